Source: an optimization exercise on an open RTL-to-GDS flow (aim: small area, a short achievable clock period and few clock cycles). Production flows keep margins and buffers that such runs may drop.
At most, simulation tests tie the RTL to the original design; equivalence was not proved.
The runs stand in the order in which they began. Some may have run side by side, so a run need not build on the results above it, and the first need not be the original design.
The series may have gaps, and a smaller design here may also do less where the tests do not look.
The RTL of runs 2 and 3 was laid out without a check of its function.

$ cat flow/run.sh
#!/bin/bash
# synth_recipe.tcl (not shown) runs the flow's synth.tcl, then flattens the netlist and writes it again
# the make line also repeats each setting of config.mk as NAME=value (left out here)
make -C /OpenROAD-flow-scripts/flow DESIGN_CONFIG=/design/flow/config.mk WORK_HOME=/design/flow/orfs CLKGATE_MAP_FILE= SYNTH_SCRIPT=/design/flow/synth_recipe.tcl finish
$ cat flow/config.mk
export PLATFORM = sky130hd
export DESIGN_NAME = jenkins_lookup3_mixer
export DESIGN_NICKNAME = jenkins_lookup3_mixer
export VERILOG_FILES = /design/flow/design.v
export SDC_FILE = /design/flow/constraint.sdc
export NUM_CORES = 4
export LEC_CHECK = 0
export CAP_MARGIN = 20
export CORE_MARGIN = 2
export CORE_UTILIZATION = 40
export SLEW_MARGIN = 20
$ cat flow/constraint.sdc
create_clock -name core_clock -period 6.0 [get_ports {clk}]
set_input_delay 1.2000 -clock core_clock [delete_from_list [all_inputs] [get_ports {clk}]]
set_output_delay 1.2000 -clock core_clock [all_outputs]
set_load 0.01 [all_outputs]
$ cat flow/design.v
module jenkins_lookup3_mixer (
    input  wire        clk,
    input  wire        rst,         
    input  wire        cmd_valid,
    output wire        cmd_ready,
    input  wire [35:0] cmd_data,
    output wire        rsp_valid,
    input  wire        rsp_ready,
    output wire [35:0] rsp_data,
    output wire        done
);
    localparam [31:0] GOLDEN = 32'h9e3779b9;
    localparam [3:0] OP_NOP    = 4'h0;
    localparam [3:0] OP_STARTZ = 4'h1;
    localparam [3:0] OP_STARTN = 4'h2;
    localparam [3:0] OP_PUSHB  = 4'h3;
    localparam [3:0] OP_PUSHW  = 4'h4;
    localparam [3:0] OP_FINISH = 4'h5;
    localparam [3:0] OP_READ   = 4'h6;
    localparam [3:0] OP_STATUS = 4'h7;
    localparam [3:0] OP_CLEAR  = 4'h8;
    localparam [3:0] RC_OK    = 4'd0;
    localparam [3:0] RC_E_OP  = 4'd1;
    localparam [3:0] RC_E_ARG = 4'd2;
    localparam [3:0] RC_E_SEQ = 4'd3;
    localparam [1:0] PH_IDLE   = 2'd0;
    localparam [1:0] PH_ABSORB = 2'd1;
    localparam [1:0] PH_DONE   = 2'd2;
    localparam [2:0] S_CMD  = 3'd0;    
    localparam [2:0] S_BYTE = 3'd1;    
    localparam [2:0] S_MIX  = 3'd2;    
    localparam [2:0] S_TAIL = 3'd3;    
    localparam [2:0] S_FIN  = 3'd4;    
    localparam [2:0] S_RSP  = 3'd5;    
    function [31:0] rotl;
        input [31:0] x;
        input [4:0]  k;
        begin
            rotl = (x << k) | (x >> (6'd32 - {1'b0, k}));
        end
    endfunction
    reg [31:0] a_q, b_q, c_q;
    reg [7:0]  buf_q [0:11];
    reg [3:0]  n_q;
    reg [1:0]  ph_q;
    reg        z_q;
    reg [1:0]  err_q;
    reg [2:0]  state_q;
    reg [2:0]  round_q;      
    reg [31:0] word_q;       
    reg [2:0]  bytes_q;      
    reg [35:0] rsp_q;
    assign cmd_ready = (state_q == S_CMD);
    assign rsp_valid = (state_q == S_RSP);
    assign rsp_data  = rsp_q;
    assign done      = (ph_q == PH_DONE);
    wire [3:0]  op  = cmd_data[35:32];
    wire [31:0] arg = cmd_data[31:0];
    reg [3:0] chk_code;
    always @(*) begin
        chk_code = RC_OK;
        if (op > OP_CLEAR)
            chk_code = RC_E_OP;
        else if ((op == OP_NOP || op == OP_FINISH || op == OP_READ ||
                  op == OP_STATUS || op == OP_CLEAR) && arg != 32'd0)
            chk_code = RC_E_ARG;
        else if (op == OP_PUSHB && arg[31:8] != 24'd0)
            chk_code = RC_E_ARG;
        else if ((op == OP_PUSHB || op == OP_PUSHW || op == OP_FINISH) &&
                 (ph_q == PH_IDLE || (ph_q == PH_DONE && !z_q)))
            chk_code = RC_E_SEQ;
        else if (op == OP_READ && ph_q != PH_DONE)
            chk_code = RC_E_SEQ;
    end
    wire [31:0] status_word = {22'd0, err_q, n_q, 1'b0, z_q, ph_q};
    wire [7:0] cur_byte = word_q[7:0];
    reg  [7:0] nbuf [0:11];
    integer i;
    always @(*) begin
        for (i = 0; i < 12; i = i + 1)
            nbuf[i] = (n_q == i[3:0]) ? cur_byte : buf_q[i];
    end
    wire [31:0] w0 = {nbuf[3],  nbuf[2],  nbuf[1], nbuf[0]};
    wire [31:0] w1 = {nbuf[7],  nbuf[6],  nbuf[5], nbuf[4]};
    wire [31:0] w2 = {nbuf[11], nbuf[10], nbuf[9], nbuf[8]};
    reg [7:0] tbyte [0:11];
    always @(*) begin
        for (i = 0; i < 12; i = i + 1)
            tbyte[i] = (i[3:0] < n_q) ? buf_q[i] : 8'd0;
    end
    wire [31:0] rem_a = {tbyte[3],  tbyte[2],  tbyte[1], tbyte[0]};
    wire [31:0] rem_b = {tbyte[7],  tbyte[6],  tbyte[5], tbyte[4]};
    wire [31:0] rem_c = {tbyte[11], tbyte[10], tbyte[9], tbyte[8]};
    reg [31:0] mix_a, mix_b, mix_c;
    always @(*) begin
        mix_a = a_q;
        mix_b = b_q;
        mix_c = c_q;
        case (round_q)
            3'd0: begin mix_a = (a_q - c_q) ^ rotl(c_q, 5'd4);  mix_c = c_q + b_q; end
            3'd1: begin mix_b = (b_q - a_q) ^ rotl(a_q, 5'd6);  mix_a = a_q + c_q; end
            3'd2: begin mix_c = (c_q - b_q) ^ rotl(b_q, 5'd8);  mix_b = b_q + a_q; end
            3'd3: begin mix_a = (a_q - c_q) ^ rotl(c_q, 5'd16); mix_c = c_q + b_q; end
            3'd4: begin mix_b = (b_q - a_q) ^ rotl(a_q, 5'd19); mix_a = a_q + c_q; end
            default: begin mix_c = (c_q - b_q) ^ rotl(b_q, 5'd4); mix_b = b_q + a_q; end
        endcase
    end
    reg [31:0] fin_a, fin_b, fin_c;
    always @(*) begin
        fin_a = a_q;
        fin_b = b_q;
        fin_c = c_q;
        case (round_q)
            3'd0: fin_c = (c_q ^ b_q) - rotl(b_q, 5'd14);
            3'd1: fin_a = (a_q ^ c_q) - rotl(c_q, 5'd11);
            3'd2: fin_b = (b_q ^ a_q) - rotl(a_q, 5'd25);
            3'd3: fin_c = (c_q ^ b_q) - rotl(b_q, 5'd16);
            3'd4: fin_a = (a_q ^ c_q) - rotl(c_q, 5'd4);
            3'd5: fin_b = (b_q ^ a_q) - rotl(a_q, 5'd14);
            default: fin_c = (c_q ^ b_q) - rotl(b_q, 5'd24);
        endcase
    end
    always @(posedge clk) begin
        if (rst) begin
            state_q <= S_CMD;
            ph_q    <= PH_IDLE;
            n_q     <= 4'd0;
            z_q     <= 1'b0;
            err_q   <= 2'd0;
            round_q <= 3'd0;
            bytes_q <= 3'd0;
        end else begin
            case (state_q)
            S_CMD: if (cmd_valid) begin
                rsp_q   <= {RC_OK, 32'd0};
                round_q <= 3'd0;
                if (chk_code != RC_OK) begin
                    rsp_q <= {chk_code, 32'd0};
                    if (err_q == 2'd0)
                        err_q <= chk_code[1:0];
                    state_q <= S_RSP;
                end else begin
                    state_q <= S_RSP;
                    case (op)
                    OP_STARTZ, OP_STARTN: begin
                        a_q  <= GOLDEN;
                        b_q  <= GOLDEN;
                        c_q  <= arg;
                        n_q  <= 4'd0;
                        z_q  <= (op == OP_STARTZ);
                        ph_q <= PH_ABSORB;
                    end
                    OP_PUSHB: if (ph_q == PH_ABSORB) begin
                        word_q  <= arg;
                        bytes_q <= 3'd1;
                        state_q <= S_BYTE;
                    end
                    OP_PUSHW: if (ph_q == PH_ABSORB) begin
                        word_q  <= arg;
                        bytes_q <= 3'd4;
                        state_q <= S_BYTE;
                    end
                    OP_FINISH: if (ph_q == PH_ABSORB)
                        state_q <= S_TAIL;
                    OP_READ:
                        rsp_q <= {RC_OK, c_q};
                    OP_STATUS:
                        rsp_q <= {RC_OK, status_word};
                    OP_CLEAR: begin
                        ph_q  <= PH_IDLE;
                        n_q   <= 4'd0;
                        z_q   <= 1'b0;
                        err_q <= 2'd0;
                    end
                    default: ;   
                    endcase
                end
            end
            S_BYTE: begin
                word_q  <= {8'd0, word_q[31:8]};
                bytes_q <= bytes_q - 3'd1;
                if (z_q && cur_byte == 8'd0) begin
                    bytes_q <= 3'd0;
                    state_q <= S_TAIL;
                end else if (n_q == 4'd11) begin
                    a_q     <= a_q + w0;
                    b_q     <= b_q + w1;
                    c_q     <= c_q + w2;
                    n_q     <= 4'd0;
                    round_q <= 3'd0;
                    state_q <= S_MIX;
                end else begin
                    buf_q[n_q] <= cur_byte;
                    n_q        <= n_q + 4'd1;
                    if (bytes_q == 3'd1)
                        state_q <= S_RSP;
                end
            end
            S_MIX: begin
                a_q     <= mix_a;
                b_q     <= mix_b;
                c_q     <= mix_c;
                round_q <= round_q + 3'd1;
                if (round_q == 3'd5)
                    state_q <= (bytes_q == 3'd0) ? S_RSP : S_BYTE;
            end
            S_TAIL: begin
                a_q     <= a_q + rem_a;
                b_q     <= b_q + rem_b;
                c_q     <= c_q + rem_c;
                n_q     <= 4'd0;
                round_q <= 3'd0;
                state_q <= S_FIN;
            end
            S_FIN: begin
                a_q     <= fin_a;
                b_q     <= fin_b;
                c_q     <= fin_c;
                round_q <= round_q + 3'd1;
                if (round_q == 3'd6) begin
                    ph_q    <= PH_DONE;
                    state_q <= S_RSP;
                end
            end
            S_RSP: if (rsp_ready)
                state_q <= S_CMD;
            default: state_q <= S_CMD;
            endcase
        end
    end
endmodule
==> metrics.md, run 1 <==
| Metric | Value |
|---|---|
| Result of the run | `finished clean` |
| Post-synth top area share | `a little over a fifth` |
| Total grt overflow | `0` |
| Residual DRC count | `0` |
| Iter 0 DRT Violations | `4792` |
| Vias/cell | `roughly 6.5` |
| Largest net degree at the start of global routing | `46` |
| Dpl hpwl | `roughly 130 mm` |
| Top Usage Layer GRT | `met2` |
| Max Cap Viol | `0` |
| Fin. Hold Viols | `0` |
| Area of the mapped netlist | `~36000 sq um` |
| WP data arrival | `around 5.6 ns` |
| Share of layout cells above drive strength 1 | `6.417%` |
| Cts repair resizes | `0` |
| Top post-synthesis cells by area | `edfxtp_1 (22%), ha_1 (14%), xnor2_1 (7.4%)` |
| Most frequent cell after synthesis | `a21oi_1` |
| Full die area | `91940 sq um` |
| Vias in the first global route | `roughly 34000` |
| GPL Wtd Cong | `1.043` |
| Synth area leader | `edfxtp_1` |
| Post-layout util | `44.95%` |
| CTS H-tree depth | `2` |
| Post-CTS Hold Buffers | `0` |
| Non-Filler Instances | `5689` |
| Top cells by count, synth | `a21oi_1 (434), ha_1 (393), nand2_1 (364)` |
| Detail Route Antenna Nets | `0` |
| Synth-to-Final Area Change | `11.10%` |
| Routed WL | `~170 mm` |
| Met3 GRT Util | `7.810%` |
| I/O pins | `79` |
| Fmax | `188.2 MHz` |
| Synth Register Bits | `~280` |
| DR WL/cell | `29.12 um` |
| Total vias in the final route | `37080` |
| R2R Setup Slk | `0.69 ns` |
| CP required | `6.29 ns` |
| Initial Utilization | `40.46%` |
| CP Max Fanout | `23` |
| Minimum clock period | `about 5.3 ns` |
| End point of the critical path | `b_q[21]$_DFFE_PP_` |
| Setup TNS | `0 ns` |
| GRT Total Usage | `34.98%` |
| Row cnt | `109` |
| Clk sinks | `between 200 and 300` |
| Crit start category | `register` |
| Setup repair bufs after CTS | `0` |
| Worst r2r path cells | `14` |
| CTS buffer count | `38` |
| RSZ-0062 raised after global routing | `false` |
| RR Startpoint | `n_q[0]$_SDFFE_PP0P_` |
| Global-route wire length before repair | `236.1 mm` |
| DP Cell Count | `5613` |
| Max transition margin | `25.62%` |
| Synth Flop Type | `edfxtp_1` |
| Period utilization | `88.54%` |
| Clk slew on worst S/H paths | `around 0.060 ns` |
| FFs w/ async S/R, synth | `0%` |
| Mean Syn Cell Area | `8.082 sq um` |
| FF-to-FF End | `b_q[21]$_DFFE_PP_` |
| Nets | `approximately 4900` |
| Number of flops mapped to enable cells by yosys | `258` |
| Critical path class | `register to register` |
| Sequential-to-total area share from yosys stat | `22.64%` |
| Syn. warnings | `3` |
| Worst Setup SP | `n_q[0]$_SDFFE_PP0P_` |
| Cells after synthesis | `4431` |
| Maximum clock path buffer count | `3` |
| Die W | `303.2 um` |
| PortBufs | `76` |
| HP Class | `register to register` |
| Clock latency on the worst-skew pair | `approximately 0.6 ns` |
| Pre-antenna DRT Iters | `9` |
| Height of the die | `between 300 and 400 um` |
| Initial antenna violation count | `4` |
| Grt met2 use | `51.03%` |
| Kind of end point of the critical path | `register` |
| Clock skew | `0.03934 ns` |
| Core ar. | `88510 sq um` |
| Count of different cell masters after synthesis | `100` |
| Worst-Margin Slew | `approximately 1.1 ns` |
| Clk root buf | `clkbuf_16` |
| Met1 Usage GRT | `47.77%` |
| CTS tree | `built` |
| Count of final setup violators | `0` |
| Max Slew Vio Count | `0` |
-- worst min-delay path by stage --
| stage | start | endpoint | slack (ns) | cells after the start |
|---|---|---|---|---|
| 2_1_floorplan | ph_q[1]$_SDFFE_PP0P_ | ph_q[1]$_SDFFE_PP0P_ | 0.46 | 2 |
| 3_3_place_gp | round_q[1]$_SDFFE_PP0P_ | round_q[1]$_SDFFE_PP0P_ | 0.48 | 2 |
| 3_5_place_dp | ph_q[1]$_SDFFE_PP0P_ | ph_q[1]$_SDFFE_PP0P_ | 0.49 | 2 |
| 4_1_cts | ph_q[1]$_SDFFE_PP0P_ | ph_q[1]$_SDFFE_PP0P_ | 0.50 | 2 |
| 5_1_grt | word_q[27]$_SDFFCE_PP0P_ | word_q[19]$_DFFE_PP_ | 0.53 | 2 |
| 6_report | ph_q[1]$_SDFFE_PP0P_ | ph_q[1]$_SDFFE_PP0P_ | 0.51 | 2 |
-- critical path, stage by stage, from the launching register on --
cell	delay, ns
dfxtp_1	0.40
inv_1	0.16
ha_1	0.72
a31oi_1	0.17
or2_2	0.45
a22o_1	0.22
ha_1	0.36
a21o_1	0.20
a21o_1	0.19
a2111oi_0	0.55
o311ai_1	0.31
a31o_1	0.28
a21o_1	0.24
o21ai_0	0.55
o211ai_1	0.17
-- per-layer routing --
metal  share of wire, %  routed length (um)
met5              0.021                  35
met4                6.7               11130
met3                 12               20140
met2                 41               67200
met1                 41               67140
-- per-stage QoR --
| stage | hold slack [ns] | cell area, sq um | setup slack [ns] |
|---|---|---|---|
| finish | 0.5072 | 39790 | 0.6876 |
| global route | 0.5295 | 39770 | 0.4122 |
| CTS | 0.5003 | 39730 | 0.9179 |
| detailed placement | 0.4921 | 38510 | 0.9678 |
| global placement | 0.4823 | 38490 | 1.020 |
| floorplan | 0.4604 | 35850 | 0.01957 |
-- state kept, by name, summed over array words and instances, names as in the netlist --
name / flops
c_q: 32
a_q: 32
b_q: 32
buf_q: 96
n_q: 4
bytes_q: 3
round_q: 3
state_q: 3
ph_q: 2
rsp_q: 34
err_q: 2
z_q: 1
word_q: 32
-- logic make-up (layout without fill, tap and decap cells) --
| family | count (synthesis) | in the layout | synth area share, % |
|---|---|---|---|
| buffers and inverters | 482 | 561 | 5.150 |
| AND/OR/NAND/NOR | 1175 | 1175 | 15.54 |
| AO/OA/AOI/OAI | 1572 | 1572 | 29.05 |
| flip-flops | 276 | 276 | 22.64 |
| XOR/XNOR | 380 | 380 | 9.294 |
| multiplexers | 140 | 140 | 3.917 |
| adder cells (fa/ha/maj) | 405 | 405 | 14.40 |
| other | 1 | 15 | 0.01047 |
-- layout make-up --
| class | count | area (sq um) |
|---|---|---|
| fill | 8860 | 48730 |
| multi-input combinational | 3682 | 26050 |
| sequential | 276 | 8109 |
| timing repair buffer | 231 | 1953 |
| tap | 1165 | 1458 |
| clock buffer | 47 | 1025 |
| inverter | 261 | 979.7 |
| clock inverter | 22 | 201.4 |
| antenna | 5 | 12.51 |
-- cells in the final DEF (no fill, tap or decap), types with 15 or more instances in the layout --
| cell | n |
|---|---|
| a211oi_1 | 45 |
| a21o_1 | 144 |
| a21oi_1 | 433 |
| a221oi_1 | 24 |
| a22o_1 | 117 |
| a22oi_1 | 51 |
| a31oi_1 | 62 |
| and2_1 | 32 |
| and3_1 | 40 |
| buf_4 | 152 |
| clkbuf_16 | 38 |
| clkdlybuf4s50_1 | 76 |
| clkinv_1 | 16 |
| dfxtp_1 | 17 |
| edfxtp_1 | 258 |
| ha_1 | 392 |
| inv_1 | 242 |
| mux2i_1 | 139 |
| nand2_1 | 359 |
| nand2b_1 | 54 |
| nand3_1 | 69 |
| nand4_1 | 31 |
| nor2_1 | 306 |
| nor2b_1 | 51 |
| nor3_1 | 90 |
| nor4_1 | 32 |
| o211ai_1 | 62 |
| o21a_1 | 30 |
| o21ai_0 | 262 |
| o21ai_1 | 35 |
| o21bai_1 | 56 |
| o221ai_1 | 16 |
| o22ai_1 | 28 |
| o31a_1 | 16 |
| o31ai_1 | 25 |
| o41ai_1 | 15 |
| or3_1 | 27 |
| xnor2_1 | 302 |
| xor2_1 | 77 |
Testbench counts, summed over its fixed seeds: cycles 16,135.
Power of run 1 is not shown: the default activity estimate is doubtful for this run.
==> run 2, diff against run 1 <==
==> flow/design.v (replaced) <==
module jenkins_lookup3_mixer (
    input  wire        clk,
    input  wire        rst,         
    input  wire        cmd_valid,
    output wire        cmd_ready,
    input  wire [35:0] cmd_data,
    output wire        rsp_valid,
    input  wire        rsp_ready,
    output wire [35:0] rsp_data,
    output wire        done
);
    localparam [31:0] GOLDEN = 32'h9e3779b9;
    localparam [3:0] OP_NOP    = 4'h0;
    localparam [3:0] OP_STARTZ = 4'h1;
    localparam [3:0] OP_STARTN = 4'h2;
    localparam [3:0] OP_PUSHB  = 4'h3;
    localparam [3:0] OP_PUSHW  = 4'h4;
    localparam [3:0] OP_FINISH = 4'h5;
    localparam [3:0] OP_READ   = 4'h6;
    localparam [3:0] OP_STATUS = 4'h7;
    localparam [3:0] OP_CLEAR  = 4'h8;
    localparam [1:0] PH_IDLE   = 2'd0;
    localparam [1:0] PH_ABSORB = 2'd1;
    localparam [1:0] PH_DONE   = 2'd2;
    localparam [1:0] J_START = 2'd0;
    localparam [1:0] J_ABS   = 2'd1;
    localparam [1:0] J_FIN   = 2'd2;
    localparam [1:0] D_ZERO   = 2'd0;
    localparam [1:0] D_READ   = 2'd1;
    localparam [1:0] D_STATUS = 2'd2;
    reg [1:0]  ph_q;
    reg        z_q;
    reg [3:0]  n_q;
    reg [1:0]  err_q;
    reg [23:0] h_q;         
    reg        hold_q;      
    reg        pf_q;        
    reg [1:0]  pfs_q;       
    reg        jv_q;
    reg [1:0]  jt_q;
    reg [31:0] p_q;
    reg        jmix_q;
    reg [1:0]  jst_q;
    reg        en_q;        
    reg        sst_q;       
    reg        sab_q;       
    reg [5:0]  mx_q;        
    reg [6:0]  fn_q;        
    reg        first_q;     
    reg        mixa_q;      
    reg        fina_q;      
    reg [1:0]  rc_q;        
    reg        selp_q, sb0_q, mix_q, fin_q, sub_q;
    reg        sm4_q, sm6_q, sm8_q, sm16_q, sm19_q;
    reg        sf14_q, sf11_q, sf25_q, sf16_q, sf4_q, sf24_q;
    reg [31:0] r0, r1, r2;
    reg [1:0]  cnt_q;
    reg [3:0]  q0_q, q1_q;
    reg        stp_q;       
    wire slot_free = !jv_q || first_q;
    wire hold_eff  = hold_q && !fn_q[6];
    assign cmd_ready = slot_free && !hold_eff && !pf_q && (cnt_q != 2'd2) && !stp_q;
    assign rsp_valid = (cnt_q != 2'd0);
    assign done      = (ph_q == PH_DONE);
    wire [31:0] status_word = {22'd0, err_q, n_q, 1'b0, z_q, ph_q};
    wire [31:0] rsp_word = (q0_q[1:0] == D_READ)   ? r1 :
                           (q0_q[1:0] == D_STATUS) ? status_word : 32'd0;
    assign rsp_data = {2'b00, q0_q[3:2], rsp_word};
    wire [3:0]  op  = cmd_data[35:32];
    wire [31:0] arg = cmd_data[31:0];
    wire        fire = cmd_valid && cmd_ready;
    reg [1:0] code;
    always @(*) begin
        code = 2'd0;
        if (op > OP_CLEAR)
            code = 2'd1;
        else if ((op == OP_NOP || op == OP_FINISH || op == OP_READ ||
                  op == OP_STATUS || op == OP_CLEAR) && arg != 32'd0)
            code = 2'd2;
        else if (op == OP_PUSHB && arg[31:8] != 24'd0)
            code = 2'd2;
        else if ((op == OP_PUSHB || op == OP_PUSHW || op == OP_FINISH) &&
                 (ph_q == PH_IDLE || (ph_q == PH_DONE && !z_q)))
            code = 2'd3;
        else if (op == OP_READ && ph_q != PH_DONE)
            code = 2'd3;
    end
    wire ok = (code == 2'd0);
    wire [1:0] k = n_q[1:0];
    wire [1:0] j = n_q[3:2];
    wire       is_w = (op == OP_PUSHW);
    wire [3:0] nz = {|arg[31:24], |arg[23:16], |arg[15:8], |arg[7:0]};
    wire [3:0] inb = is_w ? 4'b1111 : 4'b0001;
    wire [3:0] vb;
    assign vb[0] = inb[0] && (!z_q || nz[0]);
    assign vb[1] = inb[1] && vb[0] && (!z_q || nz[1]);
    assign vb[2] = inb[2] && vb[1] && (!z_q || nz[2]);
    assign vb[3] = inb[3] && vb[2] && (!z_q || nz[3]);
    wire       term = z_q && ((inb & nz) != inb);
    wire [2:0] t = {2'd0, vb[0]} + {2'd0, vb[1]} + {2'd0, vb[2]} + {2'd0, vb[3]};
    reg [31:0] rw;
    reg [3:0]  vr;
    always @(*) begin
        case (k)
            2'd0: begin rw = arg;                       vr = vb; end
            2'd1: begin rw = {arg[23:0], arg[31:24]};   vr = {vb[2:0], vb[3]}; end
            2'd2: begin rw = {arg[15:0], arg[31:16]};   vr = {vb[1:0], vb[3:2]}; end
            default: begin rw = {arg[7:0], arg[31:8]};  vr = {vb[0], vb[3:1]}; end
        endcase
    end
    wire [3:0] ge = (k == 2'd0) ? 4'b1111 : (k == 2'd1) ? 4'b1110 :
                    (k == 2'd2) ? 4'b1100 : 4'b1000;
    wire [3:0] mge = vr & ge;
    wire [3:0] mlt = vr & ~ge;
    wire [31:0] wd  = {8'd0, h_q} |
                      (rw & {{8{mge[3]}}, {8{mge[2]}}, {8{mge[1]}}, {8{mge[0]}}});
    wire [23:0] lft = rw[23:0] & {{8{mlt[2]}}, {8{mlt[1]}}, {8{mlt[0]}}};
    wire        cmpl = vr[3];                   
    wire [3:0]  nt = n_q + {1'b0, t};
    wire [3:0]  n_next = (nt >= 4'd12) ? nt - 4'd12 : nt;
    function [1:0] fsteps;
        input [1:0] fj;
        input       fk;       
        begin
            case (fj)
                2'd0:    fsteps = 2'd2;
                2'd1:    fsteps = 2'd1;
                default: fsteps = fk ? 2'd3 : 2'd0;
            endcase
        end
    endfunction
    wire [1:0] j_after = (j == 2'd2) ? 2'd0 : j + 2'd1;
    wire       k_after = |mlt;                  
    reg        cj;          
    reg [1:0]  cjt;
    reg [31:0] cjp;
    reg        cjmix;
    reg [1:0]  cjst;
    always @(*) begin
        cj = 1'b0; cjt = J_ABS; cjp = wd; cjmix = (j == 2'd2); cjst = 2'd0;
        if (ok) begin
            if (op == OP_STARTZ || op == OP_STARTN) begin
                cj = 1'b1; cjt = J_START; cjp = arg;
            end else if (ph_q == PH_ABSORB && (op == OP_PUSHB || op == OP_PUSHW)) begin
                if (cmpl) begin
                    cj = 1'b1; cjt = J_ABS;
                end else if (term) begin
                    cj = 1'b1; cjt = J_FIN; cjst = fsteps(j, |vr);
                    if (vr == 4'd0) cjst = fsteps(j, k != 2'd0);
                end
            end else if (ph_q == PH_ABSORB && op == OP_FINISH) begin
                cj = 1'b1; cjt = J_FIN; cjp = {8'd0, h_q};
                cjst = fsteps(j, k != 2'd0);
            end
        end
    end
    wire pf_load = pf_q && slot_free;
    wire ld_cmd  = fire && cj;
    wire ld      = ld_cmd || pf_load;
    wire [1:0]  ldt  = pf_load ? J_FIN : cjt;
    wire        ldmx = cjmix;
    wire [1:0]  ldst = pf_load ? pfs_q : cjst;
    wire [3:0] ent = ok ? {2'b00, (op == OP_READ) ? D_READ :
                                  (op == OP_STATUS) ? D_STATUS : D_ZERO}
                        : {code, D_ZERO};
    wire pop = rsp_valid && rsp_ready;
    reg [1:0] cnt_n;
    reg [3:0] q0_n, q1_n;
    always @(*) begin
        cnt_n = cnt_q; q0_n = q0_q; q1_n = q1_q;
        if (fire && !pop) begin
            cnt_n = cnt_q + 2'd1;
            if (cnt_q == 2'd0) q0_n = ent; else q1_n = ent;
        end else if (!fire && pop) begin
            cnt_n = cnt_q - 2'd1;
            q0_n = q1_q;
        end else if (fire && pop) begin
            if (cnt_q == 2'd1) q0_n = ent;
            else begin q0_n = q1_q; q1_n = ent; end
        end
    end
    wire rd_after = (fire && op == OP_READ) ||
                    (cnt_q != 2'd0 && q0_q[1:0] == D_READ && !rsp_ready) ||
                    (cnt_q == 2'd2 && q1_q[1:0] == D_READ);
    wire cur_rot = en_q && !sst_q && !sab_q && !(|mx_q) && !(|fn_q);
    wire cont = (sab_q && mixa_q) || ((sab_q || cur_rot) && fina_q) ||
                (|mx_q[4:0]) || (|fn_q[5:0]);
    wire        nj_v  = (jv_q && !first_q) ? 1'b1 : ld;
    wire [1:0]  nj_t  = (jv_q && !first_q) ? jt_q : ldt;
    wire        nj_mx = (jv_q && !first_q) ? jmix_q : ldmx;
    wire [1:0]  nj_st = (jv_q && !first_q) ? jst_q : ldst;
    reg        en_n, sst_n, sab_n, first_n, mixa_n, fina_n;
    reg [5:0]  mx_n;
    reg [6:0]  fn_n;
    reg [1:0]  rc_n;
    always @(*) begin
        en_n = 1'b0; sst_n = 1'b0; sab_n = 1'b0; first_n = 1'b0;
        mixa_n = 1'b0; fina_n = 1'b0; mx_n = 6'd0; fn_n = 7'd0; rc_n = 2'd0;
        if (cont) begin
            en_n = 1'b1;
            if (|mx_q[4:0]) mx_n = {mx_q[4:0], 1'b0};
            else if (|fn_q[5:0]) fn_n = {fn_q[5:0], 1'b0};
            else if (sab_q && mixa_q) mx_n = 6'd1;
            else if (rc_q != 2'd0) begin fina_n = 1'b1; rc_n = rc_q - 2'd1; end
            else fn_n = 7'd1;
        end else if (nj_v && !rd_after) begin
            en_n = 1'b1; first_n = 1'b1;
            case (nj_t)
                J_START: sst_n = 1'b1;
                J_ABS:   begin sab_n = 1'b1; mixa_n = nj_mx; end
                default: if (nj_st != 2'd0) begin
                             sab_n = 1'b1; fina_n = 1'b1; rc_n = nj_st - 2'd1;
                         end else
                             fn_n = 7'd1;
            endcase
        end
    end
    function [31:0] rotl;
        input [31:0] x;
        input integer s;
        begin
            rotl = (x << s) | (x >> (32 - s));
        end
    endfunction
    wire [31:0] nr1  = ~r1;
    wire [31:0] rotm = ({32{sm4_q}}  & rotl(r1, 4))  |
                       ({32{sm6_q}}  & rotl(r1, 6))  |
                       ({32{sm8_q}}  & rotl(r1, 8))  |
                       ({32{sm16_q}} & rotl(r1, 16)) |
                       ({32{sm19_q}} & rotl(r1, 19));
    wire [31:0] opb  = ({32{selp_q}} & p_q)            |
                       ({32{sb0_q}}  & nr1)            |
                       ({32{sf14_q}} & rotl(nr1, 14))  |
                       ({32{sf11_q}} & rotl(nr1, 11))  |
                       ({32{sf25_q}} & rotl(nr1, 25))  |
                       ({32{sf16_q}} & rotl(nr1, 16))  |
                       ({32{sf4_q}}  & rotl(nr1, 4))   |
                       ({32{sf24_q}} & rotl(nr1, 24));
    wire [31:0] opa = (r0 & {32{~sst_q}}) ^ (r1 & {32{fin_q}});
    wire [31:0] sum = opa + opb + {31'd0, sub_q};
    wire [31:0] u   = sum ^ rotm;
    wire [31:0] s2  = r1 + (r2 & {32{mix_q}});
    always @(posedge clk) begin
        if (en_q) begin
            r1 <= u;
            r0 <= sst_q ? GOLDEN : r2;
            r2 <= sst_q ? GOLDEN : s2;
        end
    end
    always @(posedge clk) begin
        if (ld) begin
            p_q    <= pf_load ? {8'd0, h_q} : cjp;
            jt_q   <= ldt;
            jmix_q <= ldmx;
            jst_q  <= ldst;
        end
        if (rst) begin
            ph_q <= PH_IDLE; z_q <= 1'b0; n_q <= 4'd0; err_q <= 2'd0;
            h_q <= 24'd0; hold_q <= 1'b0; pf_q <= 1'b0; pfs_q <= 2'd0;
            jv_q <= 1'b0;
            en_q <= 1'b0; sst_q <= 1'b0; sab_q <= 1'b0; mx_q <= 6'd0;
            fn_q <= 7'd0; first_q <= 1'b0; mixa_q <= 1'b0; fina_q <= 1'b0;
            rc_q <= 2'd0;
            selp_q <= 1'b0; sb0_q <= 1'b0; mix_q <= 1'b0; fin_q <= 1'b0;
            sub_q <= 1'b0; sm4_q <= 1'b0; sm6_q <= 1'b0; sm8_q <= 1'b0;
            sm16_q <= 1'b0; sm19_q <= 1'b0; sf14_q <= 1'b0; sf11_q <= 1'b0;
            sf25_q <= 1'b0; sf16_q <= 1'b0; sf4_q <= 1'b0; sf24_q <= 1'b0;
            cnt_q <= 2'd0; q0_q <= 4'd0; q1_q <= 4'd0; stp_q <= 1'b0;
        end else begin
            en_q <= en_n; sst_q <= sst_n; sab_q <= sab_n; mx_q <= mx_n;
            fn_q <= fn_n; first_q <= first_n; mixa_q <= mixa_n;
            fina_q <= fina_n; rc_q <= rc_n;
            selp_q <= sst_n | sab_n;
            sb0_q  <= |mx_n;  mix_q <= |mx_n;  fin_q <= |fn_n;
            sub_q  <= (|mx_n) | (|fn_n);
            sm4_q  <= mx_n[0] | mx_n[5]; sm6_q <= mx_n[1]; sm8_q <= mx_n[2];
            sm16_q <= mx_n[3]; sm19_q <= mx_n[4];
            sf14_q <= fn_n[0] | fn_n[5]; sf11_q <= fn_n[1]; sf25_q <= fn_n[2];
            sf16_q <= fn_n[3]; sf4_q <= fn_n[4]; sf24_q <= fn_n[6];
            jv_q <= ld ? 1'b1 : (first_q ? 1'b0 : jv_q);
            if (pf_load) pf_q <= 1'b0;
            if (fn_q[6]) hold_q <= 1'b0;
            cnt_q <= cnt_n; q0_q <= q0_n; q1_q <= q1_n;
            if (pop && q0_q[1:0] == D_STATUS) stp_q <= 1'b0;
            if (fire) begin
                if (!ok) begin
                    if (err_q == 2'd0) err_q <= code;
                end else begin
                    case (op)
                    OP_STARTZ, OP_STARTN: begin
                        ph_q <= PH_ABSORB; z_q <= (op == OP_STARTZ);
                        n_q <= 4'd0; h_q <= 24'd0;
                    end
                    OP_PUSHB, OP_PUSHW: if (ph_q == PH_ABSORB) begin
                        if (term) begin
                            ph_q <= PH_DONE; n_q <= 4'd0; hold_q <= 1'b1;
                            if (cmpl) begin
                                h_q <= lft; pf_q <= 1'b1;
                                pfs_q <= fsteps(j_after, k_after);
                            end else
                                h_q <= 24'd0;
                        end else begin
                            n_q <= n_next;
                            h_q <= cmpl ? lft : wd[23:0];
                        end
                    end
                    OP_FINISH: if (ph_q == PH_ABSORB) begin
                        ph_q <= PH_DONE; n_q <= 4'd0; h_q <= 24'd0;
                        hold_q <= 1'b1;
                    end
                    OP_STATUS: stp_q <= 1'b1;
                    OP_CLEAR: begin
                        ph_q <= PH_IDLE; n_q <= 4'd0; z_q <= 1'b0;
                        err_q <= 2'd0; h_q <= 24'd0;
                    end
                    default: ;
                    endcase
                end
            end
        end
    end
endmodule
--- a/flow/config.mk
+++ b/flow/config.mk
@@ -9,3 +9,4 @@
 export CORE_MARGIN = 2
 export CORE_UTILIZATION = 40
+export SETUP_SLACK_MARGIN = 2.5
 export SLEW_MARGIN = 20
==> run 2 against run 1 <==
  * Worst hold slack lost 0.052 ns
  * Maximum frequency up 38%
  * Critical path depth is the same
  * Largest cell class unchanged
  * First-iteration DRC count is 56% lower
  * Wire length is 63% lower
  * Final cell count is 55% lower
  * Critical path type unchanged
  * Clock skew decreased by 0.019 ns
  * Sequential cell count is 67 lower
  * Synthesized area decreased by 55%
  * Synthesized cell count decreased by 57%
  * Core utilization grew 6.4 points
==> metrics.md, run 2 <==
| Metric | Value |
|---|---|
| Count of different cell masters after synthesis | `90 (-10%)` |
| Mean Syn Cell Area | `8.579 sq um (+6.2%)` |
| DP Cell Count | `2387 (-57%)` |
| CP Depth | `14 (unchanged)` |
| Filler Cells Inserted | `3791 (-57%)` |
| Diodes inserted | `0 (-5)` |
| Top delay family on crit path | `compound AO/OA/AOI/OAI gates` |
| Row cnt | `73 (-33%)` |
| Adder-Cell Fraction of Synth Area | `5.926% (-8.5 points)` |
| Synth Flop Type | `edfxtp_1` |
| CTS buffer count | `25 (-34%)` |
| Sequential-to-total area share from yosys stat | `34.10% (+11 points)` |
| Result of the run | `finished clean` |
| Crit path largest cell delay | `0.53 ns (-0.19 ns)` |
| Share of layout cells above drive strength 1 | `23.60% (+17 points)` |
| Xor/xnor share of the synthesized area | `6.770% (-2.5 points)` |
| WP data arrival | `4.13 ns (-1.47 ns)` |
| GRT Total Usage | `27.93% (-7.0 points)` |
| Routed WL | `60.48 mm (-63%)` |
| Maximum clock path buffer count | `3 (unchanged)` |
| Total grt overflow | `0 (unchanged)` |
| Crit start category | `register` |
| Most frequent cells in the layout | `nand2_1 (179), nor2_1 (161), buf_4 (148)` |
| Largest net degree at the start of global routing | `69 (+50%)` |
| Crit path cell chain | `inv_1 > a221oi_2 > nand2_2 > ha_4 > and3_1 > nor3b_1 > o31ai_2 > nand2_1 > or4_4 > a31o_4 > a311o_1 > a31o_2 > a21oi_2 > xnor2_1` |
| Vias/cell | `6.236 (-4.3%)` |
| Fmax | `260.5 MHz (+38%)` |
| Global-route wire length before repair | `90.69 mm (-62%)` |
| Setup TNS | `0 ns (unchanged)` |
| Post-synth top area share | `24.70% (+3.1 points)` |
| Area of the mapped netlist | `16170 sq um (-55%)` |
| Most common cell after layout, fill and taps aside | `nand2_1` |
| Synth Register Bits | `209 (-24%)` |
| Simple-Gate Fraction of Synth Area | `19.54% (+4.0 points)` |
| Clk slew on worst S/H paths | `0.06 ns (about the same)` |
| Full die area | `42050 sq um (-54%)` |
| Final Cell Area | `20440 sq um (-49%)` |
| PortBufs | `76 (unchanged)` |
| Number of flops mapped to enable cells by yosys | `133 (-48%)` |
| Post-synthesis compound-gate area fraction | `25.28% (-3.8 points)` |
| Iter 0 DRT Violations | `2096 (-56%)` |
| Non-Filler Instances | `2576 (-55%)` |
| Critical path class | `register to register` |
| DR WL/cell | `23.48 um (-19%)` |
| Core ar. | `39820 sq um (-55%)` |
| Dpl hpwl | `38.66 mm (-70%)` |
| GPL Wtd Cong | `0.9577 (-8.2%)` |
| Top post-synthesis cells by area | `edfxtp_1 (25%), dfxtp_1 (9.4%), ha_1 (5.2%)` |
| CTS H-tree depth | `1 (-1)` |
| Worst Hold Path EP | `fn_q[1]$_SDFF_PP0_` |
| FFs w/ async S/R, synth | `0% (unchanged)` |
| R2R Setup Slk | `2.16 ns (+1.47 ns)` |
| CP Max Fanout | `6 (-74%)` |
| Post-CTS Hold Buffers | `0 (unchanged)` |
| Synth-to-Final Area Change | `26.41%` |
| Clock latency on the worst-skew pair | `0.55 ns (-0.06 ns)` |
| CTS tree | `built` |
| Clk root buf | `clkbuf_16` |
| Initial Utilization | `40.61% (+0.15 points)` |
| Detail Route Antenna Nets | `0 (unchanged)` |
| Max transition margin | `27.83% (+2.2 points)` |
| Max Slew Vio Count | `0 (unchanged)` |
| HP Class | `register to register` |
| Clock skew | `0.02050 ns (-0.01884 ns)` |
| Buffers plus inverters on the worst setup path | `1 (unchanged)` |
| Largest family of logic cells by synthesized area | `compound AO/OA/AOI/OAI gates` |
| Kind of end point of the critical path | `register` |
| I/O pins | `79 (unchanged)` |
| Hold Path Origin | `fn_q[0]$_SDFF_PP0_` |
| Top cells by count, synth | `nand2_1 (188), nor2_1 (166), edfxtp_1 (133)` |
| Worst r2r path cells | `14 (unchanged)` |
| Max Cap Viol | `0 (unchanged)` |
| Final WS setup | `2.161 ns (+1.473 ns)` |
| Fin. Hold Viols | `0 (unchanged)` |
| Total vias in the final route | `16070 (-57%)` |
| RSZ-0062 raised after global routing | `true` |
| Hold path depth | `1 (-1)` |
| Die W | `205.1 um (-32%)` |
| CP required | `6.29 ns (about the same)` |
| Period utilization | `63.98% (-25 points)` |
| Cells after synthesis | `1885 (-57%)` |
| Worst-Margin Slew | `1.083 ns (-0.03196 ns)` |
| RR Startpoint | `r1[16]$_DFFE_PP_` |
| Initial antenna violation count | `0 (-4)` |
| Mux contribution to synthesized area | `3.164% (-0.75 points)` |
| Vias in the first global route | `15290 (-55%)` |
| FF-to-FF End | `r1[30]$_DFFE_PP_` |
| Nets | `2145 (-57%)` |
| Most frequent cell after synthesis | `nand2_1` |
| Slowest stage cell, crit path | `edfxtp_1` |
| Residual DRC count | `0 (unchanged)` |
| Pre-antenna DRT Iters | `10 (+1)` |
| Count of final setup violators | `0 (unchanged)` |
| DP Worst Slack | `1.037 ns (+0.06958 ns)` |
| Synth area leader | `edfxtp_1` |
| Minimum clock period | `3.839 ns (-1.473 ns)` |
| Syn. warnings | `1 (-2)` |
| Height of the die | `205.1 um (-32%)` |
| Clk sinks | `209 (-24%)` |
| Area after DPL | `17600 sq um (-54%)` |
==> run 2: cell count changes in the layout (fill, tap and decap cells not counted), moves of 125 or more <==
cell and change:
a21oi_1 -345, edfxtp_1 -125, ha_1 -343, inv_1 -186, nand2_1 -180, nor2_1 -145
o21ai_0 -198, xnor2_1 -208
==> run 2: timing repair <==
item | 4_1_cts | 5_1_grt
pin swaps | 56 | 40
endpoints found under the setup margin | 152 | 98
gates resized for setup | 233 | 146
setup buffers | 112 | 24
gates cloned | 6 | 1
==> run 2: layer usage <==
metal	share of wire [%]	GRT usage, %	vias up	routed length, um
li1	-	-	7280	-
met1	40	36.23	7643	24410
met2	46	45.85	904	27780
met3	8.7	4.963	238	5283
met4	5.0	11.41	0	2999
met5	0	0.3571	-	0
==> run 2: stage by stage <==
stage / hold WS (ns) / utilization [%]
global placement: 0.4373 / 44.19
global route: 0.4763 / 51.33
floorplan: 0.4305 / -
finish: 0.4549 / 51.33
detailed placement: 0.4401 / 44.19
CTS: 0.4535 / 49.88
==> run 2: worst register-to-register path, stage by stage, from the launching register on <==
cell,delay (ns)
edfxtp_1,0.53
inv_1,0.25
a221oi_2,0.35
nand2_2,0.17
ha_4,0.28
and3_1,0.18
nor3b_1,0.15
o31ai_2,0.07
nand2_1,0.13
or4_4,0.47
a31o_4,0.26
a311o_1,0.34
a31o_2,0.22
a21oi_2,0.12
xnor2_1,0.07
==> run 2: worst max-delay path by stage <==
stage / slack [ns] / startpoint / to
after floorplan: 2.21 / sb0_q$_SDFF_PP0_ / r1[30]$_DFFE_PP_
after global placement: 1.14 / cmd_data[33] / n_q[2]$_SDFFE_PP0P_
after detailed placement: 1.04 / cmd_data[33] / h_q[12]$_SDFFE_PP0P_
after CTS: 2.22 / r1[22]$_DFFE_PP_ / r1[31]$_DFFE_PP_
after global routing: 2.08 / r1[13]$_DFFE_PP_ / r1[30]$_DFFE_PP_
final: 2.16 / r1[16]$_DFFE_PP_ / r1[30]$_DFFE_PP_
==> run 2: logic make-up after synthesis <==
group / count (synthesis)
and+or+nand+nor: 639
DFF: 209
xor gates and xnor gates: 125
other: 1
AOI/OAI and AO/OA: 571
buffers and inverters: 217
adders and majority gates: 73
muxes: 50
==> run 2: final cells by class <==
class	count	area [sq um]	share of cell area, %
Sequential cell	209	5548	27.14
Clock buffer	36	750.7	3.672
Clock inverter	10	62.56	0.3060
Timing Repair Buffer	259	2268	11.10
Tap cell	525	656.9	3.213
Timing Repair inverter	3	18.77	0.09181
Inverter	71	295.3	1.444
Multi-Input combinational cell	1463	10840	53.04
Power of run 2 is not shown: the default activity estimate is doubtful for this run.
==> run 3, diff against run 2 <==
--- a/flow/design.v
+++ b/flow/design.v
@@ -11,4 +11,5 @@
 );
     localparam [31:0] GOLDEN = 32'h9e3779b9;
+    localparam integer ADD_KIND = 1;    
     localparam [3:0] OP_NOP    = 4'h0;
     localparam [3:0] OP_STARTZ = 4'h1;
@@ -89,14 +90,22 @@
     wire [1:0] k = n_q[1:0];
     wire [1:0] j = n_q[3:2];
+    wire       is_s = (op == OP_STARTZ) || (op == OP_STARTN);
+    wire       is_b = (op == OP_PUSHB);
     wire       is_w = (op == OP_PUSHW);
+    wire       is_f = (op == OP_FINISH);
+    wire       argz  = (arg == 32'd0);
+    wire       arghz = (arg[31:8] == 24'd0);
+    wire       absorb = (ph_q == PH_ABSORB);
     wire [3:0] nz = {|arg[31:24], |arg[23:16], |arg[15:8], |arg[7:0]};
-    wire [3:0] inb = is_w ? 4'b1111 : 4'b0001;
+    wire       z0 = !z_q || nz[0];
+    wire       z1 = !z_q || nz[1];
+    wire       z2 = !z_q || nz[2];
+    wire       z3 = !z_q || nz[3];
     wire [3:0] vb;
-    assign vb[0] = inb[0] && (!z_q || nz[0]);
-    assign vb[1] = inb[1] && vb[0] && (!z_q || nz[1]);
-    assign vb[2] = inb[2] && vb[1] && (!z_q || nz[2]);
-    assign vb[3] = inb[3] && vb[2] && (!z_q || nz[3]);
-    wire       term = z_q && ((inb & nz) != inb);
-    wire [2:0] t = {2'd0, vb[0]} + {2'd0, vb[1]} + {2'd0, vb[2]} + {2'd0, vb[3]};
+    assign vb[0] = !pf_q && (is_w || is_b) && z0;
+    assign vb[1] = !pf_q && is_w && z0 && z1;
+    assign vb[2] = !pf_q && is_w && z0 && z1 && z2;
+    assign vb[3] = !pf_q && is_w && z0 && z1 && z2 && z3;
+    wire       term = z_q && (is_w ? !(nz[0] && nz[1] && nz[2] && nz[3]) : !nz[0]);
     reg [31:0] rw;
     reg [3:0]  vr;
@@ -117,9 +126,9 @@
     wire [23:0] lft = rw[23:0] & {{8{mlt[2]}}, {8{mlt[1]}}, {8{mlt[0]}}};
     wire        cmpl = vr[3];                   
-    wire [3:0]  nt = n_q + {1'b0, t};
-    wire [3:0]  n_next = (nt >= 4'd12) ? nt - 4'd12 : nt;
+    wire [3:0]  n_p1 = (n_q == 4'd11) ? 4'd0 : n_q + 4'd1;
+    wire [3:0]  n_p4 = (n_q >= 4'd8) ? n_q - 4'd8 : n_q + 4'd4;
     function [1:0] fsteps;
         input [1:0] fj;
-        input       fk;       
+        input       fk;
         begin
             case (fj)
@@ -132,29 +141,12 @@
     wire [1:0] j_after = (j == 2'd2) ? 2'd0 : j + 2'd1;
     wire       k_after = |mlt;                  
-    reg        cj;          
-    reg [1:0]  cjt;
-    reg [31:0] cjp;
-    reg        cjmix;
-    reg [1:0]  cjst;
-    always @(*) begin
-        cj = 1'b0; cjt = J_ABS; cjp = wd; cjmix = (j == 2'd2); cjst = 2'd0;
-        if (ok) begin
-            if (op == OP_STARTZ || op == OP_STARTN) begin
-                cj = 1'b1; cjt = J_START; cjp = arg;
-            end else if (ph_q == PH_ABSORB && (op == OP_PUSHB || op == OP_PUSHW)) begin
-                if (cmpl) begin
-                    cj = 1'b1; cjt = J_ABS;
-                end else if (term) begin
-                    cj = 1'b1; cjt = J_FIN; cjst = fsteps(j, |vr);
-                    if (vr == 4'd0) cjst = fsteps(j, k != 2'd0);
-                end
-            end else if (ph_q == PH_ABSORB && op == OP_FINISH) begin
-                cj = 1'b1; cjt = J_FIN; cjp = {8'd0, h_q};
-                cjst = fsteps(j, k != 2'd0);
-            end
-        end
-    end
+    wire        pushok = absorb && (is_w || (is_b && arghz));
+    wire        cj  = is_s || (pushok && (cmpl || term)) || (absorb && is_f && argz);
+    wire [1:0]  cjt = is_s ? J_START : (cmpl && !is_f) ? J_ABS : J_FIN;
+    wire [31:0] cjp = is_s ? arg : wd;
+    wire        cjmix = (j == 2'd2);
+    wire [1:0]  cjst = fsteps(j, (k != 2'd0) || vb[0]);
     wire pf_load = pf_q && slot_free;
-    wire ld_cmd  = fire && cj;
+    wire ld_cmd  = fire && ok && cj;
     wire ld      = ld_cmd || pf_load;
     wire [1:0]  ldt  = pf_load ? J_FIN : cjt;
@@ -238,7 +230,8 @@
                        ({32{sf24_q}} & rotl(nr1, 24));
     wire [31:0] opa = (r0 & {32{~sst_q}}) ^ (r1 & {32{fin_q}});
-    wire [31:0] sum = opa + opb + {31'd0, sub_q};
+    wire [31:0] sum, s2;
+    pfx_add #(.KIND(ADD_KIND)) u_add (.a(opa), .b(opb), .ci(sub_q), .s(sum));
+    pfx_add #(.KIND(ADD_KIND)) u_add2 (.a(r1), .b(r2 & {32{mix_q}}), .ci(1'b0), .s(s2));
     wire [31:0] u   = sum ^ rotm;
-    wire [31:0] s2  = r1 + (r2 & {32{mix_q}});
     always @(posedge clk) begin
         if (en_q) begin
@@ -249,6 +242,6 @@
     end
     always @(posedge clk) begin
-        if (ld) begin
-            p_q    <= pf_load ? {8'd0, h_q} : cjp;
+        if (slot_free) begin
+            p_q    <= cjp;
             jt_q   <= ldt;
             jmix_q <= ldmx;
@@ -293,18 +286,14 @@
                     end
                     OP_PUSHB, OP_PUSHW: if (ph_q == PH_ABSORB) begin
+                        h_q <= cmpl ? lft : wd[23:0];
                         if (term) begin
                             ph_q <= PH_DONE; n_q <= 4'd0; hold_q <= 1'b1;
-                            if (cmpl) begin
-                                h_q <= lft; pf_q <= 1'b1;
-                                pfs_q <= fsteps(j_after, k_after);
-                            end else
-                                h_q <= 24'd0;
-                        end else begin
-                            n_q <= n_next;
-                            h_q <= cmpl ? lft : wd[23:0];
-                        end
+                            pf_q <= cmpl;
+                            pfs_q <= fsteps(j_after, k_after);
+                        end else
+                            n_q <= is_w ? n_p4 : n_p1;
                     end
                     OP_FINISH: if (ph_q == PH_ABSORB) begin
-                        ph_q <= PH_DONE; n_q <= 4'd0; h_q <= 24'd0;
+                        ph_q <= PH_DONE; n_q <= 4'd0;
                         hold_q <= 1'b1;
                     end
@@ -312,5 +301,5 @@
                     OP_CLEAR: begin
                         ph_q <= PH_IDLE; n_q <= 4'd0; z_q <= 1'b0;
-                        err_q <= 2'd0; h_q <= 24'd0;
+                        err_q <= 2'd0;
                     end
                     default: ;
@@ -321,2 +310,40 @@
     end
 endmodule
+module pfx_add #(parameter integer KIND = 1) (
+    input  wire [31:0] a,
+    input  wire [31:0] b,
+    input  wire        ci,
+    output wire [31:0] s
+);
+    wire [31:0] p0 = a ^ b;
+    wire [31:0] g0 = a & b;
+    wire [31:0] G [0:5];
+    wire [31:0] P [0:5];
+    assign G[0] = {g0[31:1], g0[0] | (p0[0] & ci)};
+    assign P[0] = p0;
+    genvar l, i;
+    generate
+        for (l = 0; l < 5; l = l + 1) begin : lv
+            for (i = 0; i < 32; i = i + 1) begin : bt
+                if (KIND == 0) begin : ks
+                    if (i >= (1 << l)) begin : op
+                        assign G[l+1][i] = G[l][i] | (P[l][i] & G[l][i - (1 << l)]);
+                        assign P[l+1][i] = P[l][i] & P[l][i - (1 << l)];
+                    end else begin : pass
+                        assign G[l+1][i] = G[l][i];
+                        assign P[l+1][i] = P[l][i];
+                    end
+                end else begin : sk
+                    if ((i >> l) & 1) begin : op
+                        assign G[l+1][i] = G[l][i] | (P[l][i] & G[l][((i >> l) << l) - 1]);
+                        assign P[l+1][i] = P[l][i] & P[l][((i >> l) << l) - 1];
+                    end else begin : pass
+                        assign G[l+1][i] = G[l][i];
+                        assign P[l+1][i] = P[l][i];
+                    end
+                end
+            end
+        end
+    endgenerate
+    assign s = p0 ^ {G[5][30:0], ci};
+endmodule
--- a/flow/config.mk
+++ b/flow/config.mk
@@ -9,4 +9,4 @@
 export CORE_MARGIN = 2
 export CORE_UTILIZATION = 40
-export SETUP_SLACK_MARGIN = 2.5
+export SETUP_SLACK_MARGIN = 3.0
 export SLEW_MARGIN = 20
==> run 3 against run 2 <==
  * Synthesized cell count fell by 8.2%
  * Setup slack improved by 0.17 ns
  * Critical endpoint is now r1[17]$_DFFE_PP_
  * Global-route usage rose by 1.4 points
  * Largest cell class unchanged
  * Final area fell by 1.4%
  * Critical path type unchanged
  * Clock skew rose by 0.0063 ns
==> metrics.md, run 3 <==
| Metric | Value |
|---|---|
| Share of layout cells above drive strength 1 | `27.54% (+3.9 points)` |
| Met3 GRT Util | `7.477% (+2.5 points)` |
| HP Class | `register to register` |
| Final Cell Area | `20150 sq um (-1.4%)` |
| Worst-Margin Slew | `0.9287 ns (-0.1538 ns)` |
| FFs w/ async S/R, synth | `0% (unchanged)` |
| Area after DPL | `16520 sq um (-6.1%)` |
| Slowest stage cell, crit path | `edfxtp_1` |
| Fin. Hold Viols | `0 (unchanged)` |
| Top post-synthesis cells by area | `edfxtp_1 (26%), dfxtp_1 (10%), ha_1 (5.6%)` |
| Result of the run | `finished clean` |
| Crit start category | `register` |
| CP Max Fanout | `3 (-3)` |
| Top Usage Layer GRT | `met2` |
| Most frequent cells in the layout | `nand2_1 (182), buf_4 (170), edfxtp_1 (133)` |
| Crit path largest cell delay | `0.43 ns (-0.10 ns)` |
| I/O pins | `79 (unchanged)` |
| Crit path cell chain | `clkinvlp_4 > a221oi_4 > nand2_1 > fa_2 > inv_2 > fa_2 > nor2b_2 > o31a_1 > o21bai_4 > nand2_2 > a21bo_2 > fa_2 > xnor2_1 > xnor2_1` |
| Post-synthesis compound-gate area fraction | `25.15% (-0.13 points)` |
| Grt met2 use | `46.62% (+0.77 points)` |
| Core ar. | `37490 sq um (-5.9%)` |
| Count of final setup violators | `0 (unchanged)` |
| Detail Route Antenna Nets | `0 (unchanged)` |
| WP data arrival | `3.94 ns (-0.19 ns)` |
| Synth Flop Type | `edfxtp_1` |
| Met1 Usage GRT | `37.38% (+1.1 points)` |
| Mux contribution to synthesized area | `0.5940% (-2.6 points)` |
| Buffers plus inverters on the worst setup path | `2 (+1)` |
| Most common cell after layout, fill and taps aside | `nand2_1` |
| Xor/xnor share of the synthesized area | `6.526% (-0.24 points)` |
| Most frequent cell after synthesis | `nand2_1` |
| Max transition margin | `38.08% (+10 points)` |
| Mean Syn Cell Area | `8.761 sq um (+2.1%)` |
| Die W | `198.7 um (-3.1%)` |
| Non-Filler Instances | `2457 (-4.6%)` |
| Sequential-to-total area share from yosys stat | `36.37% (+2.3 points)` |
| Largest family of logic cells by synthesized area | `compound AO/OA/AOI/OAI gates` |
| Global-route wire length before repair | `88.14 mm (-2.8%)` |
| Synth-to-Final Area Change | `32.86%` |
| Setup TNS | `0 ns (unchanged)` |
| Vias in the first global route | `14360 (-6.1%)` |
| Clk sinks | `209 (unchanged)` |
| Largest net degree at the start of global routing | `67 (-2.9%)` |
| Synth Register Bits | `209 (unchanged)` |
| Post-CTS Hold Buffers | `0 (unchanged)` |
| GRT Total Usage | `29.33% (+1.4 points)` |
| Top cells by count, synth | `nand2_1 (192), edfxtp_1 (133), clkbuf_1 (132)` |
| CP required | `6.28 ns (about the same)` |
| Diodes inserted | `0 (unchanged)` |
| Initial Utilization | `40.45% (-0.15 points)` |
| Synth area leader | `edfxtp_1` |
| Pre-antenna DRT Iters | `13 (+3)` |
| Clk slew on worst S/H paths | `0.06 ns (about the same)` |
| Cells after synthesis | `1731 (-8.2%)` |
| CTS H-tree depth | `1 (unchanged)` |
| Count of different cell masters after synthesis | `67 (-26%)` |
| PortBufs | `76 (unchanged)` |
| CTS buffer count | `25 (unchanged)` |
| Clock skew | `0.02684 ns (+0.006341 ns)` |
| Height of the die | `198.7 um (-3.1%)` |
| Full die area | `39490 sq um (-6.1%)` |
| Row cnt | `71 (-2.7%)` |
| DR WL/cell | `24.18 um (+3.0%)` |
| Period utilization | `61.07% (-2.9 points)` |
| Max Cap Viol | `0 (unchanged)` |
| Iter 0 DRT Violations | `2487 (+19%)` |
| RSZ-0062 raised after global routing | `true` |
| Kind of end point of the critical path | `register` |
| Post-synth top area share | `26.33% (+1.6 points)` |
| Vias/cell | `6.219 (-0.27%)` |
| Simple-Gate Fraction of Synth Area | `18.79% (-0.74 points)` |
| Total vias in the final route | `15280 (-4.9%)` |
| Area of the mapped netlist | `15170 sq um (-6.2%)` |
| CP dominant cell by count | `fa_2` |
| Dpl hpwl | `35.43 mm (-8.4%)` |
| Clk root buf | `clkbuf_16` |
| DP Cell Count | `2209 (-7.5%)` |
| Adder-Cell Fraction of Synth Area | `7.062% (+1.1 points)` |
| Routed WL | `59.40 mm (-1.8%)` |
| GPL Wtd Cong | `0.9467 (-1.1%)` |
| Initial antenna violation count | `0 (unchanged)` |
| Total grt overflow | `0 (unchanged)` |
| Nets | `2046 (-4.6%)` |
| Number of flops mapped to enable cells by yosys | `133 (unchanged)` |
| Max Slew Vio Count | `0 (unchanged)` |
| Syn. warnings | `2 (+1)` |
| Critical path class | `register to register` |
| Clock latency on the worst-skew pair | `0.55 ns (about the same)` |
| Maximum clock path buffer count | `3 (unchanged)` |
| Fmax | `272.9 MHz (+4.8%)` |
| Top delay family on crit path | `compound AO/OA/AOI/OAI gates` |
| CTS tree | `built` |
| Residual DRC count | `0 (unchanged)` |
| Minimum clock period | `3.664 ns (-0.1747 ns)` |
[run 3: changes by cell type in the layout (fill, tap and decap cells not counted), sizes merged, moves of 22 or more]
cell and change:
a222oi +32, buf +51, clkdlybuf4s50 -33, mux2i -32, a21oi -22, dlygate4sd2 +24
nor2 -60
[run 3: final cells by class]
type	instances	area, sq um
timing repair buffer	309	2894
inverter	69	300.3
timing repair inverter	1	7.507
multi-input combinational	1312	9958
tap	511	639.4
sequential	209	5558
clock inverter	19	158.9
fill	3423	17340
clock buffer	27	633.1
[run 3: logic make-up after synthesis]
| logic type | Yosys count |
|---|---|
| DFF | 209 |
| other | 1 |
| and+or+nand+nor | 576 |
| buffers and inverters | 215 |
| muxes | 9 |
| adders and majority gates | 79 |
| xor gates and xnor gates | 113 |
| AOI/OAI and AO/OA | 529 |
[run 3: timing repair]
action                     in CTS  in global routing
setup buffers                 160                 30
setup endpoints to repair     182                118
cloned                          7                  5
gates resized for setup       406                129
pin swaps                      59                 58
[run 3: routing by layer]
layer	share of wire (%)	up-vias
li1	-	6831
met1	39	7250
met2	45	915
met3	9.8	283
met4	6.0	2
met5	0.052	-
[run 3: per-stage QoR]
| stage | util, % | setup WS, ns | hold WS [ns] |
|---|---|---|---|
| global route | 53.75 | 2.275 | 0.4801 |
| floorplan | - | 2.199 | 0.4222 |
| finish | 53.75 | 2.336 | 0.4609 |
| detailed placement | 44.07 | 1.107 | 0.4466 |
| CTS | 51.68 | 2.532 | 0.4618 |
| global placement | 44.03 | 1.180 | 0.4333 |
[run 3: final timing paths]
check                           slack, ns                 end          startpoint  cells past startpoint
worst max-delay path                 2.34    r1[17]$_DFFE_PP_    r1[16]$_DFFE_PP_                     14
worst min-delay path                 0.46  rc_q[0]$_SDFF_PP0_  rc_q[0]$_SDFF_PP0_                      1
worst max register to register       2.34    r1[17]$_DFFE_PP_    r1[16]$_DFFE_PP_                     14
worst min register to register       0.46  rc_q[0]$_SDFF_PP0_  rc_q[0]$_SDFF_PP0_                      1
[run 3: worst register-to-register path, delay by kind of cell, from the launching register on]
kind / cells / cell delay [ns]
buffers and inverters: 2 / 0.31
XOR/XNOR: 2 / 0.31
flip-flops: 1 / 0.43
adder cells (fa/ha/maj): 3 / 0.90
AO/OA/AOI/OAI: 4 / 1.15
AND/OR/NAND/NOR: 3 / 0.30
Power of run 3 is not shown: the default activity estimate is doubtful for this run.
==> run 4, diff against run 3 <==
--- a/flow/design.v
+++ b/flow/design.v
@@ -55,4 +55,8 @@
     reg        sm4_q, sm6_q, sm8_q, sm16_q, sm19_q;
     reg        sf14_q, sf11_q, sf25_q, sf16_q, sf4_q, sf24_q;
+    reg        kill_q;      
+    reg        xen_q;       
+    reg        h2_q;        
+    reg        mh_q;        
     reg [31:0] r0, r1, r2;
     reg [1:0]  cnt_q;
@@ -148,5 +152,5 @@
     wire [1:0]  cjst = fsteps(j, (k != 2'd0) || vb[0]);
     wire pf_load = pf_q && slot_free;
-    wire ld_cmd  = fire && ok && cj;
+    wire ld_cmd  = fire && cj;      
     wire ld      = ld_cmd || pf_load;
     wire [1:0]  ldt  = pf_load ? J_FIN : cjt;
@@ -229,15 +233,14 @@
                        ({32{sf4_q}}  & rotl(nr1, 4))   |
                        ({32{sf24_q}} & rotl(nr1, 24));
-    wire [31:0] opa = (r0 & {32{~sst_q}}) ^ (r1 & {32{fin_q}});
+    wire [31:0] opa = (r0 & {32{~kill_q}}) ^ (r1 & {32{xen_q}});
     wire [31:0] sum, s2;
     pfx_add #(.KIND(ADD_KIND)) u_add (.a(opa), .b(opb), .ci(sub_q), .s(sum));
-    pfx_add #(.KIND(ADD_KIND)) u_add2 (.a(r1), .b(r2 & {32{mix_q}}), .ci(1'b0), .s(s2));
+    pfx_add #(.KIND(ADD_KIND)) u_add2 (.a(r1 & {32{~h2_q}}), .b(r2 & {32{mh_q}}), .ci(1'b0), .s(s2));
     wire [31:0] u   = sum ^ rotm;
     always @(posedge clk) begin
-        if (en_q) begin
-            r1 <= u;
+        r1 <= u;
+        r2 <= sst_q ? GOLDEN : s2;
+        if (en_q)
             r0 <= sst_q ? GOLDEN : r2;
-            r2 <= sst_q ? GOLDEN : s2;
-        end
     end
     always @(posedge clk) begin
@@ -259,4 +262,5 @@
             sm16_q <= 1'b0; sm19_q <= 1'b0; sf14_q <= 1'b0; sf11_q <= 1'b0;
             sf25_q <= 1'b0; sf16_q <= 1'b0; sf4_q <= 1'b0; sf24_q <= 1'b0;
+            kill_q <= 1'b1; xen_q <= 1'b1; h2_q <= 1'b1; mh_q <= 1'b1;
             cnt_q <= 2'd0; q0_q <= 4'd0; q1_q <= 4'd0; stp_q <= 1'b0;
         end else begin
@@ -271,4 +275,6 @@
             sf14_q <= fn_n[0] | fn_n[5]; sf11_q <= fn_n[1]; sf25_q <= fn_n[2];
             sf16_q <= fn_n[3]; sf4_q <= fn_n[4]; sf24_q <= fn_n[6];
+            kill_q <= sst_n | !en_n;  xen_q <= (|fn_n) | !en_n;
+            h2_q   <= !en_n;          mh_q  <= (|mx_n) | !en_n;
             jv_q <= ld ? 1'b1 : (first_q ? 1'b0 : jv_q);
             if (pf_load) pf_q <= 1'b0;
--- a/flow/config.mk
+++ b/flow/config.mk
@@ -9,4 +9,5 @@
 export CORE_MARGIN = 2
 export CORE_UTILIZATION = 40
+export PLACE_DENSITY = 0.45
 export SETUP_SLACK_MARGIN = 3.0
 export SLEW_MARGIN = 20
==> run 4 against run 3 <==
  * Largest cell class unchanged
  * Clock skew grew 0.010 ns
  * Synthesized area shrank 2.6%
  * Final cell count up 0.53%
  * Wire length rose by 13%
  * Maximum frequency rose by 7.5%
  * Final area grew 0.16%
  * Sequential share of layout area fell by 2.5 points
  * Via count grew 2.9%
  * Still clean
  * Critical path depth up 2
  * Global-route usage is 4.8 points higher
==> metrics.md, run 4 <==
| Metric | Value |
|---|---|
| Result of the run | `finished clean` |
| RR Startpoint | `fn_q[1]$_SDFF_PP0_` |
| Max Cap Viol | `0 (unchanged)` |
| Initial Utilization | `40.45% (about the same)` |
| Mux contribution to synthesized area | `0.4150% (-0.18 points)` |
| Synth-to-Final Area Change | `36.63%` |
| Max transition margin | `48.68% (+11 points)` |
| Kind of end point of the critical path | `register` |
| FF-to-FF End | `r1[29]$_DFF_P_` |
| Detail Route Antenna Nets | `0 (unchanged)` |
| Largest family of logic cells by synthesized area | `compound AO/OA/AOI/OAI gates` |
| Post-synth top area share | `19.38% (-7.0 points)` |
| Most frequent cell after synthesis | `nand2_1` |
| Number of flops mapped to enable cells by yosys | `69 (-48%)` |
| Period utilization | `56.79% (-4.3 points)` |
| CTS buffer count | `28 (+12%)` |
| Max Slew Vio Count | `0 (unchanged)` |
| Post-layout util | `55.26% (+1.5 points)` |
| Synth area leader | `dfxtp_1` |
| Fin. Hold Viols | `0 (unchanged)` |
| Largest net degree at the start of global routing | `54 (-19%)` |
| Synth Register Bits | `212 (+1.4%)` |
| GRT Total Usage | `34.16% (+4.8 points)` |
| Area of the mapped netlist | `14770 sq um (-2.6%)` |
| Maximum clock path buffer count | `3 (unchanged)` |
| I/O pins | `79 (unchanged)` |
| Iter 0 DRT Violations | `2608 (+4.9%)` |
| Critical path class | `register to register` |
| Height of the die | `196.2 um (-1.3%)` |
| Residual DRC count | `0 (unchanged)` |
| Crit path largest cell delay | `0.41 ns (-0.02 ns)` |
| Post-synthesis compound-gate area fraction | `26.43% (+1.3 points)` |
| Xor/xnor share of the synthesized area | `7.115% (+0.59 points)` |
| Buffers plus inverters on the worst setup path | `3 (+1)` |
| GPL Wtd Cong | `0.9701 (+2.5%)` |
| Nets | `2098 (+2.5%)` |
| Clk sinks | `212 (+1.4%)` |
| Clock latency on the worst-skew pair | `0.58 ns (+0.03 ns)` |
| Fmax | `293.5 MHz (+7.5%)` |
| Crit path cell chain | `buf_12 > clkinvlp_4 > o22ai_1 > a221oi_2 > nand2_1 > ha_1 > and4_1 > o21ai_0 > o21bai_4 > a2111oi_4 > nor2_2 > o21ai_2 > buf_6 > a31oi_4 > nor2b_4 > xnor2_1` |
| Count of different cell masters after synthesis | `80 (+19%)` |
| Initial antenna violation count | `1 (+1)` |
| Worst Hold Path EP | `h_q[18]$_SDFFE_PP0P_` |
| Full die area | `38480 sq um (-2.5%)` |
| R2R Setup Slk | `2.59 ns (+0.26 ns)` |
| Core ar. | `36520 sq um (-2.6%)` |
| DP Cell Count | `2217 (+0.36%)` |
| Die W | `196.2 um (-1.3%)` |
| Routed WL | `66.99 mm (+13%)` |
| Total vias in the final route | `15730 (+2.9%)` |
| Adder-Cell Fraction of Synth Area | `7.251% (+0.19 points)` |
| Filler Cells Inserted | `3356 (-2.0%)` |
| Minimum clock period | `3.407 ns (-0.2569 ns)` |
| Slowest stage cell, crit path | `ha_1` |
| Pre-antenna DRT Iters | `12 (-1)` |
| Count of final setup violators | `0 (unchanged)` |
| Non-Filler Instances | `2470 (+0.53%)` |
| PortBufs | `76 (unchanged)` |
| Crit start category | `register` |
| Sequential-to-total area share from yosys stat | `33.41% (-3.0 points)` |
| Dpl hpwl | `42.14 mm (+19%)` |
| Mean Syn Cell Area | `8.289 sq um (-5.4%)` |
| CP required | `6.45 ns (+0.17 ns)` |
| Hold path depth | `2 (+1)` |
| Most common cell after layout, fill and taps aside | `nand2_1` |
| Cells after synthesis | `1782 (+2.9%)` |
| Top delay family on crit path | `compound AO/OA/AOI/OAI gates` |
| CP Max Fanout | `6 (+3)` |
| CTS H-tree depth | `1 (unchanged)` |
| Row cnt | `70 (-1.4%)` |
| CTS tree | `built` |
| Setup TNS | `0 ns (unchanged)` |
| WP data arrival | `3.86 ns (-0.08 ns)` |
| DR WL/cell | `27.12 um (+12%)` |
| Simple-Gate Fraction of Synth Area | `19.44% (+0.65 points)` |
| Clk root buf | `clkbuf_16` |
| Clock skew | `0.03693 ns (+0.01009 ns)` |
| Total grt overflow | `0 (unchanged)` |
| Worst-Margin Slew | `0.7699 ns (-0.1589 ns)` |
| Syn. warnings | `2 (unchanged)` |
| Vias/cell | `6.368 (+2.4%)` |
| Worst r2r path cells | `16 (+2)` |
| FFs w/ async S/R, synth | `0% (unchanged)` |
| RSZ-0062 raised after global routing | `true` |
| Global-route wire length before repair | `98.17 mm (+11%)` |
| HP Class | `register to register` |
| Top cells by count, synth | `nand2_1 (201), dfxtp_1 (143), nor2_1 (128)` |
| Vias in the first global route | `14830 (+3.3%)` |
| Top post-synthesis cells by area | `dfxtp_1 (19%), edfxtp_1 (14%), ha_1 (5.8%)` |
| Share of layout cells above drive strength 1 | `32.18% (+4.6 points)` |
| Hold Path Origin | `h_q[18]$_SDFFE_PP0P_` |
| Clk slew on worst S/H paths | `0.06 ns (about the same)` |
| Synth Flop Type | `dfxtp_1` |
| Most frequent cells in the layout | `nand2_1 (180), buf_4 (174), nor2_1 (113)` |
-- run 4: changes by cell type after synthesis, moves of 13 or more --
cell and change:
a21oi_1 +23, a22o_1 -15, and2_1 -27, dfxtp_1 +67, edfxtp_1 -64, nor2_1 +21
nor3_1 +13
-- run 4: logic make-up after synthesis --
family,after synthesis
xor+xnor,120
simple gates,589
fa+ha+maj,79
flops,212
mux,6
compound gates,551
buf+inv,224
other cells,1
-- run 4: how the worst max path moves through the flow --
stage	start	endpoint	cells past startpoint
detailed placement	cmd_data[5]	h_q[12]$_SDFFE_PP0P_	9
floorplan	cmd_data[12]	h_q[10]$_SDFFE_PP0P_	10
finish	fn_q[1]$_SDFF_PP0_	r1[29]$_DFF_P_	16
global placement	cmd_data[5]	h_q[13]$_SDFFE_PP0P_	9
CTS	fn_q[1]$_SDFF_PP0_	r1[30]$_DFF_P_	16
global route	r1[18]$_DFF_P_	r1[30]$_DFF_P_	15
-- run 4: area by class of cell --
cell class	count	area [sq um]	share of cell area (%)
Inverter	74	389.1	1.928
Timing Repair Buffer	311	2882	14.28
Multi-Input combinational cell	1349	10310	51.10
Antenna cell	1	2.502	0.01240
Clock buffer	39	834.6	4.135
Clock inverter	13	85.08	0.4216
Timing Repair inverter	3	18.77	0.09299
Sequential cell	212	5071	25.13
Tap cell	468	585.6	2.901
-- run 4: worst min-delay path, delay by kind of cell, from the launching register on --
kind | cells | cell delay [ns]
compound gates | 1 | 0.05
simple gates | 1 | 0.05
flops | 1 | 0.31
-- run 4: layer usage --
metal	vias to the layer above	routed length, um	GRT usage [%]
met1	7521	29010	48.60
met4	4	3016	10.61
met5	-	53	0
li1	6988	-	-
met3	243	7769	10.33
met2	972	27140	49.36
-- run 4: repair_timing --
item | CTS | global route
pin swaps | 79 | 78
hold buffers | 0 | 0
setup buffers | 151 | 39
gates resized for setup | 573 | 166
gates cloned | 8 | 2
setup endpoints to repair | 183 | 127
-- run 4: stage by stage --
| stage | area, sq um | worst slack (ns) | hold slack [ns] |
|---|---|---|---|
| floorplan | 15010 | 2.766 | 0.4199 |
| global placement | 15980 | 1.272 | 0.4358 |
| detailed placement | 15980 | 1.188 | 0.4393 |
| CTS | 19390 | 2.725 | 0.4528 |
| global route | 20180 | 2.548 | 0.4725 |
| finish | 20180 | 2.593 | 0.4508 |
Testbench counts for the RTL of run 4, summed over its fixed seeds: cycles 6,729.
Power of run 4 is not shown: the default activity estimate is doubtful for this run.
==> run 5, diff against run 4 <==
--- a/flow/config.mk
+++ b/flow/config.mk
@@ -9,5 +9,4 @@
 export CORE_MARGIN = 2
 export CORE_UTILIZATION = 40
-export PLACE_DENSITY = 0.45
 export SETUP_SLACK_MARGIN = 3.0
 export SLEW_MARGIN = 20
==> run 5 against run 4 <==
  * Die area unchanged
  * Core utilization shrank 0.85 points
  * Final area decreased by 1.5%
  * Final cell count shrank 0.93%
  * Synthesized cell count did not move
  * Critical path type unchanged
  * Sequential share of layout area rose by 0.38 points
  * Wire length shrank 7.1%
  * Largest cell class unchanged
  * Clock skew is 0.017 ns lower
  * Count of clock-buffer cells in the layout fell by 10
  * Register-to-register slack barely moved
  * Synthesized area is the same
==> metrics.md, run 5 <==
| Metric | Value |
|---|---|
| I/O pins | `79 (unchanged)` |
| Synth Register Bits | `212 (unchanged)` |
| CTS H-tree depth | `1 (unchanged)` |
| Die W | `196.2 um (unchanged)` |
| Register area | `5070 sq um (about the same)` |
| WP data arrival | `3.89 ns (+0.03 ns)` |
| Final WS setup | `2.582 ns (-0.01073 ns)` |
| Period utilization | `56.97% (+0.18 points)` |
| Count of different cell masters after synthesis | `80 (unchanged)` |
| Number of flops mapped to enable cells by yosys | `69 (unchanged)` |
| Total grt overflow | `0 (unchanged)` |
| Dpl hpwl | `38.48 mm (-8.7%)` |
| Mean Syn Cell Area | `8.289 sq um (unchanged)` |
| Crit path largest cell delay | `0.49 ns (+0.08 ns)` |
| Synth area leader | `dfxtp_1` |
| CTS tree | `built` |
| Top post-synthesis cells by area | `dfxtp_1 (19%), edfxtp_1 (14%), ha_1 (5.8%)` |
| Fin. Hold Viols | `0 (unchanged)` |
| Iter 0 DRT Violations | `2957 (+13%)` |
| Clk root buf | `clkbuf_16` |
| CP required | `6.47 ns (+0.02 ns)` |
| Most frequent cell after synthesis | `nand2_1` |
| Most common cell after layout, fill and taps aside | `nand2_1` |
| Height of the die | `196.2 um (unchanged)` |
| Diodes inserted | `0 (-1)` |
| Initial antenna violation count | `0 (-1)` |
| CP Max Fanout | `5 (-1)` |
| Post-synth top area share | `19.38% (unchanged)` |
| Total vias in the final route | `15630 (-0.60%)` |
| Pre-antenna DRT Iters | `13 (+1)` |
| Clk slew on worst S/H paths | `0.07 ns (about the same)` |
| Count of final setup violators | `0 (unchanged)` |
| Global-route wire length before repair | `91.87 mm (-6.4%)` |
| Max Slew Vio Count | `0 (unchanged)` |
| Syn. warnings | `2 (unchanged)` |
| DP Worst Slack | `1.250 ns (+0.06154 ns)` |
| Slowest stage cell, crit path | `dfxtp_2` |
| Area of the mapped netlist | `14770 sq um (unchanged)` |
| Critical path class | `register to register` |
| Full die area | `38480 sq um (unchanged)` |
| Synth-to-Final Area Change | `34.53%` |
| DP Cell Count | `2213 (-0.18%)` |
| Largest net degree at the start of global routing | `53 (-1.9%)` |
| Sequential-to-total area share from yosys stat | `33.41% (unchanged)` |
| GRT Total Usage | `31.27% (-2.9 points)` |
| Nets | `2079 (-0.91%)` |
| GPL Wtd Cong | `0.9775 (+0.76%)` |
| Max Cap Viol | `0 (unchanged)` |
| Core ar. | `36520 sq um (unchanged)` |
| Vias in the first global route | `14850 (+0.13%)` |
| Non-Filler Instances | `2447 (-0.93%)` |
| Worst-Margin Slew | `1.173 ns (+0.4034 ns)` |
| Top cells by count, synth | `nand2_1 (201), dfxtp_1 (143), nor2_1 (128)` |
| Filler Cells Inserted | `3259 (-2.9%)` |
| Post-layout util | `54.41% (-0.85 points)` |
| Post-CTS Hold Buffers | `0 (unchanged)` |
| Buffers plus inverters on the worst setup path | `3 (unchanged)` |
| PortBufs | `76 (unchanged)` |
| Synth Flop Type | `dfxtp_1` |
| Residual DRC count | `0 (unchanged)` |
| CP dominant cell by count | `fa_2` |
| HP Class | `register to register` |
| Kind of end point of the critical path | `register` |
| Routed WL | `62.20 mm (-7.1%)` |
| Detail Route Antenna Nets | `0 (unchanged)` |
| Clock latency on the worst-skew pair | `0.55 ns (-0.03 ns)` |
| Crit path cell chain | `o22ai_4 > a221oi_2 > nand2_1 > fa_2 > inv_2 > fa_2 > nor2b_4 > o31a_1 > o21bai_4 > a2111oi_4 > nor2_1 > buf_4 > o21ai_4 > buf_6 > a21o_1 > a21oi_2 > xnor2_1` |
| CTS buffer count | `25 (-11%)` |
| Setup TNS | `0 ns (unchanged)` |
| Minimum clock period | `3.418 ns (+0.01073 ns)` |
| Initial Utilization | `40.45% (unchanged)` |
| Fmax | `292.6 MHz (-0.31%)` |
| Crit start category | `register` |
| Top delay family on crit path | `compound AO/OA/AOI/OAI gates` |
| Clk sinks | `212 (unchanged)` |
| Maximum clock path buffer count | `3 (unchanged)` |
| FFs w/ async S/R, synth | `0% (unchanged)` |
| Multi-input gate area in the final layout | `10290 sq um (-0.25%)` |
| Row cnt | `70 (unchanged)` |
| Share of layout cells above drive strength 1 | `30.82% (-1.4 points)` |
| Max transition margin | `21.67% (-27 points)` |
| Most frequent cells in the layout | `nand2_1 (186), buf_4 (164), nor2_1 (112)` |
| Clock skew | `0.01975 ns (-0.01718 ns)` |
| DR WL/cell | `25.42 um (-6.3%)` |
| Result of the run | `finished clean` |
| Cells after synthesis | `1782 (unchanged)` |
| RSZ-0062 raised after global routing | `true` |
| Vias/cell | `6.389 (+0.33%)` |
-- run 5: cell counts after synthesis --
No cell type changed its count.
-- run 5: cell type report --
class / count / share of cell area [%]
clock buffer: 29 / 3.224
timing repair inverter: 4 / 0.1322
tap: 468 / 2.947
timing repair buffer: 293 / 13.43
inverter: 74 / 2.065
multi-input combinational: 1350 / 51.77
sequential: 212 / 25.51
clock inverter: 17 / 0.9255
-- run 5: worst reg2reg max path, stage by stage, from the launching register on --
cell,delay [ns]
dfxtp_2,0.49
o22ai_4,0.11
a221oi_2,0.22
nand2_1,0.12
fa_2,0.39
inv_2,0.07
fa_2,0.25
nor2b_4,0.05
o31a_1,0.35
o21bai_4,0.21
a2111oi_4,0.10
nor2_1,0.13
buf_4,0.18
o21ai_4,0.09
buf_6,0.15
a21o_1,0.18
a21oi_2,0.14
xnor2_1,0.12
-- run 5: what timing repair did --
item                                   CTS  global route
resized for setup                      457           228
gates cloned                            10             0
setup endpoints to repair              182           137
pin swaps                               72           100
setup buffers                          130            48
endpoints found under the hold margin    0             0
-- run 5: cell families after synthesis --
group | after synthesis | share of synthesized area (%)
simple gates | 589 | 19.44
compound gates | 551 | 26.43
buf+inv | 224 | 5.921
flops | 212 | 33.41
xor+xnor | 120 | 7.115
fa+ha+maj | 79 | 7.251
mux | 6 | 0.4151
other cells | 1 | 0.02539
-- run 5: path summary, 6_finish.rpt --
kind,endpoint,slack [ns],depth (start not counted),start
setup reg to reg,r1[26]$_DFF_P_,2.58,17,r1[8]$_DFF_P_
hold / removal,fn_q[1]$_SDFF_PP0_,0.45,1,fn_q[0]$_SDFF_PP0_
hold reg to reg,fn_q[1]$_SDFF_PP0_,0.45,1,fn_q[0]$_SDFF_PP0_
setup / recovery,r1[26]$_DFF_P_,2.58,17,r1[8]$_DFF_P_
-- run 5: stage by stage --
| step | cell area [sq um] | hold slack, ns |
|---|---|---|
| after floorplan | 15010 | 0.4199 |
| after global placement | 15950 | 0.4405 |
| after detailed placement | 15950 | 0.4412 |
| after CTS | 18910 | 0.4555 |
| after global routing | 19870 | 0.4722 |
| final | 19870 | 0.4525 |
-- run 5: metal layers --
metal	part of all wire, %	vias to the layer above	GRT usage [%]
met5	0.037	-	0
met4	7.0	2	15.97
met3	11	310	8.853
met2	43	1021	48.58
met1	39	7372	39.68
li1	-	6928	-
Power of run 5 is not shown: the default activity estimate is doubtful for this run.
==> run 6, diff against run 5 <==
--- a/flow/config.mk
+++ b/flow/config.mk
@@ -9,4 +9,6 @@
 export CORE_MARGIN = 2
 export CORE_UTILIZATION = 40
+export CTS_BUF_LIST = sky130_fd_sc_hd__clkbuf_4 sky130_fd_sc_hd__clkbuf_8
+export PLACE_DENSITY = 0.45
 export SETUP_SLACK_MARGIN = 3.0
 export SLEW_MARGIN = 20
==> run 6 against run 5 <==
  * Synthesized area stayed put
  * Core utilization rose by 0.89 points
  * First-iteration DRC count down 18%
  * Sequential cell count stayed put
  * Die area stayed put
  * Wire length rose by 8.1%
  * Count of clock-buffer cells in the layout is 32 higher
  * Global-route usage is 3.1 points higher
  * Via count is 0.82% higher
  * Maximum frequency grew 1.5%
  * Non-clock buffer count rose by 24
  * Register-to-register slack better by 0.05 ns
  * Critical endpoint is now r1[14]$_DFF_P_
  * Highest routed layer unchanged
==> metrics.md, run 6 <==
| Metric | Value |
|---|---|
| Result of the run | `finished clean` |
| Hold Path Origin | `h_q[17]$_SDFFE_PP0P_` |
| Pre-antenna DRT Iters | `14 (+1)` |
| Nets | `2118 (+1.9%)` |
| Most common cell after layout, fill and taps aside | `buf_4` |
| Fmax | `297.0 MHz (+1.5%)` |
| FF-to-FF End | `r1[14]$_DFF_P_` |
| Full die area | `38480 sq um (unchanged)` |
| Share of layout cells above drive strength 1 | `33.48% (+2.7 points)` |
| Initial antenna violation count | `1 (+1)` |
| Post-CTS Hold Buffers | `0 (unchanged)` |
| RR Startpoint | `r1[18]$_DFF_P_` |
| Core ar. | `36520 sq um (unchanged)` |
| Filler Cells Inserted | `3385 (+3.9%)` |
| GRT Total Usage | `34.32% (+3.1 points)` |
| CTS tree | `built` |
| Top cells by count, synth | `nand2_1 (201), dfxtp_1 (143), nor2_1 (128)` |
| Total vias in the final route | `15760 (+0.82%)` |
| CTS buffer count | `42 (+68%)` |
| Sequential-to-total area share from yosys stat | `33.41% (unchanged)` |
| Iter 0 DRT Violations | `2433 (-18%)` |
| DP Worst Slack | `1.188 ns (-0.06154 ns)` |
| Max Cap Viol | `0 (unchanged)` |
| Final WS setup | `2.633 ns (+0.05100 ns)` |
| Row cnt | `70 (unchanged)` |
| Area of the mapped netlist | `14770 sq um (unchanged)` |
| Mean Syn Cell Area | `8.289 sq um (unchanged)` |
| Dpl hpwl | `42.14 mm (+9.5%)` |
| Hold path depth | `2 (+1)` |
| HP Class | `register to register` |
| WP data arrival | `3.86 ns (-0.03 ns)` |
| Fin. Hold Viols | `0 (unchanged)` |
| Height of the die | `196.2 um (unchanged)` |
| Hold WS | `0.4524 ns (-0.00006100 ns)` |
| I/O pins | `79 (unchanged)` |
| CP required | `6.49 ns (+0.02 ns)` |
| CP Max Fanout | `3 (-2)` |
| Synth-to-Final Area Change | `36.74%` |
| Count of different cell masters after synthesis | `80 (unchanged)` |
| PortBufs | `76 (unchanged)` |
| Synth Flop Type | `dfxtp_1` |
| Period utilization | `56.12% (-0.85 points)` |
| Largest net degree at the start of global routing | `54 (+1.9%)` |
| Max transition margin | `52.99% (+31 points)` |
| Crit start category | `register` |
| Synth Register Bits | `212 (unchanged)` |
| Worst Hold Path EP | `h_q[17]$_SDFFE_PP0P_` |
| Cells after synthesis | `1782 (unchanged)` |
| Top post-synthesis cells by area | `dfxtp_1 (19%), edfxtp_1 (14%), ha_1 (5.8%)` |
| Maximum clock path buffer count | `3 (unchanged)` |
| FFs w/ async S/R, synth | `0% (unchanged)` |
| Global-route wire length before repair | `98.27 mm (+7.0%)` |
| Max Slew Vio Count | `0 (unchanged)` |
| Most frequent cells in the layout | `buf_4 (180), nand2_1 (179), nor2_1 (112)` |
| RSZ-0062 raised after global routing | `true` |
| Synth area leader | `dfxtp_1` |
| Clk root buf | `clkbuf_8` |
| Clock skew | `0.03158 ns (+0.01183 ns)` |
| Worst-Margin Slew | `0.7051 ns (-0.4682 ns)` |
| Number of flops mapped to enable cells by yosys | `69 (unchanged)` |
| Kind of end point of the critical path | `register` |
| Count of final setup violators | `0 (unchanged)` |
| Worst r2r path cells | `17 (unchanged)` |
| Vias in the first global route | `14960 (+0.69%)` |
| Initial Utilization | `40.45% (unchanged)` |
| Post-synth top area share | `19.38% (unchanged)` |
| R2R Setup Slk | `2.63 ns (+0.05 ns)` |
| Vias/cell | `6.302 (-1.4%)` |
| Critical path class | `register to register` |
| Clk sinks | `212 (unchanged)` |
| Most frequent cell after synthesis | `nand2_1` |
| CTS H-tree depth | `2 (+1)` |
| DR WL/cell | `26.88 um (+5.8%)` |
| Die W | `196.2 um (unchanged)` |
| Total grt overflow | `0 (unchanged)` |
| Post-layout util | `55.31% (+0.89 points)` |
| Clock latency on the worst-skew pair | `0.61 ns (+0.06 ns)` |
| Syn. warnings | `2 (unchanged)` |
| Detail Route Antenna Nets | `0 (unchanged)` |
| Minimum clock period | `3.367 ns (-0.05100 ns)` |
| Residual DRC count | `0 (unchanged)` |
| GPL Wtd Cong | `0.9701 (-0.76%)` |
| Setup TNS | `0 ns (unchanged)` |
| Clk slew on worst S/H paths | `0.06 ns (about the same)` |
| Routed WL | `67.24 mm (+8.1%)` |
run 6: per-layer routing:
metal / vias to the layer above / global-route usage, % / share of wire [%]
met2: 947 / 48.89 / 40
met1: 7522 / 47.64 / 43
met5: - / 0.1277 / 0.059
met3: 267 / 11.04 / 12
li1: 7023 / - / -
met4: 2 / 14.14 / 5.2
run 6: how the worst max path moves through the flow:
stage	endpoint	from	slack, ns
floorplan	h_q[10]$_SDFFE_PP0P_	cmd_data[12]	2.77
global placement	h_q[13]$_SDFFE_PP0P_	cmd_data[5]	1.27
detailed placement	h_q[12]$_SDFFE_PP0P_	cmd_data[5]	1.19
CTS	r1[29]$_DFF_P_	r1[18]$_DFF_P_	2.72
global route	r1[8]$_DFF_P_	r1[18]$_DFF_P_	2.55
finish	r1[14]$_DFF_P_	r1[18]$_DFF_P_	2.63
run 6: worst max-delay path, cell delays in order, from the launching register on:
cell and delay, ns:
dfxtp_4 0.39, clkinvlp_4 0.19, a221oi_2 0.36, nand2_2 0.14, fa_2 0.35, inv_2 0.06
fa_2 0.22, nor2b_4 0.04, o31a_1 0.28, o21bai_4 0.21, nand2_2 0.11, buf_6 0.15
buf_6 0.11, nor2_4 0.14, o21bai_4 0.09, a21oi_4 0.16, o21bai_1 0.10, xnor2_1 0.13
run 6: timing repair:
action,4_1_cts,5_1_grt
gates cloned,8,2
pin swaps,71,87
gates resized for setup,538,198
setup buffers,151,45
setup endpoints to repair,182,127
run 6: stage by stage:
stage	instances	area, sq um
after floorplan	1783	15010
after detailed placement	2217	15980
final	2501	20200
after global placement	2217	15980
after global routing	2499	20190
after CTS	2452	19320
run 6: cells by family after synthesis:
family          after synthesis  share of synthesized area [%]
simple gates                589                          19.44
compound gates              551                          26.43
buf+inv                     224                          5.921
flops                       212                          33.41
xor+xnor                    120                          7.115
fa+ha+maj                    79                          7.251
mux                           6                         0.4151
other cells                   1                        0.02539
run 6: final cells by class:
class / count / area (sq um) / share of cell area [%]
antenna: 2 / 5.005 / 0.02478
sequential: 212 / 5066 / 25.08
tap: 468 / 585.6 / 2.899
inverter: 74 / 392.9 / 1.945
multi-input combinational: 1349 / 10340 / 51.18
timing repair buffer: 317 / 2869 / 14.20
timing repair inverter: 3 / 18.77 / 0.09291
clock buffer: 61 / 745.7 / 3.692
clock inverter: 15 / 178.9 / 0.8858
Power of run 6 is not shown: the default activity estimate is doubtful for this run.
==> run 7, diff against run 6 <==
--- a/flow/config.mk
+++ b/flow/config.mk
@@ -11,4 +11,5 @@
 export CTS_BUF_LIST = sky130_fd_sc_hd__clkbuf_4 sky130_fd_sc_hd__clkbuf_8
 export PLACE_DENSITY = 0.45
-export SETUP_SLACK_MARGIN = 3.0
+export SETUP_SLACK_MARGIN = 3.5
 export SLEW_MARGIN = 20
+export TNS_END_PERCENT = 0
==> run 7 against run 6 <==
  * Still clean on timing, DRC and antenna
  * Clock skew grew 0.0018 ns
  * Synthesized cell count unchanged
  * Sequential cell count stayed put
  * Setup slack worse by 0.073 ns
  * Wire length is 4.7% lower
  * Sequential share of layout area rose by 1.9 points
  * Final area fell by 7.2%
  * Core utilization fell by 4.0 points
  * Non-clock buffer count decreased by 103
  * Final cell count down 4.3%
==> metrics.md, run 7 <==
| Metric | Value |
|---|---|
| Result of the run | `finished clean` |
| Initial antenna violation count | `0 (-1)` |
| Max Slew Vio Count | `0 (unchanged)` |
| RR Startpoint | `sf14_q$_SDFF_PP0_` |
| Hold Path Origin | `h_q[17]$_SDFFE_PP0P_` |
| Max transition margin | `49.21% (-3.8 points)` |
| Top Usage Layer GRT | `met1` |
| Hold WS | `0.4534 ns (+0.0009460 ns)` |
| Top post-synthesis cells by area | `dfxtp_1 (19%), edfxtp_1 (14%), ha_1 (5.8%)` |
| Most frequent cell after synthesis | `nand2_1` |
| CTS H-tree depth | `2 (unchanged)` |
| Kind of end point of the critical path | `register` |
| Iter 0 DRT Violations | `2545 (+4.6%)` |
| CP required | `6.47 ns (-0.02 ns)` |
| Top delay family on crit path | `compound AO/OA/AOI/OAI gates` |
| Die W | `196.2 um (unchanged)` |
| Clk sinks | `212 (unchanged)` |
| GRT Total Usage | `33.02% (-1.3 points)` |
| Share of layout cells above drive strength 1 | `21.51% (-12 points)` |
| Synth area leader | `dfxtp_1` |
| Global-route wire length before repair | `94.72 mm (-3.6%)` |
| Post-layout util | `51.33% (-4.0 points)` |
| Area of the mapped netlist | `14770 sq um (unchanged)` |
| Synth-to-Final Area Change | `26.91%` |
| DR WL/cell | `26.78 um (-0.40%)` |
| FFs w/ async S/R, synth | `0% (unchanged)` |
| Setup TNS | `0 ns (unchanged)` |
| Total grt overflow | `0 (unchanged)` |
| Top cells by count, synth | `nand2_1 (201), dfxtp_1 (143), nor2_1 (128)` |
| Clk slew on worst S/H paths | `0.06 ns (about the same)` |
| HP Class | `register to register` |
| Worst-Margin Slew | `0.7517 ns (+0.04660 ns)` |
| Mean Syn Cell Area | `8.289 sq um (unchanged)` |
| Maximum clock path buffer count | `3 (unchanged)` |
| Routed WL | `64.11 mm (-4.7%)` |
| Most frequent cells in the layout | `nand2_1 (195), nor2_1 (122), dfxtp_1 (104)` |
| Full die area | `38480 sq um (unchanged)` |
| Sequential-to-total area share from yosys stat | `33.41% (unchanged)` |
| Syn. warnings | `2 (unchanged)` |
| Dpl hpwl | `41.68 mm (-1.1%)` |
| CTS tree | `built` |
| Vias in the first global route | `14230 (-4.9%)` |
| CP Max Fanout | `9 (+6)` |
| Non-Filler Instances | `2394 (-4.3%)` |
| Core ar. | `36520 sq um (unchanged)` |
| Clock latency on the worst-skew pair | `0.62 ns (about the same)` |
| PortBufs | `76 (unchanged)` |
| Total vias in the final route | `15230 (-3.3%)` |
| Number of flops mapped to enable cells by yosys | `69 (unchanged)` |
| GPL Wtd Cong | `0.9891 (+2.0%)` |
| Clock skew | `0.03335 ns (+0.001770 ns)` |
| Fin. Hold Viols | `0 (unchanged)` |
| Synth Register Bits | `212 (unchanged)` |
| Detail Route Antenna Nets | `0 (unchanged)` |
| Cells after synthesis | `1782 (unchanged)` |
| Worst Setup SP | `sf14_q$_SDFF_PP0_` |
| Post-synth top area share | `19.38% (unchanged)` |
| Nets | `2013 (-5.0%)` |
| CTS buffer count | `41 (-2.4%)` |
| Height of the die | `196.2 um (unchanged)` |
| Critical path class | `register to register` |
| Crit path largest cell delay | `0.60 ns (+0.21 ns)` |
| Minimum clock period | `3.441 ns (+0.07345 ns)` |
| Row cnt | `70 (unchanged)` |
| CP dominant cell by count | `a21o_1` |
| Clk root buf | `clkbuf_8` |
| DP Cell Count | `2215 (-0.090%)` |
| Crit start category | `register` |
| Met3 GRT Util | `9.833% (-1.2 points)` |
| Initial Utilization | `40.45% (unchanged)` |
| Synth Flop Type | `dfxtp_1` |
| Crit path cell chain | `inv_6 > buf_12 > o22ai_1 > a221oi_1 > nand2_1 > ha_1 > a21o_1 > a21o_1 > a21oi_1 > o21ai_4 > buf_6 > a41o_1 > xnor2_1` |
| Period utilization | `57.34% (+1.2 points)` |
| Pre-antenna DRT Iters | `14 (unchanged)` |
| Count of different cell masters after synthesis | `80 (unchanged)` |
| I/O pins | `79 (unchanged)` |
| Largest net degree at the start of global routing | `54 (unchanged)` |
| Grt met2 use | `46.07% (-2.8 points)` |
| Buffers plus inverters on the worst setup path | `3 (-1)` |
| WP data arrival | `3.91 ns (+0.05 ns)` |
| Residual DRC count | `0 (unchanged)` |
| Count of final setup violators | `0 (unchanged)` |
| Vias/cell | `6.363 (+0.98%)` |
| Slowest stage cell, crit path | `a221oi_1` |
| Most common cell after layout, fill and taps aside | `nand2_1` |
| Max Cap Viol | `0 (unchanged)` |
| Fmax | `290.6 MHz (-2.1%)` |
| RSZ-0062 raised after global routing | `true` |
| Met1 Usage GRT | `47.40% (-0.24 points)` |
## run 7: kinds of logic after synthesis
| logic type | share of synthesized area (%) |
|---|---|
| AO/OA/AOI/OAI | 26.43 |
| XOR/XNOR | 7.115 |
| adder cells (fa/ha/maj) | 7.251 |
| buffers and inverters | 5.921 |
| flip-flops | 33.41 |
| multiplexers | 0.4151 |
| other | 0.02539 |
| AND/OR/NAND/NOR | 19.44 |
## run 7: per-layer routing
layer / wire length [um] / vias up
met2: 25690 / 932
met4: 2842 / 0
li1: - / 6804
met5: 0 / -
met3: 7113 / 242
met1: 28460 / 7256
## run 7: final timing paths
| kind | end | slack [ns] | cells after the start |
|---|---|---|---|
| worst max-delay path | r1[27]$_DFF_P_ | 2.56 | 13 |
| worst min-delay path | h_q[17]$_SDFFE_PP0P_ | 0.45 | 2 |
| worst max register to register | r1[27]$_DFF_P_ | 2.56 | 13 |
| worst min register to register | h_q[17]$_SDFFE_PP0P_ | 0.45 | 2 |
## run 7: layout make-up
cell class / count / area, sq um
Tap cell: 468 / 585.6
Timing Repair Buffer: 214 / 2147
Antenna cell: 1 / 2.502
Clock inverter: 14 / 128.9
Clock buffer: 60 / 744.5
Timing Repair inverter: 3 / 18.77
Inverter: 74 / 375.4
Multi-Input combinational cell: 1348 / 9693
Sequential cell: 212 / 5051
Fill cell: 3530 / 17780
## run 7: stage by stage
stage	area (sq um)	setup slack (ns)
floorplan	14850	2.762
detailed placement	15890	1.237
global route	18740	2.530
finish	18750	2.559
CTS	18380	2.704
global placement	15890	1.240
## run 7: worst register-to-register path: stages, from the launching register on
cell      delay (ns)
dfxtp_2         0.44
inv_6           0.14
buf_12          0.13
o22ai_1         0.07
a221oi_1        0.60
nand2_1         0.23
ha_1            0.42
a21o_1          0.20
a21o_1          0.19
a21oi_1         0.24
o21ai_4         0.14
buf_6           0.14
a41o_1          0.24
xnor2_1         0.12
## run 7: timing repair
item | 4_1_cts | 5_1_grt
endpoints found under the setup margin | 200 | 197
pin swaps | 34 | 26
cloned | 10 | 0
gates resized for setup | 285 | 44
setup buffers | 74 | 20
hold buffers | 0 | 0
Power of run 7 is not shown: the default activity estimate is doubtful for this run.
==> run 8, diff against run 7 <==
--- a/flow/config.mk
+++ b/flow/config.mk
@@ -8,7 +8,6 @@
 export CAP_MARGIN = 20
 export CORE_MARGIN = 2
-export CORE_UTILIZATION = 40
-export CTS_BUF_LIST = sky130_fd_sc_hd__clkbuf_4 sky130_fd_sc_hd__clkbuf_8
-export PLACE_DENSITY = 0.45
+export CORE_UTILIZATION = 50
+export PLACE_DENSITY = 0.55
 export SETUP_SLACK_MARGIN = 3.5
 export SLEW_MARGIN = 20
==> run 8 against run 7 <==
  * Sequential share of layout area grew 0.16 points
  * Global-route usage grew 5.7 points
  * Critical path depth grew 1
  * Final area shrank 0.37%
  * Wire length shrank 4.4%
  * Count of clock-buffer cells in the layout shrank 22
  * Synthesized area is the same
  * Via count grew 1.9%
==> metrics.md, run 8 <==
| Metric | Value |
|---|---|
| Largest net degree at the start of global routing | `54 (unchanged)` |
| Clk root buf | `clkbuf_16` |
| Count of final setup violators | `0 (unchanged)` |
| Fin. Hold Viols | `0 (unchanged)` |
| Syn. warnings | `2 (unchanged)` |
| CP required | `6.45 ns (-0.02 ns)` |
| Xor/xnor share of the synthesized area | `7.115% (unchanged)` |
| Initial Utilization | `51.05% (+11 points)` |
| Iter 0 DRT Violations | `2842 (+12%)` |
| DR WL/cell | `26.47 um (-1.1%)` |
| Core ar. | `28940 sq um (-21%)` |
| Detail Route Antenna Nets | `0 (unchanged)` |
| Clk sinks | `212 (unchanged)` |
| Cells after synthesis | `1782 (unchanged)` |
| Share of layout cells above drive strength 1 | `22.48% (+0.97 points)` |
| CP Max Fanout | `9 (unchanged)` |
| Crit path cell chain | `buf_4 > o22ai_1 > a221oi_1 > nand2_1 > ha_1 > a21oi_1 > nor2_1 > a211oi_2 > o21ai_1 > nor2_1 > o21ai_2 > a21o_1 > a21oi_1 > xnor2_1` |
| Height of the die | `175.9 um (-10%)` |
| CTS tree | `built` |
| Sequential-to-total area share from yosys stat | `33.41% (unchanged)` |
| Diodes inserted | `0 (-1)` |
| Max Cap Viol | `0 (unchanged)` |
| WP data arrival | `3.83 ns (-0.08 ns)` |
| Critical path class | `register to register` |
| Simple-Gate Fraction of Synth Area | `19.44% (unchanged)` |
| Post-layout util | `64.55% (+13 points)` |
| Mux contribution to synthesized area | `0.4150% (unchanged)` |
| Period utilization | `56.19% (-1.2 points)` |
| Initial antenna violation count | `1 (+1)` |
| Synth area leader | `dfxtp_1` |
| Maximum clock path buffer count | `3 (unchanged)` |
| Most common cell after layout, fill and taps aside | `nand2_1` |
| Total vias in the final route | `15530 (+1.9%)` |
| Max transition margin | `24.49% (-25 points)` |
| Minimum clock period | `3.372 ns (-0.06904 ns)` |
| CTS H-tree depth | `1 (-1)` |
| Max Slew Vio Count | `0 (unchanged)` |
| Count of different cell masters after synthesis | `80 (unchanged)` |
| Largest family of logic cells by synthesized area | `compound AO/OA/AOI/OAI gates` |
| Post-CTS Hold Buffers | `0 (unchanged)` |
| GRT Total Usage | `38.68% (+5.7 points)` |
| Kind of end point of the critical path | `register` |
| Die W | `175.9 um (-10%)` |
| Dpl hpwl | `38.63 mm (-7.3%)` |
| PortBufs | `76 (unchanged)` |
| Clock skew | `0.02047 ns (-0.01288 ns)` |
| Post-synthesis compound-gate area fraction | `26.43% (unchanged)` |
| Synth Flop Type | `dfxtp_1` |
| Top post-synthesis cells by area | `dfxtp_1 (19%), edfxtp_1 (14%), ha_1 (5.8%)` |
| Pre-antenna DRT Iters | `12 (-2)` |
| Routed WL | `61.29 mm (-4.4%)` |
| FFs w/ async S/R, synth | `0% (unchanged)` |
| Setup TNS | `0 ns (unchanged)` |
| Top cells by count, synth | `nand2_1 (201), dfxtp_1 (143), nor2_1 (128)` |
| Worst-Margin Slew | `1.131 ns (+0.3794 ns)` |
| Post-synth top area share | `19.38% (unchanged)` |
| Result of the run | `finished clean` |
| Adder-Cell Fraction of Synth Area | `7.251% (unchanged)` |
| Total grt overflow | `0 (unchanged)` |
| Fmax | `296.6 MHz (+2.0%)` |
| HP Class | `register to register` |
| GPL Wtd Cong | `1.064 (+7.6%)` |
| CTS buffer count | `25 (-39%)` |
| Nets | `2032 (+0.94%)` |
| Residual DRC count | `0 (unchanged)` |
| Crit start category | `register` |
| Clk slew on worst S/H paths | `0.06 ns (about the same)` |
| Synth-to-Final Area Change | `26.44%` |
| Synth Register Bits | `212 (unchanged)` |
| Number of flops mapped to enable cells by yosys | `69 (unchanged)` |
| Area of the mapped netlist | `14770 sq um (unchanged)` |
| Vias in the first global route | `14410 (+1.3%)` |
| Slowest stage cell, crit path | `dfxtp_1` |
| Area after DPL | `15750 sq um (-0.86%)` |
| Final Cell Area | `18680 sq um (-0.37%)` |
| DP Cell Count | `2127 (-4.0%)` |
| Full die area | `30930 sq um (-20%)` |
| Most frequent cell after synthesis | `nand2_1` |
| Vias/cell | `6.709 (+5.4%)` |
| I/O pins | `79 (unchanged)` |
| RSZ-0062 raised after global routing | `true` |
| Mean Syn Cell Area | `8.289 sq um (unchanged)` |
| Clock latency on the worst-skew pair | `0.54 ns (-0.08 ns)` |
| Most frequent cells in the layout | `nand2_1 (192), buf_4 (143), nor2_1 (123)` |
| Non-Filler Instances | `2315 (-3.3%)` |
| Global-route wire length before repair | `90.74 mm (-4.2%)` |
| Row cnt | `62 (-11%)` |
| Crit path largest cell delay | `0.49 ns (-0.11 ns)` |
-- run 8: cell counts after synthesis --
No cell type changed its count.
-- run 8: final cells by class --
| type | instances | area (sq um) |
|---|---|---|
| well taps | 384 | 480.5 |
| flip-flops and latches | 212 | 5062 |
| clock buffers | 38 | 704.4 |
| clock inverters | 7 | 65.06 |
| inverters | 74 | 360.3 |
| multi-input cells | 1349 | 9767 |
| fillers | 2485 | 10260 |
| repair buffers | 246 | 2203 |
| repair inverters | 5 | 35.03 |
-- run 8: routing by layer --
metal	global-route usage, %	wire (um)
met1	54.64	25450
met2	55.33	24520
met3	12.90	8210
met4	12.81	3048
met5	0.1603	53
-- run 8: worst paths after layout --
check / startpoint / cells past startpoint / to / slack (ns)
max: r1[27]$_DFF_P_ / 14 / r1[26]$_DFF_P_ / 2.63
min: h_q[17]$_SDFFE_PP0P_ / 2 / h_q[17]$_SDFFE_PP0P_ / 0.45
max reg2reg: r1[27]$_DFF_P_ / 14 / r1[26]$_DFF_P_ / 2.63
min reg2reg: h_q[17]$_SDFFE_PP0P_ / 2 / h_q[17]$_SDFFE_PP0P_ / 0.45
-- run 8: metrics by stage --
| step | worst slack [ns] | hold WS [ns] |
|---|---|---|
| 6_report | 2.628 | 0.4486 |
| 5_1_grt | 2.575 | 0.4778 |
| 4_1_cts | 2.782 | 0.4511 |
| 3_5_place_dp | 1.350 | 0.4375 |
| 3_3_place_gp | 1.428 | 0.4385 |
| 2_1_floorplan | 2.762 | 0.4199 |
-- run 8: worst max-delay path: cells and delay by family (launching register included) --
family | cells | cell delay (ns)
compound gates | 8 | 1.60
flops | 1 | 0.49
simple gates | 3 | 0.43
fa+ha+maj | 1 | 0.33
buf+inv | 1 | 0.28
xor+xnor | 1 | 0.14
-- run 8: cells by family (layout without fill, tap and decap cells) --
group,count (synthesis),count (layout)
fa+ha+maj,79,79
xor+xnor,120,120
mux,6,6
compound gates,551,551
other cells,1,2
flops,212,212
simple gates,589,591
buf+inv,224,370
-- run 8: timing repair --
action / 4_1_cts / 5_1_grt
resized for setup: 290 / 82
setup buffers: 98 / 35
gates cloned: 10 / 0
pin swaps: 40 / 47
endpoints found under the setup margin: 200 / 195
Power of run 8 is not shown: the default activity estimate is doubtful for this run.
==> run 9, diff against run 8 <==
--- a/flow/config.mk
+++ b/flow/config.mk
@@ -8,7 +8,7 @@
 export CAP_MARGIN = 20
 export CORE_MARGIN = 2
-export CORE_UTILIZATION = 50
-export PLACE_DENSITY = 0.55
+export CORE_UTILIZATION = 40
+export PLACE_DENSITY = 0.45
 export SETUP_SLACK_MARGIN = 3.5
 export SLEW_MARGIN = 20
-export TNS_END_PERCENT = 0
+export TNS_END_PERCENT = 5
==> run 9 against run 8 <==
  * Worst hold slack got worse by 0.0043 ns
  * Global-route usage shrank 5.7 points
  * First-iteration DRC count down 20%
==> metrics.md, run 9 <==
| Metric | Value |
|---|---|
| Row cnt | `70 (+13%)` |
| Total grt overflow | `0 (unchanged)` |
| Cells after synthesis | `1782 (unchanged)` |
| FFs w/ async S/R, synth | `0% (unchanged)` |
| Dpl hpwl | `42.07 mm (+8.9%)` |
| Hold path depth | `1 (-1)` |
| GRT Total Usage | `33.01% (-5.7 points)` |
| Residual DRC count | `0 (unchanged)` |
| R2R Setup Slk | `2.57 ns (-0.05 ns)` |
| Post-CTS Hold Buffers | `0 (unchanged)` |
| Fmax | `291.9 MHz (-1.6%)` |
| FF-to-FF End | `r1[17]$_DFF_P_` |
| Final Cell Area | `18550 sq um (-0.70%)` |
| Crit start category | `register` |
| Setup TNS | `0 ns (unchanged)` |
| Post-synthesis compound-gate area fraction | `26.43% (unchanged)` |
| Initial antenna violation count | `0 (-1)` |
| Core ar. | `36520 sq um (+26%)` |
| Mux contribution to synthesized area | `0.4150% (unchanged)` |
| Max Cap Viol | `0 (unchanged)` |
| Pre-antenna DRT Iters | `10 (-2)` |
| Most common cell after layout, fill and taps aside | `nand2_1` |
| Area after DPL | `15950 sq um (+1.3%)` |
| Minimum clock period | `3.425 ns (+0.05364 ns)` |
| I/O pins | `79 (unchanged)` |
| Worst r2r path cells | `16 (+2)` |
| RR Startpoint | `r1[16]$_DFF_P_` |
| Top post-synthesis cells by area | `dfxtp_1 (19%), edfxtp_1 (14%), ha_1 (5.8%)` |
| Synth Register Bits | `212 (unchanged)` |
| Max Slew Vio Count | `0 (unchanged)` |
| Full die area | `38480 sq um (+24%)` |
| Share of layout cells above drive strength 1 | `21.23% (-1.2 points)` |
| Metal-1 WL | `29.35 mm (+15%)` |
| Mean Syn Cell Area | `8.289 sq um (unchanged)` |
| Synth Flop Type | `dfxtp_1` |
| CTS tree | `built` |
| WP data arrival | `3.89 ns (+0.06 ns)` |
| Most frequent cells in the layout | `nand2_1 (190), nor2_1 (121), dfxtp_1 (110)` |
| Syn. warnings | `2 (unchanged)` |
| GPL Wtd Cong | `0.9831 (-7.6%)` |
| HP Class | `register to register` |
| PortBufs | `76 (unchanged)` |
| CP dominant cell by count | `nand2_2` |
| Most frequent cell after synthesis | `nand2_1` |
| Maximum clock path buffer count | `3 (unchanged)` |
| Worst-Margin Slew | `1.214 ns (+0.08252 ns)` |
| CP required | `6.47 ns (+0.02 ns)` |
| Fin. Hold Viols | `0 (unchanged)` |
| DP Worst Slack | `1.248 ns (-0.1013 ns)` |
| Max transition margin | `18.98% (-5.5 points)` |
| Clk root buf | `clkbuf_16` |
| Critical path class | `register to register` |
| Die W | `196.2 um (+12%)` |
| Iter 0 DRT Violations | `2270 (-20%)` |
| Clock latency on the worst-skew pair | `0.55 ns (about the same)` |
| Worst Hold Path EP | `sf24_q$_SDFF_PP0_` |
| Largest family of logic cells by synthesized area | `compound AO/OA/AOI/OAI gates` |
| Count of final setup violators | `0 (unchanged)` |
| Final WS setup | `2.575 ns (-0.05364 ns)` |
| Xor/xnor share of the synthesized area | `7.115% (unchanged)` |
| Clk slew on worst S/H paths | `0.07 ns (about the same)` |
| Post-synth top area share | `19.38% (unchanged)` |
| Sequential-to-total area share from yosys stat | `33.41% (unchanged)` |
| DR WL/cell | `27.00 um (+2.0%)` |
| Detail Route Antenna Nets | `0 (unchanged)` |
| CTS buffer count | `26 (+4.0%)` |
| Simple-Gate Fraction of Synth Area | `19.44% (unchanged)` |
| Kind of end point of the critical path | `register` |
| Met3 WL | `6.404 mm (-22%)` |
| Hold Path Origin | `fn_q[5]$_SDFF_PP0_` |
| CP Max Fanout | `12 (+3)` |
| Top cells by count, synth | `nand2_1 (201), dfxtp_1 (143), nor2_1 (128)` |
| Height of the die | `196.2 um (+12%)` |
| Largest net degree at the start of global routing | `54 (unchanged)` |
| Routed WL | `64.01 mm (+4.4%)` |
| RSZ-0062 raised after global routing | `true` |
| Result of the run | `finished clean` |
| Crit path largest cell delay | `0.40 ns (-0.09 ns)` |
| Diodes inserted | `0 (unchanged)` |
| Synth area leader | `dfxtp_1` |
| Initial Utilization | `40.45% (-11 points)` |
| Global-route wire length before repair | `95.21 mm (+4.9%)` |
| CTS H-tree depth | `1 (unchanged)` |
| Met2 Routed Length | `25.94 mm (+5.8%)` |
| DR top layer | `met4` |
| Count of different cell masters after synthesis | `80 (unchanged)` |
| Total vias in the final route | `14960 (-3.7%)` |
| Clock skew | `0.01897 ns (-0.001506 ns)` |
| Adder-Cell Fraction of Synth Area | `7.251% (unchanged)` |
| Area of the mapped netlist | `14770 sq um (unchanged)` |
| Period utilization | `57.09% (+0.89 points)` |
| Vias/cell | `6.309 (-6.0%)` |
| Number of flops mapped to enable cells by yosys | `69 (unchanged)` |
| Slowest stage cell, crit path | `fa_2` |
| Synth-to-Final Area Change | `25.55%` |
| Nets | `2002 (-1.5%)` |
| Vias in the first global route | `14190 (-1.5%)` |
| Clk sinks | `212 (unchanged)` |
| Crit path cell chain | `buf_6 > o22ai_4 > a221oi_4 > nand2_2 > fa_2 > inv_2 > fa_2 > nor2b_2 > o31a_1 > o21bai_4 > nand2_2 > nand2_2 > nand2_2 > fa_2 > xnor2_2 > xnor2_1` |
-- run 9: worst max-delay path by stage --
stage	from	end	slack, ns	depth (start not counted)
3_5_place_dp	cmd_data[5]	h_q[13]$_SDFFE_PP0P_	1.25	9
3_3_place_gp	cmd_data[5]	h_q[14]$_SDFFE_PP0P_	1.32	9
2_1_floorplan	cmd_data[12]	h_q[10]$_SDFFE_PP0P_	2.76	10
5_1_grt	r1[18]$_DFF_P_	r1[17]$_DFF_P_	2.49	15
6_report	r1[16]$_DFF_P_	r1[17]$_DFF_P_	2.57	16
4_1_cts	sb0_q$_SDFF_PP0_	r1[29]$_DFF_P_	2.70	18
-- run 9: cell type report --
class,instances,area [sq um]
multi-input cells,1348,9692
clock inverters,11,78.83
flip-flops and latches,212,5031
repair inverters,3,18.77
repair buffers,218,2033
inverters,74,395.4
clock buffers,37,711.9
fillers,3533,17980
well taps,468,585.6
-- run 9: worst max-delay path, delay by kind of cell, from the launching register on --
| family | cells | cell delay, ns |
|---|---|---|
| DFF | 1 | 0.32 |
| AOI/OAI and AO/OA | 4 | 0.88 |
| and+or+nand+nor | 5 | 0.47 |
| xor gates and xnor gates | 2 | 0.35 |
| buffers and inverters | 2 | 0.28 |
| adders and majority gates | 3 | 1.01 |
-- run 9: routing by layer --
layer / up-vias / GRT usage (%)
met5: - / 0
met4: 0 / 10.41
met3: 168 / 8.939
met2: 836 / 46.80
li1: 6764 / -
met1: 7190 / 48.26
-- run 9: stage by stage --
step	hold slack (ns)	util, %	std cells
2_1_floorplan	0.4199	-	1783
3_3_place_gp	0.4462	43.67	2219
3_5_place_dp	0.4401	43.67	2219
4_1_cts	0.4542	49.55	2348
5_1_grt	0.4785	50.78	2371
6_report	0.4443	50.78	2371
-- run 9: cell families after synthesis --
group,Yosys count
and+or+nand+nor,589
AOI/OAI and AO/OA,551
xor gates and xnor gates,120
other,1
buffers and inverters,224
adders and majority gates,79
muxes,6
DFF,212
-- run 9: repair_timing --
action	in CTS	in global routing
pin swaps	44	27
endpoints found under the setup margin	200	196
gates resized for setup	290	61
gates cloned	5	0
setup buffers	76	23
Power of run 9 is not shown: the default activity estimate is doubtful for this run.
==> run 10, diff against run 9 <==
--- a/flow/config.mk
+++ b/flow/config.mk
@@ -10,5 +10,5 @@
 export CORE_UTILIZATION = 40
 export PLACE_DENSITY = 0.45
-export SETUP_SLACK_MARGIN = 3.5
+export SETUP_SLACK_MARGIN = 3.2
 export SLEW_MARGIN = 20
-export TNS_END_PERCENT = 5
+export TNS_END_PERCENT = 0
==> run 10 against run 9 <==
  * Die area did not move
  * Worst hold slack improved by 0.0062 ns
  * Count of clock-buffer cells in the layout did not move
  * Sequential cell count did not move
==> metrics.md, run 10 <==
| Metric | Value |
|---|---|
| Setup TNS | `0 ns (unchanged)` |
| Most frequent cells in the layout | `nand2_1 (197), nor2_1 (123), buf_4 (110)` |
| Core ar. | `36520 sq um (unchanged)` |
| Mean Syn Cell Area | `8.289 sq um (unchanged)` |
| I/O pins | `79 (unchanged)` |
| Synth-to-Final Area Change | `26.71%` |
| Sequential-to-total area share from yosys stat | `33.41% (unchanged)` |
| CP dominant cell by count | `buf_4` |
| Diodes inserted | `0 (unchanged)` |
| Area of the mapped netlist | `14770 sq um (unchanged)` |
| Count of final setup violators | `0 (unchanged)` |
| Max Slew Vio Count | `0 (unchanged)` |
| Buffers plus inverters on the worst setup path | `3 (+1)` |
| Row cnt | `70 (unchanged)` |
| Full die area | `38480 sq um (unchanged)` |
| Fmax | `296.5 MHz (+1.5%)` |
| Crit start category | `register` |
| Post-CTS Hold Buffers | `0 (unchanged)` |
| Most frequent cell after synthesis | `nand2_1` |
| Slowest stage cell, crit path | `dfxtp_4` |
| Total grt overflow | `0 (unchanged)` |
| Max Cap Viol | `0 (unchanged)` |
| Cells after synthesis | `1782 (unchanged)` |
| HP Class | `register to register` |
| CP Max Fanout | `12 (unchanged)` |
| Global-route wire length before repair | `94.96 mm (-0.26%)` |
| Initial antenna violation count | `0 (unchanged)` |
| Largest net degree at the start of global routing | `54 (unchanged)` |
| DR WL/cell | `26.95 um (-0.17%)` |
| Clk slew on worst S/H paths | `0.06 ns (about the same)` |
| Share of layout cells above drive strength 1 | `19.82% (-1.4 points)` |
| Synth area leader | `dfxtp_1` |
| Clk root buf | `clkbuf_16` |
| Max transition margin | `47.11% (+28 points)` |
| Period utilization | `56.22% (-0.87 points)` |
| Met3 GRT Util | `9.455% (+0.52 points)` |
| Detail Route Antenna Nets | `0 (unchanged)` |
| CTS tree | `built` |
| FFs w/ async S/R, synth | `0% (unchanged)` |
| Crit path largest cell delay | `0.50 ns (+0.10 ns)` |
| Vias in the first global route | `14290 (+0.73%)` |
| Result of the run | `finished clean` |
| Total vias in the final route | `15160 (+1.4%)` |
| Top delay family on crit path | `compound AO/OA/AOI/OAI gates` |
| Count of different cell masters after synthesis | `80 (unchanged)` |
| CTS buffer count | `26 (unchanged)` |
| Clock skew | `0.01689 ns (-0.002080 ns)` |
| WP data arrival | `3.81 ns (-0.08 ns)` |
| Maximum clock path buffer count | `3 (unchanged)` |
| Clock latency on the worst-skew pair | `0.57 ns (+0.02 ns)` |
| Grt met2 use | `46.33% (-0.47 points)` |
| Height of the die | `196.2 um (unchanged)` |
| Routed WL | `64.01 mm (about the same)` |
| Syn. warnings | `2 (unchanged)` |
| Residual DRC count | `0 (unchanged)` |
| Synth Register Bits | `212 (unchanged)` |
| Synth Flop Type | `dfxtp_1` |
| Dpl hpwl | `41.68 mm (-0.92%)` |
| Pre-antenna DRT Iters | `15 (+5)` |
| PortBufs | `76 (unchanged)` |
| Iter 0 DRT Violations | `2514 (+11%)` |
| Minimum clock period | `3.373 ns (-0.05216 ns)` |
| RSZ-0062 raised after global routing | `true` |
| Top post-synthesis cells by area | `dfxtp_1 (19%), edfxtp_1 (14%), ha_1 (5.8%)` |
| Number of flops mapped to enable cells by yosys | `69 (unchanged)` |
| CTS H-tree depth | `1 (unchanged)` |
| Clk sinks | `212 (unchanged)` |
| Worst r2r path cells | `14 (-2)` |
| Die W | `196.2 um (unchanged)` |
| CP Depth | `14 (-2)` |
| Post-synth top area share | `19.38% (unchanged)` |
| Crit path cell chain | `inv_1 > a221oi_2 > nand2_1 > ha_1 > o21a_1 > o31a_1 > o21bai_4 > a2111oi_4 > nor2_1 > buf_4 > buf_4 > nor2b_1 > a31oi_1 > xnor2_1` |
| Fin. Hold Viols | `0 (unchanged)` |
| Top Usage Layer GRT | `met1` |
| Met1 Usage GRT | `47.11% (-1.1 points)` |
| Nets | `2007 (+0.25%)` |
| Most common cell after layout, fill and taps aside | `nand2_1` |
| GPL Wtd Cong | `0.9891 (+0.61%)` |
| Filler Cells Inserted | `3510 (-0.65%)` |
| Critical path class | `register to register` |
| CP required | `6.44 ns (-0.03 ns)` |
| GRT Total Usage | `32.90% (-0.10 points)` |
| Kind of end point of the critical path | `register` |
| Hold path depth | `2 (+1)` |
| Initial Utilization | `40.45% (unchanged)` |
| Worst-Margin Slew | `0.7826 ns (-0.4310 ns)` |
| Vias/cell | `6.384 (+1.2%)` |
| Top cells by count, synth | `nand2_1 (201), dfxtp_1 (143), nor2_1 (128)` |
==> run 10: cell counts after synthesis <==
No cell type changed its count.
==> run 10: layout make-up <==
cell class | instances | area, sq um | share of cell area, %
sequential | 212 | 5050 | 26.98
tap | 468 | 585.6 | 3.129
timing repair inverter | 3 | 18.77 | 0.1003
inverter | 74 | 355.3 | 1.899
clock buffer | 37 | 723.2 | 3.864
multi-input combinational | 1348 | 9648 | 51.55
clock inverter | 10 | 145.1 | 0.7755
timing repair buffer | 223 | 2191 | 11.71
==> run 10: worst min-delay path, cell delays in order, from the launching register on <==
cell	delay, ns
dfxtp_1	0.32
nand2_1	0.04
o21ai_0	0.06
==> run 10: logic make-up after synthesis <==
group / synth area share [%]
simple gates: 19.44
compound gates: 26.43
buf+inv: 5.921
flops: 33.41
xor+xnor: 7.115
fa+ha+maj: 7.251
mux: 0.4151
other cells: 0.02539
==> run 10: worst paths after layout <==
path                                            from                   end  slack, ns
worst max-delay path                  r1[20]$_DFF_P_        r1[23]$_DFF_P_       2.63
worst min-delay path            h_q[17]$_SDFFE_PP0P_  h_q[17]$_SDFFE_PP0P_       0.45
worst max register to register        r1[20]$_DFF_P_        r1[23]$_DFF_P_       2.63
worst min register to register  h_q[17]$_SDFFE_PP0P_  h_q[17]$_SDFFE_PP0P_       0.45
==> run 10: metrics by stage <==
step | worst slack [ns] | hold WS (ns) | instances | cell area, sq um | util [%]
2_1_floorplan | 2.762 | 0.4199 | 1783 | 14850 | -
3_3_place_gp | 1.240 | 0.4395 | 2215 | 15890 | 43.49
3_5_place_dp | 1.237 | 0.4383 | 2215 | 15890 | 43.49
4_1_cts | 2.737 | 0.4520 | 2368 | 18570 | 50.84
5_1_grt | 2.470 | 0.4788 | 2375 | 18720 | 51.25
6_report | 2.627 | 0.4506 | 2375 | 18720 | 51.25
==> run 10: metal layers <==
| layer | routed length (um) | vias to the layer above |
|---|---|---|
| li1 | - | 6788 |
| met1 | 28240 | 7206 |
| met2 | 25560 | 937 |
| met3 | 7217 | 232 |
| met4 | 3004 | 0 |
| met5 | 0 | - |
==> run 10: repair_timing <==
action	in CTS	in global routing
cloned	10	0
pin swaps	41	14
gates resized for setup	304	21
endpoints found under the setup margin	193	184
setup buffers	96	7
Power of run 10 is not shown: the default activity estimate is doubtful for this run.
==> run 11, diff against run 10 <==
--- a/flow/config.mk
+++ b/flow/config.mk
@@ -8,7 +8,7 @@
 export CAP_MARGIN = 20
 export CORE_MARGIN = 2
-export CORE_UTILIZATION = 40
-export PLACE_DENSITY = 0.45
-export SETUP_SLACK_MARGIN = 3.2
+export CORE_UTILIZATION = 45
+export PLACE_DENSITY = 0.5
+export SETUP_SLACK_MARGIN = 3.5
 export SLEW_MARGIN = 20
 export TNS_END_PERCENT = 0
==> run 11 against run 10 <==
  * Setup slack worse by 0.097 ns
  * Count of clock-buffer cells in the layout down 3
  * Register-to-register slack worse by 0.097 ns
  * Global-route usage rose by 1.7 points
  * Clock skew is 0.0091 ns higher
  * Wire length decreased by 7.0%
  * Sequential share of layout area about the same
  * Critical endpoint is now r1[29]$_DFF_P_
==> metrics.md, run 11 <==
| Metric | Value |
|---|---|
| Result of the run | `finished clean` |
| CTS tree | `built` |
| Fmax | `288.2 MHz (-2.8%)` |
| Routed WL | `59.51 mm (-7.0%)` |
| Most frequent cells in the layout | `nand2_1 (190), buf_4 (130), nor2_1 (123)` |
| Critical path class | `register to register` |
| CTS H-tree depth | `1 (unchanged)` |
| Initial antenna violation count | `3 (+3)` |
| Worst-Margin Slew | `0.7611 ns (-0.02148 ns)` |
| Adder-Cell Fraction of Synth Area | `7.251% (unchanged)` |
| WP data arrival | `3.92 ns (+0.11 ns)` |
| Simple-Gate Fraction of Synth Area | `19.44% (unchanged)` |
| Height of the die | `185.2 um (-5.6%)` |
| Top cells by count, synth | `nand2_1 (201), dfxtp_1 (143), nor2_1 (128)` |
| Synth-to-Final Area Change | `26.77% (about the same)` |
| RSZ-0062 raised after global routing | `true` |
| Max Cap Viol | `0 (unchanged)` |
| Most frequent cell after synthesis | `nand2_1` |
| Sequential-to-total area share from yosys stat | `33.41% (unchanged)` |
| Synth area leader | `dfxtp_1` |
| HP Class | `register to register` |
| Clk slew on worst S/H paths | `0.06 ns (about the same)` |
| Hold WS | `0.4407 ns (-0.009852 ns)` |
| Kind of end point of the critical path | `register` |
| I/O pins | `79 (unchanged)` |
| Clock skew | `0.02598 ns (+0.009093 ns)` |
| Xor/xnor share of the synthesized area | `7.115% (unchanged)` |
| Count of final setup violators | `0 (unchanged)` |
| Total vias in the final route | `15240 (+0.50%)` |
| FFs w/ async S/R, synth | `0% (unchanged)` |
| Pre-antenna DRT Iters | `14 (-1)` |
| CP required | `6.45 ns (about the same)` |
| Crit start category | `register` |
| GPL Wtd Cong | `0.9794 (-0.98%)` |
| Largest net degree at the start of global routing | `54 (unchanged)` |
| Clock latency on the worst-skew pair | `0.56 ns (about the same)` |
| Clk root buf | `clkbuf_16` |
| PortBufs | `76 (unchanged)` |
| Synth Flop Type | `dfxtp_1` |
| Vias/cell | `6.446 (+0.97%)` |
| Dpl hpwl | `37.74 mm (-9.5%)` |
| Setup TNS | `0 ns (unchanged)` |
| Full die area | `34290 sq um (-11%)` |
| Residual DRC count | `0 (unchanged)` |
| Core ar. | `32450 sq um (-11%)` |
| Die W | `185.2 um (-5.6%)` |
| Vias in the first global route | `14510 (+1.5%)` |
| Mean Syn Cell Area | `8.289 sq um (unchanged)` |
| Maximum clock path buffer count | `3 (unchanged)` |
| Largest family of logic cells by synthesized area | `compound AO/OA/AOI/OAI gates` |
| Post-synth top area share | `19.38% (unchanged)` |
| Fin. Hold Viols | `0 (unchanged)` |
| CP Max Fanout | `10 (-2)` |
| Total grt overflow | `0 (unchanged)` |
| Top post-synthesis cells by area | `dfxtp_1 (19%), edfxtp_1 (14%), ha_1 (5.8%)` |
| Global-route wire length before repair | `89.58 mm (-5.7%)` |
| Period utilization | `57.83% (+1.6 points)` |
| Area of the mapped netlist | `14770 sq um (unchanged)` |
| Synth Register Bits | `212 (unchanged)` |
| Initial Utilization | `45.52% (+5.1 points)` |
| Detail Route Antenna Nets | `0 (unchanged)` |
| Clk sinks | `212 (unchanged)` |
| GRT Total Usage | `34.58% (+1.7 points)` |
| Max Slew Vio Count | `0 (unchanged)` |
| CTS buffer count | `26 (unchanged)` |
| Nets | `2019 (+0.60%)` |
| Row cnt | `66 (-5.7%)` |
| Iter 0 DRT Violations | `2429 (-3.4%)` |
| Mux contribution to synthesized area | `0.4150% (unchanged)` |
| Number of flops mapped to enable cells by yosys | `69 (unchanged)` |
| DR WL/cell | `25.17 um (-6.6%)` |
| Post-CTS Hold Buffers | `0 (unchanged)` |
| Minimum clock period | `3.470 ns (+0.09665 ns)` |
| Max transition margin | `49.10% (+2.0 points)` |
| Most common cell after layout, fill and taps aside | `nand2_1` |
| Share of layout cells above drive strength 1 | `20.94% (+1.1 points)` |
| Post-synthesis compound-gate area fraction | `26.43% (unchanged)` |
| Syn. warnings | `2 (unchanged)` |
| Count of different cell masters after synthesis | `80 (unchanged)` |
| Cells after synthesis | `1782 (unchanged)` |
==> run 11: changes by cell type in the layout (fill, tap and decap cells not counted), moves of 4 or more <==
cell             delta
a21oi_1             -4
buf_12              -7
buf_4              +20
clkdlybuf4s50_1    +12
clkinvlp_4          +4
dfxtp_2             -8
dfxtp_4             +5
dlygate4sd2_1      -13
nand2_1             -7
nand2_2             +7
==> run 11: area by class of cell <==
class | instances | area (sq um)
Fill cell | 2999 | 13730
Multi-Input combinational cell | 1348 | 9671
Sequential cell | 212 | 5059
Timing Repair Buffer | 235 | 2187
Clock buffer | 34 | 711.9
Tap cell | 442 | 553.0
Inverter | 74 | 366.6
Clock inverter | 14 | 157.7
Timing Repair inverter | 3 | 16.27
Antenna cell | 2 | 5.005
==> run 11: final timing paths <==
| path | cells past startpoint | from | slack (ns) | to |
|---|---|---|---|---|
| worst max-delay path | 14 | r1[25]$_DFF_P_ | 2.53 | r1[29]$_DFF_P_ |
| worst min-delay path | 1 | fn_q[0]$_SDFF_PP0_ | 0.44 | fn_q[1]$_SDFF_PP0_ |
| worst max register to register | 14 | r1[25]$_DFF_P_ | 2.53 | r1[29]$_DFF_P_ |
| worst min register to register | 1 | fn_q[0]$_SDFF_PP0_ | 0.44 | fn_q[1]$_SDFF_PP0_ |
==> run 11: repair_timing <==
action / in CTS / in global routing
resized for setup: 303 / 14
pin swaps: 50 / 8
gates cloned: 8 / 0
endpoints found under the hold margin: 0 / 0
setup buffers: 113 / 5
endpoints found under the setup margin: 203 / 198
==> run 11: metrics by stage <==
step	cells	cell area (sq um)	util, %	worst slack [ns]
floorplan	1783	14850	-	2.762
global placement	2188	15840	48.82	1.127
detailed placement	2188	15840	48.82	1.066
CTS	2357	18630	57.40	2.755
global route	2362	18720	57.69	2.482
finish	2364	18730	57.70	2.530
==> run 11: critical path, stage by stage, from the launching register on <==
cell and delay (ns):
dfxtp_4 0.49, clkinvlp_4 0.25, a221oi_1 0.39, nand2_1 0.23, ha_4 0.33, and4_1 0.18
o21ai_1 0.07, o21bai_4 0.18, a2111oi_4 0.33, nor2_1 0.08, buf_4 0.17, o21ai_4 0.23
a31oi_4 0.14, nor2b_4 0.15, xnor2_1 0.17
==> run 11: layer usage <==
layer  track usage (%)  share of wire [%]  vias to the layer above
li1                  -                  -                     6816
met1             47.42                 42                     7285
met2             52.16                 42                      870
met3             8.769                 11                      266
met4             13.17                5.1                        2
met5            0.1481              0.022                        -
==> run 11: cell families after synthesis <==
group / Yosys count
mux: 6
flops: 212
compound gates: 551
xor+xnor: 120
fa+ha+maj: 79
simple gates: 589
other cells: 1
buf+inv: 224
Power of run 11 is not shown: the default activity estimate is doubtful for this run.

[separate check: timing with driven ports]
In the flow no input, the clock included, has a driving cell. The finished layouts below were timed again as built, in two steps. Step 1: set_driving_cell puts a clkbuf_16 on clk and a buf_2 on each other input, an assumption about the parent block. Step 2 also shifts input and output timing later by t, the mid clock arrival at the registers, as if the neighbouring blocks saw the same clock. a / b / c = no drivers / after step 1 / after step 2; a / b = the first two.
run | t (ns) | setup slack, ns | worst slew at a driven data input, ns
run 1 | 0.659 | 0.688 / 0.688 / 0.688 | 0.04
run 2 | 0.601 | 2.161 / 2.161 / 1.926 | 0.05
run 3 | 0.595 | 2.336 / 2.336 / 2.142 | 0.11
run 4 | 0.622 | 2.593 / 2.593 / 2.312 | 0.06
run 5 | 0.594 | 2.582 / 2.582 / 2.312 | 0.06
run 6 | 0.645 | 2.633 / 2.633 / 2.286 | 0.06
run 7 | 0.655 | 2.559 / 2.559 / 1.999 | 0.04
run 8 | 0.579 | 2.628 / 2.628 / 2.185 | 0.04
run 9 | 0.601 | 2.575 / 2.575 / 2.081 | 0.04
run 10 | 0.613 | 2.627 / 2.627 / 2.068 | 0.04
run 11 | 0.603 | 2.530 / 2.530 / 2.083 | 0.04
After both steps every run listed still meets setup and hold. For run 7, which loses most, drivers alone change the setup slack by 0.000 ns; drivers and shift together by -0.560 ns.
